What follows belongs to an exercise in optimizing a design on an open flow for small area, a short achievable clock period and few clock cycles; a production flow would make more cautious choices.
Function was checked by simulation only, so behaviour that the tests miss may differ from the original.
Order is by start time. A run may have started before the one above it ended, and the first run may already hold edits.
Some runs may be left out. An edit can pass the tests and still lose a function that they never use.
Power and IR drop assume default switching activity.

[design.v]
module sywtbal_core #(
    parameter PROG_CAP = 128
) (
    input  wire        clk,
    input  wire        rst,
    input  wire        cmd_valid,
    output wire        cmd_ready,
    input  wire [2:0]  cmd_op,
    input  wire [7:0]  cmd_arg,
    output reg         resp_valid,
    output reg  [2:0]  resp_status,
    output reg  [2:0]  resp_reason,
    output reg  [31:0] resp_pc0,
    output reg  [31:0] resp_data
);
    localparam OP_APPEND = 3'd0, OP_STEP = 3'd1, OP_RUN = 3'd2,
               OP_OBSERVE = 3'd3, OP_READPROG = 3'd4;
    localparam R_RUNNING = 3'd0, R_HLT = 3'd1, R_EOP = 3'd2, R_ILLEGAL = 3'd3,
               R_FATAL = 3'd4;
    localparam F_REGIDX = 3'd1, F_TRUNC = 3'd2, F_DIVZERO = 3'd3,
               F_DIVOVF = 3'd4, F_NEGJUMP = 3'd5, F_PCUNDER = 3'd6;
    localparam I_HLT = 8'd0, I_LOAD = 8'd1, I_ADD = 8'd2, I_SUB = 8'd3,
               I_MUL = 8'd4, I_DIV = 8'd5, I_JMP = 8'd6, I_JMPF = 8'd7,
               I_JMPB = 8'd8, I_EQ = 8'd9, I_NEQ = 8'd10, I_GT = 8'd11,
               I_LT = 8'd12, I_GTQ = 8'd13, I_LTQ = 8'd14, I_JEQ = 8'd15;
    localparam S_IDLE = 2'd0, S_EXEC = 2'd1, S_OBS = 2'd2, S_RDP = 2'd3;
    reg [7:0]  pb0 [0:31];    
    reg [7:0]  pb1 [0:31];    
    reg [7:0]  pb2 [0:31];    
    reg [7:0]  pb3 [0:31];    
    reg [7:0]  len;
    reg [31:0] pc;
    reg [31:0] rem;
    reg        flag;
    reg [31:0] x [0:31];
    reg [31:0] xv;            
    reg [1:0]  state;
    reg        run_mode;
    reg [31:0] fpc;           
    reg [31:0] ir;            
    reg [3:0]  irv;           
    reg        ir_ok;         
    reg [7:0]  obs_sel;
    reg        ap_we;
    reg [6:0]  ap_addr;
    reg [7:0]  ap_data;
    reg        mph;
    reg [31:0] ms, mc;
    reg        dph;
    reg [4:0]  dcnt;
    reg [31:0] dq;            
    reg [31:0] dr;            
    reg [31:0] dd;            
    reg        dqneg, drneg;
    assign cmd_ready = (state == S_IDLE);
    always @(posedge clk) begin
        if (ap_we) begin
            case (ap_addr[1:0])
                2'd0: pb0[ap_addr[6:2]] <= ap_data;
                2'd1: pb1[ap_addr[6:2]] <= ap_data;
                2'd2: pb2[ap_addr[6:2]] <= ap_data;
                default: pb3[ap_addr[6:2]] <= ap_data;
            endcase
        end
    end
    wire [1:0] fal  = fpc[1:0];
    wire [4:0] frow = fpc[6:2];
    wire [4:0] frw1 = fpc[6:2] + 5'd1;
    wire [7:0] bk0 = pb0[(fal != 2'd0) ? frw1 : frow];
    wire [7:0] bk1 = pb1[(fal[1])      ? frw1 : frow];
    wire [7:0] bk2 = pb2[(fal == 2'd3) ? frw1 : frow];
    wire [7:0] bk3 = pb3[frow];
    reg  [31:0] fbytes;
    always @(*) begin
        case (fal)
            2'd0: fbytes = {bk3, bk2, bk1, bk0};
            2'd1: fbytes = {bk0, bk3, bk2, bk1};
            2'd2: fbytes = {bk1, bk0, bk3, bk2};
            default: fbytes = {bk2, bk1, bk0, bk3};
        endcase
    end
    wire       fhi = (fpc[31:7] != 25'd0);
    wire [7:0] fa0 = {1'b0, fpc[6:0]};
    wire [3:0] fv;
    assign fv[0] = !fhi && (fa0 < len);
    assign fv[1] = !fhi && (fa0 + 8'd1 < len);
    assign fv[2] = !fhi && (fa0 + 8'd2 < len);
    assign fv[3] = !fhi && (fa0 + 8'd3 < len);
    wire [7:0] fop = fbytes[7:0];
    wire       fshort = (fop == I_JMP) || (fop == I_JMPF) || (fop == I_JMPB) || (fop == I_JEQ);
    wire [31:0] fnext = fpc + (fshort ? 32'd2 : 32'd4);
    wire [7:0] op = ir[7:0];
    wire [7:0] b1 = ir[15:8];
    wire [7:0] b2 = ir[23:16];
    wire [7:0] b3 = ir[31:24];
    wire short_op = (op == I_JMP) || (op == I_JMPF) || (op == I_JMPB) || (op == I_JEQ);
    wire reg2 = (op >= I_ADD && op <= I_DIV) || (op >= I_EQ && op <= I_LTQ);
    wire reg3 = (op >= I_ADD && op <= I_DIV);
    reg       flt;
    reg [2:0] flt_rs;
    reg [31:0] flt_info;
    wire [7:0] pcl = pc[7:0];
    always @(*) begin
        flt = 1'b1;
        flt_rs = F_TRUNC;
        flt_info = 32'd0;
        if (!irv[1]) begin
            flt_rs = F_TRUNC;  flt_info = {24'd0, pcl + 8'd1};
        end else if (b1 > 8'd31) begin
            flt_rs = F_REGIDX; flt_info = {24'd0, b1};
        end else if (short_op) begin
            flt = 1'b0;
        end else if (!irv[2]) begin
            flt_rs = F_TRUNC;  flt_info = {24'd0, pcl + 8'd2};
        end else if (reg2 && b2 > 8'd31) begin
            flt_rs = F_REGIDX; flt_info = {24'd0, b2};
        end else if (!irv[3]) begin
            flt_rs = F_TRUNC;  flt_info = {24'd0, pcl + 8'd3};
        end else if (reg3 && b3 > 8'd31) begin
            flt_rs = F_REGIDX; flt_info = {24'd0, b3};
        end else begin
            flt = 1'b0;
        end
    end
    wire [31:0] va = xv[b1[4:0]] ? x[b1[4:0]] : 32'd0;
    wire [31:0] vb = xv[b2[4:0]] ? x[b2[4:0]] : 32'd0;
    wire [31:0] sum  = va + vb;
    wire [32:0] dif  = {1'b0, va} - {1'b0, vb};
    wire [31:0] diff = dif[31:0];
    wire        veq  = (va == vb);
    wire        vlt  = (va[31] ^ vb[31]) ? va[31] : dif[32];
    reg         cmp;
    always @(*) begin
        case (op[2:0])
            3'd1:    cmp = veq;             
            3'd2:    cmp = !veq;            
            3'd3:    cmp = !vlt && !veq;    
            3'd4:    cmp = vlt;             
            3'd5:    cmp = !vlt;            
            default: cmp = vlt || veq;      
        endcase
    end
    function integer ncnt(input integer l);
        integer k, n;
        begin
            n = 32;
            for (k = 0; k < l; k = k + 1) n = (n / 3) * 2 + (n % 3);
            ncnt = n;
        end
    endfunction
    localparam ML = 8;    
    wire [32*32*(ML+1)-1:0] mt;
    genvar gi, gl, gg;
    generate
        for (gi = 0; gi < 32; gi = gi + 1) begin : pp
            assign mt[gi*32 +: 32] = vb[gi] ? (va << gi) : 32'd0;
        end
        for (gl = 0; gl < ML; gl = gl + 1) begin : lvl
            localparam integer NI = ncnt(gl);
            localparam integer NG = NI / 3;
            localparam integer NR = NI % 3;
            for (gg = 0; gg < NG; gg = gg + 1) begin : grp
                wire [31:0] a = mt[((gl*32) + 3*gg) * 32 +: 32];
                wire [31:0] b = mt[((gl*32) + 3*gg + 1) * 32 +: 32];
                wire [31:0] c = mt[((gl*32) + 3*gg + 2) * 32 +: 32];
                assign mt[(((gl+1)*32) + 2*gg) * 32 +: 32]     = a ^ b ^ c;
                wire [31:0] mj = (a & b) | (a & c) | (b & c);
                assign mt[(((gl+1)*32) + 2*gg + 1) * 32 +: 32] = {mj[30:0], 1'b0};
            end
            for (gg = 0; gg < NR; gg = gg + 1) begin : rst_
                assign mt[(((gl+1)*32) + 2*NG + gg) * 32 +: 32] = mt[((gl*32) + 3*NG + gg) * 32 +: 32];
            end
            for (gg = 2*NG + NR; gg < 32; gg = gg + 1) begin : unused
                assign mt[(((gl+1)*32) + gg) * 32 +: 32] = 32'd0;
            end
        end
    endgenerate
    wire [31:0] m_s = mt[(ML*32) * 32 +: 32];
    wire [31:0] m_c = mt[(ML*32 + 1) * 32 +: 32];
    wire [31:0] mprod = ms + mc;
    wire [31:0] abs_a = va[31] ? -va : va;
    wire [31:0] abs_b = vb[31] ? -vb : vb;
    wire [32:0] ds1 = {dr, dq[31]};
    wire [32:0] dt1 = ds1 - {1'b0, dd};
    wire        dk1 = !dt1[32];
    wire [31:0] dr1 = dk1 ? dt1[31:0] : ds1[31:0];
    wire [32:0] ds2 = {dr1, dq[30]};
    wire [32:0] dt2 = ds2 - {1'b0, dd};
    wire        dk2 = !dt2[32];
    wire [31:0] dr2 = dk2 ? dt2[31:0] : ds2[31:0];
    wire [31:0] dquo = dqneg ? -dq : dq;
    wire [31:0] drem = drneg ? -dr : dr;
    wire [7:0]  pc2 = pcl + 8'd2;
    reg         x_done;       
    reg  [2:0]  res_st, res_rs;
    reg  [31:0] res_info;
    reg  [31:0] npc;
    reg         pc_we;
    reg         redir;
    reg         we;
    reg  [4:0]  wa;
    reg  [31:0] wd;
    reg         flag_we, rem_we;
    reg         m_start, d_start, d_step;
    always @(*) begin
        x_done = 1'b0;
        res_st = R_RUNNING; res_rs = 3'd0; res_info = 32'd0;
        npc = pc + 32'd4;
        pc_we = 1'b0;
        redir = 1'b0;
        we = 1'b0; wa = b3[4:0]; wd = sum;
        flag_we = 1'b0; rem_we = 1'b0;
        m_start = 1'b0; d_start = 1'b0; d_step = 1'b0;
        if (!irv[0]) begin
            x_done = 1'b1; res_st = R_EOP;
        end else if (op == I_HLT) begin
            x_done = 1'b1; res_st = R_HLT; npc = pc + 32'd1; pc_we = 1'b1;
        end else if (op > I_JEQ) begin
            x_done = 1'b1; res_st = R_ILLEGAL; res_info = {24'd0, op};
            npc = pc + 32'd1; pc_we = 1'b1;
        end else if (flt) begin
            x_done = 1'b1; res_st = R_FATAL; res_rs = flt_rs; res_info = flt_info;
        end else begin
            case (op)
                I_LOAD: begin
                    x_done = 1'b1; pc_we = 1'b1;
                    we = 1'b1; wa = b1[4:0]; wd = {16'd0, b2, b3};
                end
                I_ADD: begin
                    x_done = 1'b1; pc_we = 1'b1; we = 1'b1; wd = sum;
                end
                I_SUB: begin
                    x_done = 1'b1; pc_we = 1'b1; we = 1'b1; wd = diff;
                end
                I_MUL: begin
                    if (!mph) m_start = 1'b1;
                    else begin
                        x_done = 1'b1; pc_we = 1'b1; we = 1'b1; wd = mprod;
                    end
                end
                I_DIV: begin
                    if (!dph) begin
                        if (vb == 32'd0) begin
                            x_done = 1'b1; res_st = R_FATAL; res_rs = F_DIVZERO;
                        end else if (va == 32'h8000_0000 && vb == 32'hFFFF_FFFF) begin
                            x_done = 1'b1; res_st = R_FATAL; res_rs = F_DIVOVF;
                        end else begin
                            d_start = 1'b1;
                        end
                    end else if (dcnt != 5'd0) begin
                        d_step = 1'b1;
                    end else begin
                        x_done = 1'b1; pc_we = 1'b1; we = 1'b1; wd = dquo; rem_we = 1'b1;
                    end
                end
                I_JMP, I_JMPF, I_JMPB: begin
                    x_done = 1'b1;
                    if (va[31]) begin
                        res_st = R_FATAL; res_rs = F_NEGJUMP; res_info = va;
                    end else if (op == I_JMPB && (va[31:8] != 24'd0 || va[7:0] > pc2)) begin
                        res_st = R_FATAL; res_rs = F_PCUNDER; res_info = va;
                    end else begin
                        pc_we = 1'b1;
                        if (op == I_JMP) begin
                            npc = va; redir = 1'b1;
                        end else if (op == I_JMPF) begin
                            npc = va + {24'd0, pc2}; redir = (va != 32'd0);
                        end else begin
                            npc = {24'd0, pc2 - va[7:0]}; redir = 1'b1;
                        end
                    end
                end
                I_JEQ: begin
                    x_done = 1'b1;
                    if (flag) begin
                        if (va[31]) begin
                            res_st = R_FATAL; res_rs = F_NEGJUMP; res_info = va;
                        end else begin
                            pc_we = 1'b1; npc = va; redir = 1'b1;
                        end
                    end else begin
                        pc_we = 1'b1; npc = {24'd0, pc2};
                    end
                end
                default: begin                                
                    x_done = 1'b1; pc_we = 1'b1; flag_we = 1'b1;
                end
            endcase
        end
    end
    wire [31:0] observe_val =
        (obs_sel < 8'd32)  ? va :
        (obs_sel == 8'd32) ? rem :
        (obs_sel == 8'd33) ? {31'd0, flag} :
        (obs_sel == 8'd34) ? pc :
        (obs_sel == 8'd35) ? {24'd0, len} : 32'd0;
    wire x_we = (state == S_EXEC) && ir_ok && we && x_done;
    always @(posedge clk) begin
        if (x_we) x[wa] <= wd;
    end
    always @(posedge clk) begin
        if (rst) begin
            state       <= S_IDLE;
            len         <= 8'd0;
            pc          <= 32'd0;
            rem         <= 32'd0;
            flag        <= 1'b0;
            xv          <= 32'd0;
            run_mode    <= 1'b0;
            ir_ok       <= 1'b0;
            ap_we       <= 1'b0;
            mph         <= 1'b0;
            dph         <= 1'b0;
            resp_valid  <= 1'b0;
        end else begin
            resp_valid <= 1'b0;
            ap_we      <= 1'b0;
            if (x_we) xv[wa] <= 1'b1;
            case (state)
                S_IDLE: begin
                    if (cmd_valid) begin
                        resp_status <= 3'd0;
                        resp_reason <= 3'd0;
                        resp_pc0    <= 32'd0;
                        resp_data   <= 32'd0;
                        obs_sel     <= cmd_arg;
                        ir[15:8]    <= cmd_arg;
                        fpc         <= {24'd0, cmd_arg};
                        case (cmd_op)
                            OP_APPEND: begin
                                resp_valid <= 1'b1;
                                if (len[7]) begin
                                    resp_status <= 3'd1;           
                                end else begin
                                    ap_we   <= 1'b1;
                                    ap_addr <= len[6:0];
                                    ap_data <= cmd_arg;
                                    len     <= len + 8'd1;
                                end
                            end
                            OP_STEP, OP_RUN: begin
                                run_mode <= (cmd_op == OP_RUN);
                                fpc      <= pc;
                                ir_ok    <= 1'b0;
                                mph      <= 1'b0;
                                dph      <= 1'b0;
                                state    <= S_EXEC;
                            end
                            OP_OBSERVE: state <= S_OBS;
                            default:    state <= S_RDP;
                        endcase
                    end
                end
                S_OBS: begin
                    resp_valid <= 1'b1;
                    resp_data  <= observe_val;
                    state      <= S_IDLE;
                end
                S_RDP: begin
                    resp_valid <= 1'b1;
                    resp_data  <= fv[0] ? {24'd0, fbytes[7:0]} : 32'd0;
                    state      <= S_IDLE;
                end
                default: begin                                  
                    if (!ir_ok) begin
                        ir    <= fbytes;
                        irv   <= fv;
                        fpc   <= fnext;
                        ir_ok <= 1'b1;
                    end else begin
                        if (m_start) begin
                            mph <= 1'b1;
                            ms  <= m_s;
                            mc  <= m_c;
                        end
                        if (d_start) begin
                            dph   <= 1'b1;
                            dq    <= abs_a;
                            dd    <= abs_b;
                            dr    <= 32'd0;
                            dcnt  <= 5'd16;
                            dqneg <= va[31] ^ vb[31];
                            drneg <= va[31];
                        end
                        if (d_step) begin
                            dq   <= {dq[29:0], dk1, dk2};
                            dr   <= dr2;
                            dcnt <= dcnt - 5'd1;
                        end
                        if (x_done) begin
                            mph <= 1'b0;
                            dph <= 1'b0;
                            if (pc_we)   pc   <= npc;
                            if (flag_we) flag <= cmp;
                            if (rem_we)  rem  <= drem;
                            if (res_st != R_RUNNING || !run_mode) begin
                                state       <= S_IDLE;
                                ir_ok       <= 1'b0;
                                resp_valid  <= 1'b1;
                                resp_status <= res_st;
                                resp_reason <= res_rs;
                                resp_pc0    <= pc;
                                resp_data   <= res_info;
                            end else if (redir) begin
                                fpc   <= npc;
                                ir_ok <= 1'b0;
                            end else begin
                                ir    <= fbytes;
                                irv   <= fv;
                                fpc   <= fnext;
                            end
                        end
                    end
                end
            endcase
        end
    end
endmodule
[run.sh]
#!/bin/bash
# synth_recipe.tcl (not shown) runs the flow's synth.tcl, then flattens the netlist and writes it again
# the make line also repeats each setting of config.mk as NAME=value (left out here)
make -C /OpenROAD-flow-scripts/flow DESIGN_CONFIG=/design/flow/config.mk WORK_HOME=/design/flow/orfs CLKGATE_MAP_FILE= SYNTH_SCRIPT=/design/flow/synth_recipe.tcl finish
[config.mk]
export PLATFORM = sky130hd
export DESIGN_NAME = sywtbal_core
export DESIGN_NICKNAME = sywtbal_core
export VERILOG_FILES = /design/flow/design.v
export SDC_FILE = /design/flow/constraint.sdc
export NUM_CORES = 4
export LEC_CHECK = 0
export CAP_MARGIN = 20
export CORE_MARGIN = 2
export CORE_UTILIZATION = 45
export SLEW_MARGIN = 20
[constraint.sdc]
create_clock -name core_clock -period 16.0 [get_ports {clk}]
set_input_delay 3.2000 -clock core_clock [delete_from_list [all_inputs] [get_ports {clk}]]
set_output_delay 3.2000 -clock core_clock [all_outputs]
set_load 0.01 [all_outputs]
==> results of run 1 <==
==> logic make-up (layout without fill, tap and decap cells) <==
group                      count (synthesis)  in the layout
AOI/OAI and AO/OA                       1484           1484
xor gates and xnor gates                 426            426
adders and majority gates                734            734
buffers and inverters                   1212           1493
DFF                                     2495           2495
muxes                                   1192           1192
other                                      0             16
and+or+nand+nor                         2448           2448
==> layout by cell type, fill, tap and decap left out, types with 166 or more instances in the layout <==
cell type	synthesis	final
sky130_fd_sc_hd__edfxtp_1	2367	2367
sky130_fd_sc_hd__nor2_1	953	943
sky130_fd_sc_hd__mux4_2	873	873
sky130_fd_sc_hd__nand2_1	688	688
sky130_fd_sc_hd__inv_1	586	583
sky130_fd_sc_hd__fa_1	421	421
sky130_fd_sc_hd__a21oi_1	334	330
sky130_fd_sc_hd__o21ai_0	318	311
sky130_fd_sc_hd__ha_1	313	311
sky130_fd_sc_hd__buf_4	21	295
sky130_fd_sc_hd__clkbuf_16	0	282
sky130_fd_sc_hd__xnor2_1	264	258
sky130_fd_sc_hd__mux2i_1	251	241
sky130_fd_sc_hd__a22oi_1	166	166
==> how the worst min path moves through the flow <==
stage	startpoint	end	cells past startpoint
final	xv[14]	xv[14]	1
after global routing	xv[14]	xv[14]	1
after CTS	xv[14]	xv[14]	1
after detailed placement	xv[14]	xv[14]	1
after global placement	xv[22]	xv[22]	1
after floorplan	len[5]	ap_addr[5]	0
==> power by group <==
| group | internal [mW] | switching (mW) |
|---|---|---|
| Sequential | 7.35 | 0.127 |
| Combinational | 1.60 | 2.99 |
| Clock | 3.61 | 2.76 |
==> sequential cells by signal (all words and copies together), names as in the netlist, 4 cells and up, named ones only <==
name       cells
irv            4
pb2          256
ap_data        8
rem           32
dcnt           5
pb3          256
pb1          256
x           1024
fpc           32
obs_sel        8
ir            32
ap_addr        7
pb0          256
mc            23
ms            32
dq            32
resp_pc0      32
dd            32
dr            32
resp_data     32
len            8
xv            32
pc            32
==> metrics by stage <==
step	utilization, %	cells	power (mW)	hold slack, ns	setup slack, ns
after floorplan	-	9991	10.3	0.430	6.47
after global placement	47.3	13900	12.1	0.473	5.78
after detailed placement	47.3	13900	12.1	0.480	5.77
after CTS	50.2	14400	18.4	0.491	5.77
after global routing	50.3	14400	18.9	0.502	5.37
final	50.3	14400	18.4	0.491	5.79
==> critical path, delay by kind of cell (launching register included) <==
kind	cells	cell delay [ns]
XOR/XNOR	9	1.40
adder cells (fa/ha/maj)	7	3.47
buffers and inverters	8	2.04
flip-flops	1	0.94
multiplexers	3	1.66
AND/OR/NAND/NOR	2	0.23
==> per-layer routing <==
layer	GRT usage (%)	vias to the layer above	wire length, um
li1	-	38100	-
met1	42.3	48500	191000
met2	49.1	5746	227000
met3	6.55	1151	49900
met4	16.0	14	29900
met5	0	-	95
==> cell usage after synthesis, drive strengths merged (37+ instances only) <==
cell	number
a211oi	81
mux2i	252
and3	63
nor4	49
and2	62
nand2b	57
nand2	689
edfxtp	2367
inv	591
a21o	58
dfxtp	128
mux4	873
buf	232
a21oi	335
ha	313
nand3	155
o21ai	327
mux2	67
fa	421
a31oi	37
o211ai	41
o31ai	58
nor3	173
xnor2	264
clkbuf	369
xor2	162
nor2b	52
a22oi	166
nor2	955
o22ai	77
nand4	60
==> layout make-up <==
cell class	instances	area [um2]	area share [%]
inverter	611	2300	1.49
multi-input combinational	6284	60400	39.3
timing repair buffer	389	3220	2.09
sequential	2495	73700	47.9
clock inverter	157	1680	1.09
antenna	16	40.0	0.0260
clock buffer	336	7290	4.74
tap	4100	5130	3.34
==> results by group, run 1 <==
Worst setup path
  • Register-to-register setup slack: 5.79 ns
  • Critical-path cell with the highest stage delay: sky130_fd_sc_hd__dfxtp_4
  • Category of the most critical setup path: reg2reg
  • Critical Path RT: 16.64 ns
  • Arrival time worst endpoint: 10.85 ns
  • End point of the critical path: ms[31]
  • Longest individual stage delay on the worst path: 0.94 ns
  • Number of cells traversed by the worst register-to-register path: 29
  • Critical path launch point type: register
  • Most common cell on crit path: sky130_fd_sc_hd__xnor2_1
  • Maximum fanout along the worst path: 98
  • Worst reg2reg path endpoint: ms[31]
  • Type of element capturing the critical path: register

Floorplanning
  • Boundary pin count: 86
  • Horizontal die dimension: 558 um
  • Overall die area: 312000 um2
  • Area of the core region: 306000 um2
  • Starting utilization of the core area: 45.2%
  • Die span in y: 558 um
  • Count of standard-cell rows: 203

CTS
  • TritonCTS Buffers: 277
  • Count of clock tree sinks: 2495
  • Buffer type at the clock tree root: sky130_fd_sc_hd__clkbuf_16
  • Clock input transition at the sequential cells of the worst setup and hold paths: 0.06 ns
  • H-tree levels: 5
  • Hold-fix buffers at CTS: 0
  • Post-CTS Setup Inserts: 0
  • Source-to-sink clock delay at the later pin of the worst-skew pair: 0.92 ns
  • CTS tree: done
  • Buffer depth of the longest clock path: 4
  • Post-cts gate resize count: 0

Yosys
  • Post-synth net total: 10700
  • Cell area after technology mapping: 138000 um2
  • Compound-cell area share of the yosys netlist: 7.06%
  • Share of synthesized registers carrying an async set or reset: 0%
  • Adder-cell area share of the yosys netlist: 8.93%
  • Warnings from Yosys: 1
  • Yosys top cell area share: 51.4%
  • Combinational family with the most area after synthesis: multiplexers
  • Main synth FF type: sky130_fd_sc_hd__edfxtp_1
  • Count of cell types in the netlist: 101
  • Simple logic cell fraction of the synthesized area: 7.93%
  • Mean area per synthesized cell: 13.8 um2
  • Number of enable-type register cells in the synthesized netlist: 2367
  • Xor/xnor cell area share of the yosys netlist: 2.70%
  • Top cells by area in the synthesized netlist: sky130_fd_sc_hd__edfxtp_1 51%, sky130_fd_sc_hd__mux4_2 14%, sky130_fd_sc_hd__fa_1 6.1%
  • Most area-hungry cell type in the Yosys netlist: sky130_fd_sc_hd__edfxtp_1
  • Number of standard cells after synthesis: 9991
  • Register area share after synthesis: 53.3%
  • Number of synthesized register bits: 2495
  • Share of cell area taken by muxes after synthesis: 16.6%

STA
  • Final hold violation count: 0
  • Number of slew-limit violations in the final report: 0
  • Sum Neg Setup Slack: 0 ns
  • Final setup skew: 0.0730 ns
  • Part of the cycle the worst path needs: 63.8%
  • Number of endpoints failing setup at the final stage: 0
  • Setup repair after global routing missed its margin: no
  • Slew headroom: 16.1%
  • Clock period minus final worst setup slack: 10.21 ns
  • Max Clock Freq: 97.9 MHz
  • Transition at the pin with the smallest max-transition slack: 1.24 ns

Global route
  • Global-route wire length before repair: 699000 um
  • Global router's overall resource usage: 31.6%
  • Overflow after GRT: 0
  • Number of antenna violations at the first check in global routing: 25
  • Largest net degree at the start of global routing: 153
  • Number of global-route vias before repair: 92300

Cells and area
  • Area of all placed cells without fillers: 154000 um2
  • Count of fill cells added during filler insertion: 25900
  • Number of nets in the final layout: 10800
  • Layout cell share with drive strength beyond 1: 17.9%
  • Layout overhead on the synthesized area: 11.1%

Route
  • DR vias: 93500
  • Residual DRC: 0
  • Number of iterations in the first detailed-routing pass: 8
  • Number of nets still failing antenna checks after routing: 0
  • Iteration-0 DRC count of the detailed router: 13000
  • DRT Wirelength: 498000 um
  • Post-DR vias/cell: 6.50
  • Detail-routed net length per standard cell: 34.6 um

Place
  • Placement-stage cell area: 145000 um2
  • Sum of net half-perimeters after detailed placement: 344000 um
  • Placer Congestion: 1.03
  • Port Buf Inserts: 85

Power
  • Power density of the placed cells: 120 nW/um2
  • Max IR drop VDD: 99.4 uV
  • Leakage: 50.8 nW

Run
  • Number of maximum-capacitance constraint violations: 0

Worst hold path
  • Class of the most critical hold timing path: reg2reg

Status
  • Status: finished clean
Testbench counts, summed over its fixed seeds: cycles 45,494.
==> run 2: changes to the inputs <==
--- a/design.v
+++ b/design.v
@@ -45,8 +45,8 @@
     reg [6:0]  ap_addr;
     reg [7:0]  ap_data;
-    reg        mph;
-    reg [31:0] ms, mc;
-    reg        dph;
-    reg [4:0]  dcnt;
+    localparam DS = 2;        
+    reg [1:0]  mph;           
+    reg [1:0]  dph;           
+    reg [5:0]  dcnt;
     reg [31:0] dq;            
     reg [31:0] dr;            
@@ -154,5 +154,5 @@
     generate
         for (gi = 0; gi < 32; gi = gi + 1) begin : pp
-            assign mt[gi*32 +: 32] = vb[gi] ? (va << gi) : 32'd0;
+            assign mt[gi*32 +: 32] = dd[gi] ? (dq << gi) : 32'd0;
         end
         for (gl = 0; gl < ML; gl = gl + 1) begin : lvl
@@ -178,15 +178,30 @@
     wire [31:0] m_s = mt[(ML*32) * 32 +: 32];
     wire [31:0] m_c = mt[(ML*32 + 1) * 32 +: 32];
-    wire [31:0] mprod = ms + mc;
+    wire [31:0] mprod = dr + dq;
     wire [31:0] abs_a = va[31] ? -va : va;
     wire [31:0] abs_b = vb[31] ? -vb : vb;
-    wire [32:0] ds1 = {dr, dq[31]};
-    wire [32:0] dt1 = ds1 - {1'b0, dd};
-    wire        dk1 = !dt1[32];
-    wire [31:0] dr1 = dk1 ? dt1[31:0] : ds1[31:0];
-    wire [32:0] ds2 = {dr1, dq[30]};
-    wire [32:0] dt2 = ds2 - {1'b0, dd};
-    wire        dk2 = !dt2[32];
-    wire [31:0] dr2 = dk2 ? dt2[31:0] : ds2[31:0];
+    reg  [31:0] dcr, dcq;
+    reg  [32:0] dct;
+    integer     si;
+    always @(*) begin
+        dcr = dr; dcq = dq;
+        for (si = 0; si < DS; si = si + 1) begin
+            dct = {dcr, dcq[31]} - {1'b0, dd};
+            dcr = dct[32] ? {dcr[30:0], dcq[31]} : dct[31:0];
+            dcq = {dcq[30:0], !dct[32]};
+        end
+    end
+    function [5:0] clz32(input [31:0] v);
+        integer k;
+        begin
+            clz32 = 6'd32;
+            for (k = 0; k < 32; k = k + 1) if (v[k]) clz32 = 6'd31 - k;
+        end
+    endfunction
+    wire [5:0]  dza = clz32(dq);
+    wire [5:0]  dzb = clz32(dd);
+    wire [6:0]  dkq = {1'b0, dzb} - {1'b0, dza} + 7'd1;    
+    wire [6:0]  dkr = dkq[6] ? 7'd0 : ((dkq + (DS - 1)) & ~(DS - 1));
+    wire [63:0] dnorm = {32'd0, dq} << (7'd32 - dkr);
     wire [31:0] dquo = dqneg ? -dq : dq;
     wire [31:0] drem = drneg ? -dr : dr;
@@ -234,5 +249,5 @@
                 end
                 I_MUL: begin
-                    if (!mph) m_start = 1'b1;
+                    if (mph != 2'd2) m_start = 1'b1;
                     else begin
                         x_done = 1'b1; pc_we = 1'b1; we = 1'b1; wd = mprod;
@@ -240,5 +255,5 @@
                 end
                 I_DIV: begin
-                    if (!dph) begin
+                    if (dph == 2'd0) begin
                         if (vb == 32'd0) begin
                             x_done = 1'b1; res_st = R_FATAL; res_rs = F_DIVZERO;
@@ -248,5 +263,5 @@
                             d_start = 1'b1;
                         end
-                    end else if (dcnt != 5'd0) begin
+                    end else if (dph == 2'd1 || dcnt != 6'd0) begin
                         d_step = 1'b1;
                     end else begin
@@ -310,6 +325,6 @@
             ir_ok       <= 1'b0;
             ap_we       <= 1'b0;
-            mph         <= 1'b0;
-            dph         <= 1'b0;
+            mph         <= 2'd0;
+            dph         <= 2'd0;
             resp_valid  <= 1'b0;
         end else begin
@@ -343,6 +358,6 @@
                                 fpc      <= pc;
                                 ir_ok    <= 1'b0;
-                                mph      <= 1'b0;
-                                dph      <= 1'b0;
+                                mph      <= 2'd0;
+                                dph      <= 2'd0;
                                 state    <= S_EXEC;
                             end
@@ -370,25 +385,35 @@
                     end else begin
                         if (m_start) begin
-                            mph <= 1'b1;
-                            ms  <= m_s;
-                            mc  <= m_c;
+                            mph <= mph + 2'd1;
+                            if (mph == 2'd0) begin
+                                dq <= va;
+                                dd <= vb;
+                            end else begin
+                                dr <= m_s;
+                                dq <= m_c;
+                            end
                         end
                         if (d_start) begin
-                            dph   <= 1'b1;
+                            dph   <= 2'd1;
                             dq    <= abs_a;
                             dd    <= abs_b;
-                            dr    <= 32'd0;
-                            dcnt  <= 5'd16;
                             dqneg <= va[31] ^ vb[31];
                             drneg <= va[31];
                         end
                         if (d_step) begin
-                            dq   <= {dq[29:0], dk1, dk2};
-                            dr   <= dr2;
-                            dcnt <= dcnt - 5'd1;
+                            if (dph == 2'd1) begin
+                                dph  <= 2'd2;
+                                dr   <= dnorm[63:32];
+                                dq   <= dnorm[31:0];
+                                dcnt <= dkr[6:0] / DS;
+                            end else begin
+                                dq   <= dcq;
+                                dr   <= dcr;
+                                dcnt <= dcnt - 6'd1;
+                            end
                         end
                         if (x_done) begin
-                            mph <= 1'b0;
-                            dph <= 1'b0;
+                            mph <= 2'd0;
+                            dph <= 2'd0;
                             if (pc_we)   pc   <= npc;
                             if (flag_we) flag <= cmp;
==> results by group, run 2 <==
Status
  • Status: finished clean (unchanged)

Yosys
  • Post-synth net total: 11700 (was 10700)
  • Share of synthesized registers carrying an async set or reset: 0% (unchanged)
  • Count of cell types in the netlist: 114 (was 101)
  • Xor/xnor cell area share of the yosys netlist: 2.38% (was 2.70%)
  • Most area-hungry cell type in the Yosys netlist: sky130_fd_sc_hd__edfxtp_1 (unchanged)
  • Leading cell type by number of instances after synthesis: sky130_fd_sc_hd__edfxtp_1 (unchanged)
  • Main synth FF type: sky130_fd_sc_hd__edfxtp_1 (unchanged)
  • Number of enable-type register cells in the synthesized netlist: 2313 (was 2367)
  • Number of standard cells after synthesis: 10900 (was 9991)
  • Number of synthesized register bits: 2443 (was 2495)
  • Share of cell area taken by muxes after synthesis: 16.7% (was 16.6%)
  • Most frequent cells after synthesis: 2313 x sky130_fd_sc_hd__edfxtp_1, 874 x sky130_fd_sc_hd__nor2_1, 758 x sky130_fd_sc_hd__mux4_2, 753 x sky130_fd_sc_hd__nand2_1, 647 x sky130_fd_sc_hd__inv_1 (was 2367 x sky130_fd_sc_hd__edfxtp_1, 953 x sky130_fd_sc_hd__nor2_1, 873 x sky130_fd_sc_hd__mux4_2, 688 x sky130_fd_sc_hd__nand2_1, 586 x sky130_fd_sc_hd__inv_1)
  • Register area share after synthesis: 50.6% (was 53.3%)
  • Simple logic cell fraction of the synthesized area: 9.11% (was 7.93%)
  • Compound-cell area share of the yosys netlist: 8.32% (was 7.06%)
  • Cell area after technology mapping: 142000 um2 (was 138000 um2)
  • Top cells by area in the synthesized netlist: sky130_fd_sc_hd__edfxtp_1 49%, sky130_fd_sc_hd__mux4_2 12%, sky130_fd_sc_hd__fa_1 5.9% (was sky130_fd_sc_hd__edfxtp_1 51%, sky130_fd_sc_hd__mux4_2 14%, sky130_fd_sc_hd__fa_1 6.1%)
  • Yosys top cell area share: 48.8% (was 51.4%)
  • Mean area per synthesized cell: 13.1 um2 (was 13.8 um2)
  • Warnings from Yosys: 1 (unchanged)
  • Adder-cell area share of the yosys netlist: 8.93% (about the same)
  • Combinational family with the most area after synthesis: multiplexers (unchanged)

Worst hold path
  • Hold Path Cell Cnt: 2 (was 1)
  • Class of the most critical hold timing path: reg2reg (unchanged)

Global route
  • Top Usage Layer GRT: met2 (unchanged)
  • Largest net degree at the start of global routing: 137 (was 153)
  • Number of global-route vias before repair: 99300 (was 92300)
  • Global router's overall resource usage: 32.8% (was 31.6%)
  • Global-route wire length before repair: 753000 um (was 699000 um)
  • Grt met2 use: 51.6% (was 49.1%)
  • Overflow after GRT: 0 (unchanged)
  • Number of antenna violations at the first check in global routing: 36 (was 25)
  • Grt met3 use: 5.86% (was 6.55%)
  • Global-route track usage on met1: 42.7% (was 42.3%)

Cells and area
  • Number of flip-flops under the largest register name: 1024 (unchanged)
  • Number of nets in the final layout: 11700 (was 10800)
  • Register bank with the most flops: x (unchanged)
  • Leading cell type in the layout, fill and taps excluded: sky130_fd_sc_hd__edfxtp_1 (unchanged)
  • Layout cell share with drive strength beyond 1: 16.7% (was 17.9%)
  • Reg area: 72100 um2 (was 73700 um2)
  • Count of fill cells added during filler insertion: 26800 (was 25900)
  • Layout overhead on the synthesized area: 10.7% (was 11.1%)
  • Multi-input logic area: 65600 um2 (was 60400 um2)
  • Most frequent cells in the layout: 2313 x sky130_fd_sc_hd__edfxtp_1, 838 x sky130_fd_sc_hd__nor2_1, 758 x sky130_fd_sc_hd__mux4_2 (was 2367 x sky130_fd_sc_hd__edfxtp_1, 943 x sky130_fd_sc_hd__nor2_1, 873 x sky130_fd_sc_hd__mux4_2)

Power
  • Max IR drop VDD: 108 uV (was 99.4 uV)
  • Power density of the placed cells: 102 nW/um2 (was 120 nW/um2)
  • Leakage: 54.4 nW (was 50.8 nW)

STA
  • Final setup skew: 0.0944 ns (was 0.0730 ns)
  • Number of slew-limit violations in the final report: 0 (unchanged)
  • Number of endpoints failing setup at the final stage: 0 (unchanged)
  • Max Clock Freq: 103 MHz (was 97.9 MHz)
  • Clock period minus final worst setup slack: 9.67 ns (was 10.21 ns)
  • Worst hold slack: 0.498 ns (was 0.491 ns)
  • Setup repair after global routing missed its margin: no (unchanged)
  • Transition at the pin with the smallest max-transition slack: 1.29 ns (was 1.24 ns)
  • Slew headroom: 13.8% (was 16.1%)
  • Part of the cycle the worst path needs: 60.4% (was 63.8%)
  • Final hold violation count: 0 (unchanged)
  • Sum Neg Setup Slack: 0 ns (unchanged)

Place
  • Placer Congestion: 1.01 (was 1.03)
  • Sum of net half-perimeters after detailed placement: 366000 um (was 344000 um)
  • Port Buf Inserts: 85 (unchanged)

Worst setup path
  • Number of cells traversed by the worst register-to-register path: 23 (was 29)
  • Arrival time worst endpoint: 10.24 ns (was 10.85 ns)
  • Critical Path RT: 16.58 ns (was 16.64 ns)
  • Maximum fanout along the worst path: 51 (was 98)
  • Category of the most critical setup path: reg2reg (unchanged)
  • Critical path launch point type: register (unchanged)
  • Type of element capturing the critical path: register (unchanged)

Floorplanning
  • Area of the core region: 315000 um2 (was 306000 um2)
  • Horizontal die dimension: 567 um (was 558 um)
  • Starting utilization of the core area: 45.2% (about the same)
  • Count of standard-cell rows: 206 (was 203)
  • Boundary pin count: 86 (unchanged)
  • Overall die area: 321000 um2 (was 312000 um2)
  • Die span in y: 567 um (was 558 um)

Route
  • Number of iterations in the first detailed-routing pass: 6 (was 8)
  • DRT Wirelength: 535000 um (was 498000 um)
  • Iteration-0 DRC count of the detailed router: 13400 (was 13000)
  • Residual DRC: 0 (unchanged)
  • Number of nets still failing antenna checks after routing: 0 (unchanged)
  • Detail-routed net length per standard cell: 35.0 um (was 34.6 um)
  • DR vias: 100000 (was 93500)
  • Post-DR vias/cell: 6.56 (was 6.50)

CTS
  • Count of clock tree sinks: 2443 (was 2495)
  • H-tree levels: 5 (unchanged)
  • Buffer type at the clock tree root: sky130_fd_sc_hd__clkbuf_16 (unchanged)
  • Buffer depth of the longest clock path: 4 (unchanged)
  • Post-CTS Setup Inserts: 0 (unchanged)
  • Post-cts gate resize count: 0 (unchanged)
  • TritonCTS Buffers: 269 (was 277)
  • CTS tree: done (unchanged)
  • Clock input transition at the sequential cells of the worst setup and hold paths: 0.06 ns (about the same)
  • Source-to-sink clock delay at the later pin of the worst-skew pair: 0.94 ns (was 0.92 ns)
  • Hold-fix buffers at CTS: 0 (unchanged)

Run
  • Number of maximum-capacitance constraint violations: 0 (unchanged)
## run 2: changes by cell type in the layout (fill, tap and decap cells not counted), sizes merged, moves of 63 or more
cell / change
a21oi: +134
inv: +63
mux2i: +292
nand2: +66
nor2: -80
and2: +199
mux4: -115
## run 2: cells by family (layout without fill, tap and decap cells)
logic type	count (synthesis)	count (layout)
AOI/OAI and AO/OA	1789	1789
xor gates and xnor gates	387	387
adders and majority gates	763	763
buffers and inverters	1350	1581
DFF	2443	2443
muxes	1414	1414
other	0	17
and+or+nand+nor	2745	2745
## run 2: critical path: stages (launching register included)
cell	delay, ns
sky130_fd_sc_hd__dfxtp_4	0.81
sky130_fd_sc_hd__buf_4	0.78
sky130_fd_sc_hd__buf_4	0.78
sky130_fd_sc_hd__and2_2	0.55
sky130_fd_sc_hd__buf_4	0.44
sky130_fd_sc_hd__nand2_1	0.10
sky130_fd_sc_hd__nand3_1	0.10
sky130_fd_sc_hd__nand4b_1	0.73
sky130_fd_sc_hd__nand2_1	0.68
sky130_fd_sc_hd__inv_1	0.14
sky130_fd_sc_hd__ha_1	0.46
sky130_fd_sc_hd__a21oi_1	0.20
sky130_fd_sc_hd__nor2_1	0.06
sky130_fd_sc_hd__a211oi_1	0.36
sky130_fd_sc_hd__o21ai_0	0.20
sky130_fd_sc_hd__nor2b_1	0.17
sky130_fd_sc_hd__a2111oi_0	0.98
sky130_fd_sc_hd__o21ai_0	0.32
sky130_fd_sc_hd__and2_1	0.26
sky130_fd_sc_hd__o21ai_0	0.13
sky130_fd_sc_hd__nor2b_1	0.17
sky130_fd_sc_hd__or4_1	0.12
sky130_fd_sc_hd__nand3_1	0.30
sky130_fd_sc_hd__buf_4	0.36
## run 2: layout make-up
class	count	area share, %
sequential	2443	45.7
multi-input combinational	7098	41.6
clock buffer	331	4.51
tap	4160	3.30
timing repair buffer	439	2.29
inverter	662	1.58
clock inverter	149	0.975
antenna	17	0.0270
## run 2: through the flow
| step | std cells | setup WS (ns) | cell area (um2) | util (%) | total power [mW] |
|---|---|---|---|---|---|
| 2_1_floorplan | 10900 | 7.09 | 142000 | - | 8.98 |
| 3_3_place_gp | 14800 | 6.60 | 149000 | 47.3 | 10.0 |
| 3_5_place_dp | 14800 | 6.39 | 149000 | 47.3 | 10.0 |
| 4_1_cts | 15300 | 6.32 | 158000 | 50.0 | 16.2 |
| 5_1_grt | 15300 | 6.17 | 158000 | 50.1 | 16.5 |
| 6_report | 15300 | 6.33 | 158000 | 50.1 | 16.1 |
## run 2: power by group
part	internal (mW)	switching [mW]	leakage (nW)
Combinational	1.14	1.71	28.3
Clock	3.55	2.65	4.23
Sequential	6.96	0.135	21.9
Total	11.6	4.50	54.4
## run 2: worst paths after layout
kind	slack (ns)	startpoint	to
hold / removal	0.50	xv[1]	xv[1]
hold reg to reg	0.50	xv[1]	xv[1]
setup reg to reg	6.33	register	x[12][31]
setup / recovery	6.33	register	x[12][31]
## run 2: per-layer routing
| layer | vias to the layer above | routed length (um) | share of wire (%) |
|---|---|---|---|
| li1 | 41200 | - | - |
| met1 | 52000 | 205000 | 38 |
| met2 | 5740 | 246000 | 46 |
| met3 | 1291 | 47200 | 8.8 |
| met4 | 12 | 37400 | 7.0 |
| met5 | - | 73 | 0.014 |
Testbench counts for the RTL of run 2, summed over its fixed seeds: cycles 33,324.
==> run 3: changes to the inputs <==
==> design.v (replaced) <==
module sywtbal_core #(
    parameter PROG_CAP = 128
) (
    input  wire        clk,
    input  wire        rst,
    input  wire        cmd_valid,
    output wire        cmd_ready,
    input  wire [2:0]  cmd_op,
    input  wire [7:0]  cmd_arg,
    output reg         resp_valid,
    output reg  [2:0]  resp_status,
    output reg  [2:0]  resp_reason,
    output reg  [31:0] resp_pc0,
    output reg  [31:0] resp_data
);
    localparam OP_APPEND = 3'd0, OP_STEP = 3'd1, OP_RUN = 3'd2,
               OP_OBSERVE = 3'd3, OP_READPROG = 3'd4;
    localparam R_RUNNING = 3'd0, R_HLT = 3'd1, R_EOP = 3'd2, R_ILLEGAL = 3'd3,
               R_FATAL = 3'd4;
    localparam F_REGIDX = 3'd1, F_TRUNC = 3'd2, F_DIVZERO = 3'd3,
               F_DIVOVF = 3'd4, F_NEGJUMP = 3'd5, F_PCUNDER = 3'd6;
    localparam I_HLT = 8'd0, I_LOAD = 8'd1, I_ADD = 8'd2, I_SUB = 8'd3,
               I_MUL = 8'd4, I_DIV = 8'd5, I_JMP = 8'd6, I_JMPF = 8'd7,
               I_JMPB = 8'd8, I_EQ = 8'd9, I_NEQ = 8'd10, I_GT = 8'd11,
               I_LT = 8'd12, I_GTQ = 8'd13, I_LTQ = 8'd14, I_JEQ = 8'd15;
    localparam DS = 2;        
    reg [7:0]  pb0 [0:31];    
    reg [7:0]  pb1 [0:31];    
    reg [7:0]  pb2 [0:31];    
    reg [7:0]  pb3 [0:31];    
    reg [7:0]  len;
    reg [31:0] pc;
    reg [31:0] rem;
    reg        flag;
    reg [31:0] x [0:31];
    reg [31:0] xv;            
    reg        st_idle, st_start, st_exec, st_rdp;
    reg        run_mode;
    reg [7:0]  fpc;           
    reg [31:0] ir;            
    reg [3:0]  irv;           
    reg        ir_ok;         
    reg [31:0] ei;            
    reg [3:0]  ev;
    reg        e_ok;          
    reg        e_pred;        
    reg        ir_bp, e_bp;   
    reg [7:0]  ir_bt, e_bt;   
    reg        btb_v;         
    reg [6:0]  btb_pc;        
    reg [7:0]  btb_tgt;       
    reg [31:0] ea, eb;        
    reg        ap_we;
    reg [6:0]  ap_addr;
    wire [7:0] ap_data = ir[15:8];      
    reg [1:0]  mph;           
    reg [1:0]  dph;           
    reg [5:0]  dcnt;
    reg [31:0] dq;            
    reg [31:0] dr;            
    reg [31:0] dd;            
    reg [33:0] dd3;           
    reg [31:0] dqm;           
    reg        rem_pend;      
    reg        dqneg, drneg;
    assign cmd_ready = st_idle;
    always @(posedge clk) begin
        if (ap_we) begin
            case (ap_addr[1:0])
                2'd0: pb0[ap_addr[6:2]] <= ap_data;
                2'd1: pb1[ap_addr[6:2]] <= ap_data;
                2'd2: pb2[ap_addr[6:2]] <= ap_data;
                default: pb3[ap_addr[6:2]] <= ap_data;
            endcase
        end
    end
    wire [1:0] fal  = fpc[1:0];
    wire [4:0] frow = fpc[6:2];
    wire [4:0] frw1 = fpc[6:2] + 5'd1;
    wire [31:0] foh  = 32'd1 << frow;
    wire [31:0] foh1 = {foh[30:0], foh[31]};              
    wire [31:0] fs0  = (fal != 2'd0) ? foh1 : foh;
    wire [31:0] fs1  = (fal[1])      ? foh1 : foh;
    wire [31:0] fs2  = (fal == 2'd3) ? foh1 : foh;
    reg  [7:0]  bk0, bk1, bk2, bk3;
    integer     fk;
    always @(*) begin
        bk0 = 8'd0; bk1 = 8'd0; bk2 = 8'd0; bk3 = 8'd0;
        for (fk = 0; fk < 32; fk = fk + 1) begin
            bk0 = bk0 | (pb0[fk] & {8{fs0[fk]}});
            bk1 = bk1 | (pb1[fk] & {8{fs1[fk]}});
            bk2 = bk2 | (pb2[fk] & {8{fs2[fk]}});
            bk3 = bk3 | (pb3[fk] & {8{foh[fk]}});
        end
    end
    reg  [31:0] fbytes;
    always @(*) begin
        case (fal)
            2'd0: fbytes = {bk3, bk2, bk1, bk0};
            2'd1: fbytes = {bk0, bk3, bk2, bk1};
            2'd2: fbytes = {bk1, bk0, bk3, bk2};
            default: fbytes = {bk2, bk1, bk0, bk3};
        endcase
    end
    wire       fhi = fpc[7];
    wire [7:0] fa0 = {1'b0, fpc[6:0]};
    wire [3:0] fv;
    assign fv[0] = !fhi && (fa0 < len);
    assign fv[1] = !fhi && (fa0 + 8'd1 < len);
    assign fv[2] = !fhi && (fa0 + 8'd2 < len);
    assign fv[3] = !fhi && (fa0 + 8'd3 < len);
    wire [7:0] fop = fbytes[7:0];
    wire       fshort = (fop == I_JMP) || (fop == I_JMPF) || (fop == I_JMPB) || (fop == I_JEQ);
    wire [7:0]  fpc2 = fpc + 8'd2;
    wire [7:0]  fpc4 = fpc + 8'd4;
    wire        fbp   = btb_v && (fpc == {1'b0, btb_pc});
    wire [7:0]  fnext = fbp ? btb_tgt : ({fpc[7], 7'd0} | (fshort ? fpc2 : fpc4));
    function [7:0] faddr(input [31:0] a);
        faddr = {a[31:7] != 25'd0, a[6:0]};
    endfunction
    wire [4:0]  rs1 = ir[12:8];
    wire [4:0]  rs2 = st_idle ? cmd_arg[4:0] : ir[20:16];
    wire [31:0] rs1oh = (32'd1 << rs1) & xv;
    wire [31:0] rs2oh = (32'd1 << rs2) & xv;
    reg  [31:0] va, vb;
    integer     rk;
    always @(*) begin
        va = 32'd0; vb = 32'd0;
        for (rk = 0; rk < 32; rk = rk + 1) begin
            va = va | (x[rk] & {32{rs1oh[rk]}});
            vb = vb | (x[rk] & {32{rs2oh[rk]}});
        end
    end
    wire [7:0] op = ei[7:0];
    wire [7:0] b1 = ei[15:8];
    wire [7:0] b2 = ei[23:16];
    wire [7:0] b3 = ei[31:24];
    wire short_op = (op == I_JMP) || (op == I_JMPF) || (op == I_JMPB) || (op == I_JEQ);
    wire reg2 = (op >= I_ADD && op <= I_DIV) || (op >= I_EQ && op <= I_LTQ);
    wire reg3 = (op >= I_ADD && op <= I_DIV);
    reg       flt;
    reg [2:0] flt_rs;
    reg [31:0] flt_info;
    wire [7:0] pcl = pc[7:0];
    always @(*) begin
        flt = 1'b1;
        flt_rs = F_TRUNC;
        flt_info = 32'd0;
        if (!ev[1]) begin
            flt_rs = F_TRUNC;  flt_info = {24'd0, pcl + 8'd1};
        end else if (b1 > 8'd31) begin
            flt_rs = F_REGIDX; flt_info = {24'd0, b1};
        end else if (short_op) begin
            flt = 1'b0;
        end else if (!ev[2]) begin
            flt_rs = F_TRUNC;  flt_info = {24'd0, pcl + 8'd2};
        end else if (reg2 && b2 > 8'd31) begin
            flt_rs = F_REGIDX; flt_info = {24'd0, b2};
        end else if (!ev[3]) begin
            flt_rs = F_TRUNC;  flt_info = {24'd0, pcl + 8'd3};
        end else if (reg3 && b3 > 8'd31) begin
            flt_rs = F_REGIDX; flt_info = {24'd0, b3};
        end else begin
            flt = 1'b0;
        end
    end
    wire [31:0] sum  = ea + eb;
    wire [32:0] dif  = {1'b0, ea} - {1'b0, eb};
    wire [31:0] diff = dif[31:0];
    wire        veq  = (ea == eb);
    wire        vlt  = (ea[31] ^ eb[31]) ? ea[31] : dif[32];
    reg         cmp;
    always @(*) begin
        case (op[2:0])
            3'd1:    cmp = veq;             
            3'd2:    cmp = !veq;            
            3'd3:    cmp = !vlt && !veq;    
            3'd4:    cmp = vlt;             
            3'd5:    cmp = !vlt;            
            default: cmp = vlt || veq;      
        endcase
    end
    function integer ncnt(input integer l);
        integer k, n;
        begin
            n = 17;
            for (k = 0; k < l; k = k + 1) n = (n / 3) * 2 + (n % 3);
            ncnt = n;
        end
    endfunction
    localparam ML = 5;    
    wire [32*17*(ML+1)-1:0] mt;
    wire [32:0] mb = {eb, 1'b0};
    wire [31:0] mneg;
    genvar gi, gl, gg;
    generate
        for (gi = 0; gi < 16; gi = gi + 1) begin : pp
            wire b0 = mb[2*gi], b1 = mb[2*gi+1], b2 = mb[2*gi+2];
            wire one = b0 ^ b1;                          
            wire two = (b2 & ~b1 & ~b0) | (~b2 & b1 & b0);  
            wire [31:0] mag = ({32{one}} & ea) | ({32{two}} & {ea[30:0], 1'b0});
            wire [31:0] row = mag ^ {32{b2}};
            assign mt[gi*32 +: 32] = row << (2*gi);
            assign mneg[2*gi]   = b2;
            assign mneg[2*gi+1] = 1'b0;
        end
        assign mt[16*32 +: 32] = mneg;
        for (gl = 0; gl < ML; gl = gl + 1) begin : lvl
            localparam integer NI = ncnt(gl);
            localparam integer NG = NI / 3;
            localparam integer NR = NI % 3;
            for (gg = 0; gg < NG; gg = gg + 1) begin : grp
                wire [31:0] a = mt[((gl*17) + 3*gg) * 32 +: 32];
                wire [31:0] b = mt[((gl*17) + 3*gg + 1) * 32 +: 32];
                wire [31:0] c = mt[((gl*17) + 3*gg + 2) * 32 +: 32];
                wire [31:0] mj = (a & b) | (a & c) | (b & c);
                assign mt[(((gl+1)*17) + 2*gg) * 32 +: 32]     = a ^ b ^ c;
                assign mt[(((gl+1)*17) + 2*gg + 1) * 32 +: 32] = {mj[30:0], 1'b0};
            end
            for (gg = 0; gg < NR; gg = gg + 1) begin : pass
                assign mt[(((gl+1)*17) + 2*NG + gg) * 32 +: 32] = mt[((gl*17) + 3*NG + gg) * 32 +: 32];
            end
            for (gg = 2*NG + NR; gg < 17; gg = gg + 1) begin : unused
                assign mt[(((gl+1)*17) + gg) * 32 +: 32] = 32'd0;
            end
        end
    endgenerate
    wire [31:0] m_s = mt[(ML*17) * 32 +: 32];
    wire [31:0] m_c = mt[(ML*17 + 1) * 32 +: 32];
    wire [31:0] m_t = mt[(ML*17 + 2) * 32 +: 32];
    wire [31:0] m3s = dd ^ dd3[31:0] ^ dqm;
    wire [31:0] m3j = (dd & dd3[31:0]) | (dd & dqm) | (dd3[31:0] & dqm);
    wire [31:0] mprod = m3s + {m3j[30:0], 1'b0};
    wire [31:0] abs_a = ea[31] ? -ea : ea;
    wire [31:0] abs_b = eb[31] ? -eb : eb;
    wire [33:0] dt  = {dr, dq[31:30]};
    wire [34:0] dc1 = {1'b0, dt} - {3'b0, dd};
    wire [34:0] dc2 = {1'b0, dt} - {2'b0, dd, 1'b0};
    wire [34:0] dc3 = {1'b0, dt} - {1'b0, dd3};
    wire [1:0]  ddig = !dc3[34] ? 2'd3 : !dc2[34] ? 2'd2 : !dc1[34] ? 2'd1 : 2'd0;
    wire [31:0] dcr = !dc3[34] ? dc3[31:0] : !dc2[34] ? dc2[31:0] :
                      !dc1[34] ? dc1[31:0] : dt[31:0];
    wire [31:0] dcq = {dq[29:0], ddig};
    wire [31:0] dbx = eb ^ {32{eb[31]}};
    wire [33:0] abs_b3 = {2'b0, dbx} + {1'b0, dbx, eb[31]} + {32'd0, eb[31], 1'b0};
    function [5:0] clz32(input [31:0] v);
        integer k;
        begin
            clz32 = 6'd32;
            for (k = 0; k < 32; k = k + 1) if (v[k]) clz32 = 6'd31 - k;
        end
    endfunction
    wire [5:0]  dza = clz32(ea ^ {32{ea[31]}});
    wire [5:0]  dzb = clz32(eb ^ {32{eb[31]}});
    reg  [5:0]  dza_r, dzb_r;                              
    reg         dqz;                                       
    wire [7:0]  dkq = {2'b0, dzb_r} - {2'b0, dza_r} + {6'd0, drneg, !drneg};
    wire [7:0]  dkc = dkq[7] ? 8'd0 : (dkq > 8'd32) ? 8'd32 : dkq;
    wire [5:0]  dk  = (dkc[5:0] + (DS - 1)) & ~(DS - 1);
    wire [63:0] dnorm = {dq, 32'd0} >> dk;
    wire [31:0] dqmn = (ddig != 2'd0) ? {dq[29:0], ddig - 2'd1} : {dqm[29:0], 2'b11};
    wire [31:0] dquo = dcq;
    wire [31:0] drem = drneg ? -dr : dr;
    wire [7:0]  pc2 = pcl + 8'd2;
    wire [8:0]  jf  = {1'b0, ea[7:0]} + {1'b0, pc2};         
    wire        jsteer = e_pred || (e_bp && e_bt == faddr(ea));
    reg         x_done;       
    reg  [2:0]  res_st, res_rs;
    reg  [31:0] res_info;
    reg  [31:0] npc;
    reg  [7:0]  npc_f;        
    reg         pc_we;
    reg         redir;
    reg         bt_upd;       
    reg         we;
    reg  [4:0]  wa;
    reg  [31:0] wd;
    reg         flag_we, rem_we;
    reg         m_step, d_start, d_step;
    always @(*) begin
        x_done = 1'b0;
        res_st = R_RUNNING; res_rs = 3'd0; res_info = 32'd0;
        npc = pc + 32'd4;
        npc_f = faddr(ea);
        pc_we = 1'b0;
        redir = 1'b0;
        bt_upd = 1'b0;
        we = 1'b0; wa = b3[4:0]; wd = sum;
        flag_we = 1'b0; rem_we = 1'b0;
        m_step = 1'b0; d_start = 1'b0; d_step = 1'b0;
        if (!ev[0]) begin
            x_done = 1'b1; res_st = R_EOP;
        end else if (op == I_HLT) begin
            x_done = 1'b1; res_st = R_HLT; npc = pc + 32'd1; pc_we = 1'b1;
        end else if (op > I_JEQ) begin
            x_done = 1'b1; res_st = R_ILLEGAL; res_info = {24'd0, op};
            npc = pc + 32'd1; pc_we = 1'b1;
        end else if (flt) begin
            x_done = 1'b1; res_st = R_FATAL; res_rs = flt_rs; res_info = flt_info;
        end else begin
            case (op)
                I_LOAD: begin
                    x_done = 1'b1; pc_we = 1'b1;
                    we = 1'b1; wa = b1[4:0]; wd = {16'd0, b2, b3};
                end
                I_ADD: begin
                    x_done = 1'b1; pc_we = 1'b1; we = 1'b1; wd = sum;
                end
                I_SUB: begin
                    x_done = 1'b1; pc_we = 1'b1; we = 1'b1; wd = diff;
                end
                I_MUL: begin
                    if (mph == 2'd0) m_step = 1'b1;
                    else begin
                        x_done = 1'b1; pc_we = 1'b1; we = 1'b1; wd = mprod;
                    end
                end
                I_DIV: begin
                    if (dph == 2'd0) begin
                        if (eb == 32'd0) begin
                            x_done = 1'b1; res_st = R_FATAL; res_rs = F_DIVZERO;
                        end else if (ea == 32'h8000_0000 && eb == 32'hFFFF_FFFF) begin
                            x_done = 1'b1; res_st = R_FATAL; res_rs = F_DIVOVF;
                        end else begin
                            d_start = 1'b1;
                        end
                    end else if (dph == 2'd1) begin
                        d_step = 1'b1;                           
                        if (dqz) begin                           
                            x_done = 1'b1; pc_we = 1'b1; we = 1'b1; wd = 32'd0; rem_we = 1'b1;
                        end
                    end else if (dcnt != 6'd0) begin
                        d_step = 1'b1;
                        if (dcnt == 6'd1 && !dqneg) begin    
                            x_done = 1'b1; pc_we = 1'b1; we = 1'b1; wd = dquo; rem_we = 1'b1;
                        end
                    end else begin                           
                        x_done = 1'b1; pc_we = 1'b1; we = 1'b1;  
                        wd = dqneg ? ~dqm : dq; rem_we = 1'b1;
                    end
                end
                I_JMP, I_JMPF, I_JMPB: begin
                    x_done = 1'b1;
                    if (ea[31]) begin
                        res_st = R_FATAL; res_rs = F_NEGJUMP; res_info = ea;
                    end else if (op == I_JMPB && (ea[31:8] != 24'd0 || ea[7:0] > pc2)) begin
                        res_st = R_FATAL; res_rs = F_PCUNDER; res_info = ea;
                    end else begin
                        pc_we = 1'b1;
                        if (op == I_JMP) begin
                            npc = ea; redir = !jsteer; bt_upd = 1'b1;
                        end else if (op == I_JMPF) begin
                            npc = ea + {24'd0, pc2}; redir = (ea != 32'd0);
                            npc_f = {(ea[30:8] != 23'd0) || jf[8] || jf[7], jf[6:0]};
                        end else begin
                            npc = {24'd0, pc2 - ea[7:0]}; redir = 1'b1;
                            npc_f = npc[7:0];
                        end
                    end
                end
                I_JEQ: begin
                    x_done = 1'b1;
                    if (flag) begin
                        if (ea[31]) begin
                            res_st = R_FATAL; res_rs = F_NEGJUMP; res_info = ea;
                        end else begin
                            pc_we = 1'b1; npc = ea; redir = !jsteer; bt_upd = 1'b1;
                        end
                    end else begin
                        pc_we = 1'b1; npc = {24'd0, pc2}; redir = e_pred || e_bp;
                        npc_f = pc2;
                    end
                end
                default: begin                                
                    x_done = 1'b1; pc_we = 1'b1; flag_we = 1'b1;
                end
            endcase
        end
    end
    wire [7:0]  obs_sel = cmd_arg;
    wire [31:0] observe_val =
        (obs_sel < 8'd32)  ? vb :
        (obs_sel == 8'd32) ? rem :
        (obs_sel == 8'd33) ? {31'd0, flag} :
        (obs_sel == 8'd34) ? pc :
        (obs_sel == 8'd35) ? {24'd0, len} : 32'd0;
    wire x_we = st_exec && e_ok && we && x_done;
    always @(posedge clk) begin
        if (x_we) x[wa] <= wd;
    end
    wire e_free  = !e_ok || (x_done && res_st == R_RUNNING && run_mode && !redir);
    wire [31:0] fa = (x_we && wa == rs1) ? wd : va;
    wire [31:0] fb = (x_we && wa == rs2) ? wd : vb;
    wire        flag_eff = (e_ok && x_done && flag_we) ? cmp : flag;
    wire [7:0]  rop = ir[7:0];
    wire        r_taken = e_free && ir_ok && !ir_bp && irv[0] && irv[1] && (ir[15:13] == 3'd0) &&
                          ((rop == I_JEQ && flag_eff) || rop == I_JMP) && !va[31] &&
                          !(x_we && wa == rs1);
    wire x_fin = st_exec && e_ok && x_done;                   
    wire x_end = x_fin && (res_st != R_RUNNING || !run_mode);  
    always @(posedge clk) begin
        if (rst) begin
            st_idle     <= 1'b1;
            st_start    <= 1'b0;
            st_exec     <= 1'b0;
            st_rdp      <= 1'b0;
            len         <= 8'd0;
            pc          <= 32'd0;
            rem         <= 32'd0;
            flag        <= 1'b0;
            xv          <= 32'd0;
            rem_pend    <= 1'b0;
            ap_we       <= 1'b0;
            btb_v       <= 1'b0;
            resp_valid  <= 1'b0;
        end else begin
            resp_valid <= 1'b0;
            ap_we      <= 1'b0;
            if (x_we) xv[wa] <= 1'b1;
            rem_pend <= 1'b0;
            if (rem_pend) rem <= drem;
            if (st_idle && cmd_valid) begin
                st_idle <= 1'b0;
                case (cmd_op)
                    OP_APPEND: begin
                        st_idle    <= 1'b1;
                        resp_valid <= 1'b1;
                        if (!len[7]) begin
                            ap_we <= 1'b1;
                            len   <= len + 8'd1;
                        end
                    end
                    OP_STEP, OP_RUN: st_start <= 1'b1;
                    OP_OBSERVE: begin
                        st_idle    <= 1'b1;
                        resp_valid <= 1'b1;
                    end
                    default:         st_rdp   <= 1'b1;
                endcase
            end
            if (st_rdp) begin
                resp_valid <= 1'b1;
                st_rdp     <= 1'b0;
                st_idle    <= 1'b1;
            end
            if (st_start) begin
                st_start <= 1'b0;
                st_exec  <= 1'b1;
            end
            if (x_fin && bt_upd) begin
                btb_v   <= 1'b1;
                btb_pc  <= pc[6:0];
                btb_tgt <= faddr(ea);
            end
            if (x_fin) begin
                if (pc_we)   pc   <= npc;
                if (flag_we) flag <= cmp;
                if (rem_we)  rem_pend <= 1'b1;
            end
            if (x_end) begin
                st_exec    <= 1'b0;
                st_idle    <= 1'b1;
                resp_valid <= 1'b1;
            end
        end
    end
    always @(posedge clk) begin
        resp_data   <= st_idle ? observe_val :
                       st_rdp ? (fv[0] ? {24'd0, fbytes[7:0]} : 32'd0) : res_info;
        resp_status <= st_idle ? {2'd0, len[7] && cmd_op == OP_APPEND} :   
                       st_rdp ? 3'd0 : res_st;
        resp_reason <= res_rs;
        resp_pc0    <= pc;
    end
    always @(posedge clk) begin
        if (st_idle) begin
            ir[15:8] <= cmd_arg;
            fpc      <= cmd_arg;
            ap_addr  <= len[6:0];
            run_mode <= (cmd_op == OP_RUN);
        end
        if (st_start) begin
            fpc   <= faddr(pc);
            ir_ok <= 1'b0;
            e_ok  <= 1'b0;
            mph   <= 2'd0;
            dph   <= 2'd0;
        end
        if (st_exec) begin
            if (e_free) begin
                ei     <= ir;
                ev     <= irv;
                e_ok   <= ir_ok;
                ea     <= fa;
                eb     <= fb;
                e_pred <= r_taken;
                e_bp   <= ir_bp;
                e_bt   <= ir_bt;
            end
            if (e_free || !ir_ok) begin
                ir    <= fbytes;
                irv   <= fv;
                ir_bp <= fbp;
                ir_bt <= btb_tgt;
                fpc   <= fnext;
                ir_ok <= 1'b1;
            end
            if (r_taken) begin
                fpc   <= faddr(va);
                ir_ok <= 1'b0;
            end
            if (e_ok) begin
                if (m_step) begin
                    mph <= mph + 2'd1;
                    dd          <= m_s;
                    dd3[31:0]   <= m_c;
                    dqm         <= m_t;
                end
                if (d_start) begin
                    dph   <= 2'd1;
                    dq    <= abs_a;
                    dza_r <= dza;
                    dzb_r <= dzb;
                    dqz   <= ({1'b0, dza} > {1'b0, dzb} + {6'd0, ea[31]});
                    dd    <= abs_b;
                    dd3   <= abs_b3;
                    dqm   <= 32'hFFFF_FFFF;
                    dqneg <= ea[31] ^ eb[31];
                    drneg <= ea[31];
                end
                if (d_step) begin
                    if (dph == 2'd1) begin
                        dph  <= 2'd2;
                        dr   <= dnorm[63:32];
                        dq   <= dnorm[31:0];
                        dcnt <= dk / DS;
                    end else begin
                        dq   <= dcq;
                        dqm  <= dqmn;
                        dr   <= dcr;
                        dcnt <= dcnt - 6'd1;
                    end
                end
                if (x_done) begin
                    mph <= 2'd0;
                    dph <= 2'd0;
                    if (!x_end && redir) begin
                        fpc   <= npc_f;
                        ir_ok <= 1'b0;
                        e_ok  <= 1'b0;
                    end
                end
            end
        end
    end
endmodule
==> flow/run.sh (new file) <==
#!/bin/bash
# Own flow: the standard layout (standard synthesis, floorplan, placement,
# CTS, routing) with a larger setup slack margin for ORFS's repair_timing, so
# timing repair works towards a shorter period than the 16 ns constraint.
# The constraints (constraint.sdc) are the design's, unchanged.
set -euo pipefail
MARGIN=$(cat flow/margin.txt)
bash standard.sh SETUP_SLACK_MARGIN="$MARGIN" finish > flow_make.log 2>&1
==> flow/margin.txt (new file) <==
10.8
==> standard.sh (new file) <==
#!/bin/bash
# synth_recipe.tcl (not shown) runs the flow's synth.tcl, then flattens the netlist and writes it again
# the make line also repeats each setting of config.mk as NAME=value (left out here)
make -C /OpenROAD-flow-scripts/flow DESIGN_CONFIG=/design/flow/config.mk WORK_HOME=/design/flow/orfs CLKGATE_MAP_FILE= SYNTH_SCRIPT=/design/flow/synth_recipe.tcl "${@:-finish}"
removed: run.sh
==> results by group, run 3 <==
Status
  • Status: finished with violations (was finished clean)
  • Layout Check Fail Reasons: antenna rules

Route
  • Number of nets still failing antenna checks after routing: 1 (was 0)
  • Iteration-0 DRC count of the detailed router: 24800 (was 13400)
  • Number of iterations in the first detailed-routing pass: 12 (was 6)
  • Residual DRC: 0 (unchanged)
  • DRT Wirelength: 727000 um (was 535000 um)
  • Detail-routed net length per standard cell: 41.3 um (was 35.0 um)
  • Post-DR vias/cell: 7.28 (was 6.56)
  • DR vias: 128000 (was 100000)

Cells and area
  • Register bank with the most flops: x (unchanged)
  • Most frequent cells in the layout: 2400 x sky130_fd_sc_hd__edfxtp_1, 997 x sky130_fd_sc_hd__a22oi_1, 755 x sky130_fd_sc_hd__nor2_1 (was 2313 x sky130_fd_sc_hd__edfxtp_1, 838 x sky130_fd_sc_hd__nor2_1, 758 x sky130_fd_sc_hd__mux4_2)
  • Number of flip-flops under the largest register name: 1024 (unchanged)
  • Leading cell type in the layout, fill and taps excluded: sky130_fd_sc_hd__edfxtp_1 (unchanged)
  • Layout overhead on the synthesized area: 18.3% (was 10.7%)
  • Layout cell share with drive strength beyond 1: 16.9% (was 16.7%)
  • Number of nets in the final layout: 13900 (was 11700)
  • Area of all placed cells without fillers: 171000 um2 (was 158000 um2)
  • Final Core Density: 53.4% (was 50.1%)

Place
  • Placement-stage cell area: 151000 um2 (was 149000 um2)
  • Sum of net half-perimeters after detailed placement: 450000 um (was 366000 um)
  • Placer Congestion: 1.06 (was 1.01)
  • Port Buf Inserts: 85 (unchanged)
  • Placement Setup Slack: 8.48 ns (was 6.39 ns)

Worst setup path
  • Buffers & Inverters on Critical Path: 2 (was 5)
  • Top Family by Delay on Critical Path: adder cells (was simple AND/OR/NAND/NOR gates)
  • Most common cell on crit path: sky130_fd_sc_hd__xnor2_1 (was sky130_fd_sc_hd__buf_4)
  • Arrival time worst endpoint: 6.08 ns (was 10.24 ns)
  • Register-to-register setup slack: 10.60 ns (was 6.33 ns)
  • Critical Path RT: 16.67 ns (was 16.58 ns)
  • Cells along the critical path: buf_4 -> a22oi_2 -> xnor2_2 -> fa_1 -> fa_1 -> fa_1 -> inv_1 -> fa_2 -> xnor2_2 -> xnor2_1 -> xnor2_1 -> xnor2_1 -> xnor2_1 -> xnor2_1 -> xnor2_1 -> a21oi_1 (was buf_4 -> buf_4 -> and2_2 -> buf_4 -> nand2_1 -> nand3_1 -> nand4b_1 -> nand2_1 -> inv_1 -> ha_1 -> a21oi_1 -> nor2_1 -> a211oi_1 -> o21ai_0 -> nor2b_1 -> a2111oi_0 -> o21ai_0 -> and2_1 -> o21ai_0 -> nor2b_1 -> or4_1 -> nand3_1 -> buf_4)
  • Maximum fanout along the worst path: 33 (was 51)
  • Category of the most critical setup path: reg2reg (unchanged)
  • Critical-path cell with the highest stage delay: sky130_fd_sc_hd__edfxtp_1 (was sky130_fd_sc_hd__a2111oi_0)
  • Critical path launch point type: register (unchanged)
  • Longest individual stage delay on the worst path: 0.62 ns (was 0.98 ns)
  • Worst reg2reg path endpoint: dd[31] (was x[12][31])
  • Number of cells traversed by the worst register-to-register path: 16 (was 23)
  • Reg-to-Reg Start: ea[8]
  • Type of element capturing the critical path: register (unchanged)

CTS
  • CTS tree: done (unchanged)
  • Count of clock tree sinks: 2605 (was 2443)
  • Clock input transition at the sequential cells of the worst setup and hold paths: 0.08 ns (was 0.06 ns)
  • TritonCTS Buffers: 289 (was 269)
  • Buffer depth of the longest clock path: 4 (unchanged)
  • Source-to-sink clock delay at the later pin of the worst-skew pair: 0.97 ns (was 0.94 ns)
  • Hold-fix buffers at CTS: 0 (unchanged)
  • Buffer type at the clock tree root: sky130_fd_sc_hd__clkbuf_16 (unchanged)
  • H-tree levels: 5 (unchanged)

STA
  • Part of the cycle the worst path needs: 33.8% (was 60.4%)
  • Clock period minus final worst setup slack: 5.40 ns (was 9.67 ns)
  • Final hold violation count: 0 (unchanged)
  • Number of slew-limit violations in the final report: 0 (unchanged)
  • Worst path setup slack after routing: 10.60 ns (was 6.33 ns)
  • Setup repair after global routing missed its margin: yes (was no)
  • Number of endpoints failing setup at the final stage: 0 (unchanged)
  • Final setup skew: 0.0667 ns (was 0.0944 ns)
  • Transition at the pin with the smallest max-transition slack: 1.33 ns (was 1.29 ns)
  • Max Clock Freq: 185 MHz (was 103 MHz)
  • Slew headroom: 11.2% (was 13.8%)
  • Sum Neg Setup Slack: 0 ns (unchanged)

Floorplanning
  • Horizontal die dimension: 571 um (was 567 um)
  • Boundary pin count: 86 (unchanged)
  • Die span in y: 571 um (was 567 um)
  • Count of standard-cell rows: 208 (was 206)
  • Area of the core region: 320000 um2 (was 315000 um2)
  • Overall die area: 326000 um2 (was 321000 um2)
  • Starting utilization of the core area: 45.1% (was 45.2%)

Power
  • Clock network fraction of design power: 38.0% (was 38.4%)
  • Leakage: 59.1 nW (was 54.4 nW)
  • Net switching power of the design: 5.33 mW (was 4.50 mW)
  • Combinational share of power: 18.9% (was 17.7%)
  • Max IR drop VDD: 84.1 uV (was 108 uV)
  • Power density of the placed cells: 105 nW/um2 (was 102 nW/um2)
  • Switching part of the total power: 29.6% (was 27.9%)
  • Flop pwr share: 43.1% (was 43.9%)
  • Internal Pwr Total: 12.7 mW (was 11.6 mW)

Yosys
  • Top cells by area in the synthesized netlist: sky130_fd_sc_hd__edfxtp_1 50%, sky130_fd_sc_hd__a22oi_1 5.4%, sky130_fd_sc_hd__ha_1 4.1% (was sky130_fd_sc_hd__edfxtp_1 49%, sky130_fd_sc_hd__mux4_2 12%, sky130_fd_sc_hd__fa_1 5.9%)
  • Warnings from Yosys: 1 (unchanged)
  • Leading cell type by number of instances after synthesis: sky130_fd_sc_hd__edfxtp_1 (unchanged)
  • Share of synthesized registers carrying an async set or reset: 0% (unchanged)
  • Number of standard cells after synthesis: 12800 (was 10900)
  • Main synth FF type: sky130_fd_sc_hd__edfxtp_1 (unchanged)
  • Most frequent cells after synthesis: 2400 x sky130_fd_sc_hd__edfxtp_1, 1046 x sky130_fd_sc_hd__a22oi_1, 831 x sky130_fd_sc_hd__nor2_1, 752 x sky130_fd_sc_hd__clkbuf_1, 681 x sky130_fd_sc_hd__a21oi_1 (was 2313 x sky130_fd_sc_hd__edfxtp_1, 874 x sky130_fd_sc_hd__nor2_1, 758 x sky130_fd_sc_hd__mux4_2, 753 x sky130_fd_sc_hd__nand2_1, 647 x sky130_fd_sc_hd__inv_1)
  • Cell area after technology mapping: 144000 um2 (was 142000 um2)
  • Count of cell types in the netlist: 100 (was 114)
  • Number of enable-type register cells in the synthesized netlist: 2400 (was 2313)
  • Share of cell area taken by muxes after synthesis: 2.09% (was 16.7%)
  • Simple logic cell fraction of the synthesized area: 10.9% (was 9.11%)
  • Combinational family with the most area after synthesis: compound AO/OA/AOI/OAI gates (was multiplexers)
  • Most area-hungry cell type in the Yosys netlist: sky130_fd_sc_hd__edfxtp_1 (unchanged)
  • Post-synth net total: 13500 (was 11700)
  • Adder-cell area share of the yosys netlist: 7.37% (was 8.93%)
  • Compound-cell area share of the yosys netlist: 18.8% (was 8.32%)
  • Register area share after synthesis: 52.7% (was 50.6%)
  • Xor/xnor cell area share of the yosys netlist: 4.17% (was 2.38%)
  • Yosys top cell area share: 49.9% (was 48.8%)
  • Mean area per synthesized cell: 11.3 um2 (was 13.1 um2)
  • Number of synthesized register bits: 2605 (was 2443)

Worst hold path
  • Hold Path Cell Cnt: 0 (was 2)
  • Hold worst-path end: e_bt[5] (was xv[1])
  • Min-delay src: ir_bt[5] (was xv[1])
  • Class of the most critical hold timing path: reg2reg (unchanged)

Global route
  • Overflow after GRT: 0 (unchanged)
  • Number of antenna violations at the first check in global routing: 51 (was 36)
  • Global router's overall resource usage: 42.6% (was 32.8%)
  • Number of global-route vias before repair: 119000 (was 99300)
  • Global-route wire length before repair: 971000 um (was 753000 um)
  • Largest net degree at the start of global routing: 98 (was 137)

Run
  • Number of maximum-capacitance constraint violations: 0 (unchanged)
run 3: stage by stage:
stage	cells	hold slack (ns)	power [mW]
6_report	17600	0.415	18.0
5_1_grt	17600	0.424	18.4
4_1_cts	17400	0.416	17.8
3_5_place_dp	16500	0.405	10.8
3_3_place_gp	16500	0.401	10.8
2_1_floorplan	12800	0.329	9.59
run 3: worst reg2reg max path, stage by stage (launching register included):
cell	delay (ns)
sky130_fd_sc_hd__edfxtp_1	0.62
sky130_fd_sc_hd__buf_4	0.60
sky130_fd_sc_hd__a22oi_2	0.28
sky130_fd_sc_hd__xnor2_2	0.19
sky130_fd_sc_hd__fa_1	0.52
sky130_fd_sc_hd__fa_1	0.52
sky130_fd_sc_hd__fa_1	0.56
sky130_fd_sc_hd__inv_1	0.07
sky130_fd_sc_hd__fa_2	0.35
sky130_fd_sc_hd__xnor2_2	0.19
sky130_fd_sc_hd__xnor2_1	0.16
sky130_fd_sc_hd__xnor2_1	0.16
sky130_fd_sc_hd__xnor2_1	0.15
sky130_fd_sc_hd__xnor2_1	0.35
sky130_fd_sc_hd__xnor2_1	0.12
sky130_fd_sc_hd__xnor2_1	0.23
sky130_fd_sc_hd__a21oi_1	0.10
run 3: repair_timing:
item	in CTS	in global routing
gates cloned	56	27
endpoints found under the setup margin	2519	1512
resized for setup	784	436
setup buffers	268	177
pin swaps	96	182
run 3: cell type report:
class                           instances  area (um2)
Clock inverter                        166        1740
Tap cell                             4200        5260
Clock buffer                          354        7710
Inverter                              545        2330
Antenna cell                           32        80.1
Timing Repair Buffer                  953       10400
Multi-Input combinational cell       8725       66700
Fill cell                           27300      149000
Sequential cell                      2605       76300
Timing Repair inverter                 35         260
run 3: cell families (layout without fill, tap and decap cells):
| logic type | Yosys count | count (layout) |
|---|---|---|
| and+or+nand+nor | 3196 | 3198 |
| adders and majority gates | 710 | 710 |
| buffers and inverters | 1496 | 2053 |
| AOI/OAI and AO/OA | 3840 | 3840 |
| muxes | 279 | 289 |
| DFF | 2605 | 2605 |
| other | 0 | 32 |
| xor gates and xnor gates | 688 | 688 |
run 3: how the worst max path moves through the flow:
stage,from,end,depth (start not counted)
detailed placement,cmd_arg[1],resp_data[20],13
CTS,eb[14],dd[31],19
global route,dza_r[0],dq[2],26
global placement,cmd_arg[1],resp_data[14],12
floorplan,cmd_arg[1],resp_data[20],12
finish,ea[8],dd[31],16
run 3: metal layers:
layer	track usage [%]	wire length (um)	part of all wire, %	vias up
li1	-	-	-	50300
met1	54.0	257000	35	63000
met2	60.3	295000	41	11800
met3	16.5	112000	15	3151
met4	28.2	63300	8.7	38
met5	0.0294	278	0.038	-
run 3: power by group through the flow:
stage	sequential (mW)	combinational (mW)	clock [mW]
finish	7.76	3.40	6.83
CTS	7.77	3.18	6.83
floorplan	7.91	1.68	0
global placement	7.93	2.87	0
global route	7.76	3.56	7.09
detailed placement	7.94	2.91	0
Testbench counts for the RTL of run 3, summed over its fixed seeds: cycles 28,680.

[re-timing with driven ports]
How much do the figures lean on ideal ports? The routed layouts below were timed once more, with nothing changed but the port constraints.
Step 1 (the two cells are an assumption about what drives the block):
set clk [get_ports {clk}]
set_driving_cell -lib_cell sky130_fd_sc_hd__clkbuf_16 $clk
set_driving_cell -lib_cell sky130_fd_sc_hd__buf_2 [delete_from_list [all_inputs] $clk]
Step 2 adds t to the input delays and takes it off the output delays; t is the mean of the earliest and latest rising clock arrival at the registers after step 1. Input paths then give back, and output paths get back, about the clock's delay inside the block.
Slacks: ideal / step 1 / step 2; pairs: ideal / step 1.
run	t, ns	slack for setup (ns)	latest minus earliest clock arrival (ns)	worst data-port slew with drivers (ns)
run 1	0.986	5.791 / 5.791 / 5.791	0.077 / 0.077	0.20
run 2	1.002	6.333 / 6.333 / 6.333	0.094 / 0.094	0.19
run 3	1.040	10.595 / 10.595 / 9.571	0.073 / 0.073	0.20
The setup slack of run 3, which loses most, moves by 0.000 ns with the drivers and by -1.024 ns with both steps.
